This design comes from an exercise in tuning for small area, a short achievable clock period and few clock cycles on the open sky130 flow, not from production work. Function was checked by simulation only, so behaviour that the tests miss may differ from the original. Order is by start time. A run may have started before the one above it ended, and the first run may already hold edits. The series may have gaps, and a smaller design here may also do less where the tests do not look.

## flow/config.mk

```make
export PLATFORM = sky130hd
export DESIGN_NAME = fmcore
export DESIGN_NICKNAME = fmcore
export VERILOG_FILES = /design/flow/design.v
export SDC_FILE = /design/flow/constraint.sdc
export NUM_CORES = 4
export LEC_CHECK = 0
export CAP_MARGIN = 20
export CORE_MARGIN = 2
export CORE_UTILIZATION = 45
export SLEW_MARGIN = 20
```

## flow/constraint.sdc

```tcl
create_clock -name core_clock -period 50.0 [get_ports {clk}]
set_input_delay 10.0000 -clock core_clock [delete_from_list [all_inputs] [get_ports {clk}]]
set_output_delay 10.0000 -clock core_clock [all_outputs]
set_load 0.01 [all_outputs]
```

## flow/design.v

```verilog
module fm_semi_rom (
    input  wire [3:0] addr,
    output reg  [16:0] data
);
    always @(*) begin
        case (addr)
            4'd0: data = 17'd65536;
            4'd1: data = 17'd69433;
            4'd2: data = 17'd73562;
            4'd3: data = 17'd77936;
            4'd4: data = 17'd82570;
            4'd5: data = 17'd87480;
            4'd6: data = 17'd92682;
            4'd7: data = 17'd98193;
            4'd8: data = 17'd104032;
            4'd9: data = 17'd110218;
            4'd10: data = 17'd116772;
            4'd11: data = 17'd123715;
            default: data = 17'd0;
        endcase
    end
endmodule
module fm_nfrac_rom (
    input  wire [7:0] addr,
    output reg  [16:0] data
);
    always @(*) begin
        case (addr)
            8'd0: data = 17'd65536;
            8'd1: data = 17'd65551;
            8'd2: data = 17'd65566;
            8'd3: data = 17'd65580;
            8'd4: data = 17'd65595;
            8'd5: data = 17'd65610;
            8'd6: data = 17'd65625;
            8'd7: data = 17'd65640;
            8'd8: data = 17'd65654;
            8'd9: data = 17'd65669;
            8'd10: data = 17'd65684;
            8'd11: data = 17'd65699;
            8'd12: data = 17'd65714;
            8'd13: data = 17'd65729;
            8'd14: data = 17'd65743;
            8'd15: data = 17'd65758;
            8'd16: data = 17'd65773;
            8'd17: data = 17'd65788;
            8'd18: data = 17'd65803;
            8'd19: data = 17'd65818;
            8'd20: data = 17'd65832;
            8'd21: data = 17'd65847;
            8'd22: data = 17'd65862;
            8'd23: data = 17'd65877;
            8'd24: data = 17'd65892;
            8'd25: data = 17'd65907;
            8'd26: data = 17'd65922;
            8'd27: data = 17'd65936;
            8'd28: data = 17'd65951;
            8'd29: data = 17'd65966;
            8'd30: data = 17'd65981;
            8'd31: data = 17'd65996;
            8'd32: data = 17'd66011;
            8'd33: data = 17'd66026;
            8'd34: data = 17'd66041;
            8'd35: data = 17'd66056;
            8'd36: data = 17'd66071;
            8'd37: data = 17'd66085;
            8'd38: data = 17'd66100;
            8'd39: data = 17'd66115;
            8'd40: data = 17'd66130;
            8'd41: data = 17'd66145;
            8'd42: data = 17'd66160;
            8'd43: data = 17'd66175;
            8'd44: data = 17'd66190;
            8'd45: data = 17'd66205;
            8'd46: data = 17'd66220;
            8'd47: data = 17'd66235;
            8'd48: data = 17'd66250;
            8'd49: data = 17'd66265;
            8'd50: data = 17'd66280;
            8'd51: data = 17'd66294;
            8'd52: data = 17'd66309;
            8'd53: data = 17'd66324;
            8'd54: data = 17'd66339;
            8'd55: data = 17'd66354;
            8'd56: data = 17'd66369;
            8'd57: data = 17'd66384;
            8'd58: data = 17'd66399;
            8'd59: data = 17'd66414;
            8'd60: data = 17'd66429;
            8'd61: data = 17'd66444;
            8'd62: data = 17'd66459;
            8'd63: data = 17'd66474;
            8'd64: data = 17'd66489;
            8'd65: data = 17'd66504;
            8'd66: data = 17'd66519;
            8'd67: data = 17'd66534;
            8'd68: data = 17'd66549;
            8'd69: data = 17'd66564;
            8'd70: data = 17'd66579;
            8'd71: data = 17'd66594;
            8'd72: data = 17'd66609;
            8'd73: data = 17'd66624;
            8'd74: data = 17'd66639;
            8'd75: data = 17'd66654;
            8'd76: data = 17'd66670;
            8'd77: data = 17'd66685;
            8'd78: data = 17'd66700;
            8'd79: data = 17'd66715;
            8'd80: data = 17'd66730;
            8'd81: data = 17'd66745;
            8'd82: data = 17'd66760;
            8'd83: data = 17'd66775;
            8'd84: data = 17'd66790;
            8'd85: data = 17'd66805;
            8'd86: data = 17'd66820;
            8'd87: data = 17'd66835;
            8'd88: data = 17'd66850;
            8'd89: data = 17'd66865;
            8'd90: data = 17'd66880;
            8'd91: data = 17'd66896;
            8'd92: data = 17'd66911;
            8'd93: data = 17'd66926;
            8'd94: data = 17'd66941;
            8'd95: data = 17'd66956;
            8'd96: data = 17'd66971;
            8'd97: data = 17'd66986;
            8'd98: data = 17'd67001;
            8'd99: data = 17'd67016;
            8'd100: data = 17'd67032;
            8'd101: data = 17'd67047;
            8'd102: data = 17'd67062;
            8'd103: data = 17'd67077;
            8'd104: data = 17'd67092;
            8'd105: data = 17'd67107;
            8'd106: data = 17'd67122;
            8'd107: data = 17'd67137;
            8'd108: data = 17'd67153;
            8'd109: data = 17'd67168;
            8'd110: data = 17'd67183;
            8'd111: data = 17'd67198;
            8'd112: data = 17'd67213;
            8'd113: data = 17'd67228;
            8'd114: data = 17'd67244;
            8'd115: data = 17'd67259;
            8'd116: data = 17'd67274;
            8'd117: data = 17'd67289;
            8'd118: data = 17'd67304;
            8'd119: data = 17'd67320;
            8'd120: data = 17'd67335;
            8'd121: data = 17'd67350;
            8'd122: data = 17'd67365;
            8'd123: data = 17'd67380;
            8'd124: data = 17'd67395;
            8'd125: data = 17'd67411;
            8'd126: data = 17'd67426;
            8'd127: data = 17'd67441;
            8'd128: data = 17'd67456;
            8'd129: data = 17'd67472;
            8'd130: data = 17'd67487;
            8'd131: data = 17'd67502;
            8'd132: data = 17'd67517;
            8'd133: data = 17'd67532;
            8'd134: data = 17'd67548;
            8'd135: data = 17'd67563;
            8'd136: data = 17'd67578;
            8'd137: data = 17'd67593;
            8'd138: data = 17'd67609;
            8'd139: data = 17'd67624;
            8'd140: data = 17'd67639;
            8'd141: data = 17'd67655;
            8'd142: data = 17'd67670;
            8'd143: data = 17'd67685;
            8'd144: data = 17'd67700;
            8'd145: data = 17'd67716;
            8'd146: data = 17'd67731;
            8'd147: data = 17'd67746;
            8'd148: data = 17'd67761;
            8'd149: data = 17'd67777;
            8'd150: data = 17'd67792;
            8'd151: data = 17'd67807;
            8'd152: data = 17'd67823;
            8'd153: data = 17'd67838;
            8'd154: data = 17'd67853;
            8'd155: data = 17'd67869;
            8'd156: data = 17'd67884;
            8'd157: data = 17'd67899;
            8'd158: data = 17'd67915;
            8'd159: data = 17'd67930;
            8'd160: data = 17'd67945;
            8'd161: data = 17'd67961;
            8'd162: data = 17'd67976;
            8'd163: data = 17'd67991;
            8'd164: data = 17'd68007;
            8'd165: data = 17'd68022;
            8'd166: data = 17'd68037;
            8'd167: data = 17'd68053;
            8'd168: data = 17'd68068;
            8'd169: data = 17'd68083;
            8'd170: data = 17'd68099;
            8'd171: data = 17'd68114;
            8'd172: data = 17'd68129;
            8'd173: data = 17'd68145;
            8'd174: data = 17'd68160;
            8'd175: data = 17'd68176;
            8'd176: data = 17'd68191;
            8'd177: data = 17'd68206;
            8'd178: data = 17'd68222;
            8'd179: data = 17'd68237;
            8'd180: data = 17'd68252;
            8'd181: data = 17'd68268;
            8'd182: data = 17'd68283;
            8'd183: data = 17'd68299;
            8'd184: data = 17'd68314;
            8'd185: data = 17'd68330;
            8'd186: data = 17'd68345;
            8'd187: data = 17'd68360;
            8'd188: data = 17'd68376;
            8'd189: data = 17'd68391;
            8'd190: data = 17'd68407;
            8'd191: data = 17'd68422;
            8'd192: data = 17'd68438;
            8'd193: data = 17'd68453;
            8'd194: data = 17'd68468;
            8'd195: data = 17'd68484;
            8'd196: data = 17'd68499;
            8'd197: data = 17'd68515;
            8'd198: data = 17'd68530;
            8'd199: data = 17'd68546;
            8'd200: data = 17'd68561;
            8'd201: data = 17'd68577;
            8'd202: data = 17'd68592;
            8'd203: data = 17'd68608;
            8'd204: data = 17'd68623;
            8'd205: data = 17'd68639;
            8'd206: data = 17'd68654;
            8'd207: data = 17'd68670;
            8'd208: data = 17'd68685;
            8'd209: data = 17'd68701;
            8'd210: data = 17'd68716;
            8'd211: data = 17'd68732;
            8'd212: data = 17'd68747;
            8'd213: data = 17'd68763;
            8'd214: data = 17'd68778;
            8'd215: data = 17'd68794;
            8'd216: data = 17'd68809;
            8'd217: data = 17'd68825;
            8'd218: data = 17'd68840;
            8'd219: data = 17'd68856;
            8'd220: data = 17'd68871;
            8'd221: data = 17'd68887;
            8'd222: data = 17'd68902;
            8'd223: data = 17'd68918;
            8'd224: data = 17'd68933;
            8'd225: data = 17'd68949;
            8'd226: data = 17'd68965;
            8'd227: data = 17'd68980;
            8'd228: data = 17'd68996;
            8'd229: data = 17'd69011;
            8'd230: data = 17'd69027;
            8'd231: data = 17'd69042;
            8'd232: data = 17'd69058;
            8'd233: data = 17'd69074;
            8'd234: data = 17'd69089;
            8'd235: data = 17'd69105;
            8'd236: data = 17'd69120;
            8'd237: data = 17'd69136;
            8'd238: data = 17'd69152;
            8'd239: data = 17'd69167;
            8'd240: data = 17'd69183;
            8'd241: data = 17'd69198;
            8'd242: data = 17'd69214;
            8'd243: data = 17'd69230;
            8'd244: data = 17'd69245;
            8'd245: data = 17'd69261;
            8'd246: data = 17'd69276;
            8'd247: data = 17'd69292;
            8'd248: data = 17'd69308;
            8'd249: data = 17'd69323;
            8'd250: data = 17'd69339;
            8'd251: data = 17'd69355;
            8'd252: data = 17'd69370;
            8'd253: data = 17'd69386;
            8'd254: data = 17'd69402;
            8'd255: data = 17'd69417;
            default: data = 17'd0;
        endcase
    end
endmodule
module fm_ehi_rom (
    input  wire [7:0] addr,
    output reg  [16:0] data
);
    always @(*) begin
        case (addr)
            8'd0: data = 17'd65536;
            8'd1: data = 17'd65714;
            8'd2: data = 17'd65892;
            8'd3: data = 17'd66071;
            8'd4: data = 17'd66250;
            8'd5: data = 17'd66429;
            8'd6: data = 17'd66609;
            8'd7: data = 17'd66790;
            8'd8: data = 17'd66971;
            8'd9: data = 17'd67153;
            8'd10: data = 17'd67335;
            8'd11: data = 17'd67517;
            8'd12: data = 17'd67700;
            8'd13: data = 17'd67884;
            8'd14: data = 17'd68068;
            8'd15: data = 17'd68252;
            8'd16: data = 17'd68438;
            8'd17: data = 17'd68623;
            8'd18: data = 17'd68809;
            8'd19: data = 17'd68996;
            8'd20: data = 17'd69183;
            8'd21: data = 17'd69370;
            8'd22: data = 17'd69558;
            8'd23: data = 17'd69747;
            8'd24: data = 17'd69936;
            8'd25: data = 17'd70126;
            8'd26: data = 17'd70316;
            8'd27: data = 17'd70507;
            8'd28: data = 17'd70698;
            8'd29: data = 17'd70889;
            8'd30: data = 17'd71082;
            8'd31: data = 17'd71274;
            8'd32: data = 17'd71468;
            8'd33: data = 17'd71661;
            8'd34: data = 17'd71856;
            8'd35: data = 17'd72050;
            8'd36: data = 17'd72246;
            8'd37: data = 17'd72442;
            8'd38: data = 17'd72638;
            8'd39: data = 17'd72835;
            8'd40: data = 17'd73032;
            8'd41: data = 17'd73230;
            8'd42: data = 17'd73429;
            8'd43: data = 17'd73628;
            8'd44: data = 17'd73828;
            8'd45: data = 17'd74028;
            8'd46: data = 17'd74229;
            8'd47: data = 17'd74430;
            8'd48: data = 17'd74632;
            8'd49: data = 17'd74834;
            8'd50: data = 17'd75037;
            8'd51: data = 17'd75240;
            8'd52: data = 17'd75444;
            8'd53: data = 17'd75649;
            8'd54: data = 17'd75854;
            8'd55: data = 17'd76060;
            8'd56: data = 17'd76266;
            8'd57: data = 17'd76473;
            8'd58: data = 17'd76680;
            8'd59: data = 17'd76888;
            8'd60: data = 17'd77096;
            8'd61: data = 17'd77305;
            8'd62: data = 17'd77515;
            8'd63: data = 17'd77725;
            8'd64: data = 17'd77936;
            8'd65: data = 17'd78147;
            8'd66: data = 17'd78359;
            8'd67: data = 17'd78572;
            8'd68: data = 17'd78785;
            8'd69: data = 17'd78998;
            8'd70: data = 17'd79212;
            8'd71: data = 17'd79427;
            8'd72: data = 17'd79642;
            8'd73: data = 17'd79858;
            8'd74: data = 17'd80075;
            8'd75: data = 17'd80292;
            8'd76: data = 17'd80510;
            8'd77: data = 17'd80728;
            8'd78: data = 17'd80947;
            8'd79: data = 17'd81166;
            8'd80: data = 17'd81386;
            8'd81: data = 17'd81607;
            8'd82: data = 17'd81828;
            8'd83: data = 17'd82050;
            8'd84: data = 17'd82273;
            8'd85: data = 17'd82496;
            8'd86: data = 17'd82719;
            8'd87: data = 17'd82944;
            8'd88: data = 17'd83169;
            8'd89: data = 17'd83394;
            8'd90: data = 17'd83620;
            8'd91: data = 17'd83847;
            8'd92: data = 17'd84074;
            8'd93: data = 17'd84302;
            8'd94: data = 17'd84531;
            8'd95: data = 17'd84760;
            8'd96: data = 17'd84990;
            8'd97: data = 17'd85220;
            8'd98: data = 17'd85451;
            8'd99: data = 17'd85683;
            8'd100: data = 17'd85915;
            8'd101: data = 17'd86148;
            8'd102: data = 17'd86382;
            8'd103: data = 17'd86616;
            8'd104: data = 17'd86851;
            8'd105: data = 17'd87086;
            8'd106: data = 17'd87322;
            8'd107: data = 17'd87559;
            8'd108: data = 17'd87796;
            8'd109: data = 17'd88034;
            8'd110: data = 17'd88273;
            8'd111: data = 17'd88513;
            8'd112: data = 17'd88752;
            8'd113: data = 17'd88993;
            8'd114: data = 17'd89234;
            8'd115: data = 17'd89476;
            8'd116: data = 17'd89719;
            8'd117: data = 17'd89962;
            8'd118: data = 17'd90206;
            8'd119: data = 17'd90451;
            8'd120: data = 17'd90696;
            8'd121: data = 17'd90942;
            8'd122: data = 17'd91188;
            8'd123: data = 17'd91436;
            8'd124: data = 17'd91684;
            8'd125: data = 17'd91932;
            8'd126: data = 17'd92181;
            8'd127: data = 17'd92431;
            8'd128: data = 17'd92682;
            8'd129: data = 17'd92933;
            8'd130: data = 17'd93185;
            8'd131: data = 17'd93438;
            8'd132: data = 17'd93691;
            8'd133: data = 17'd93945;
            8'd134: data = 17'd94200;
            8'd135: data = 17'd94455;
            8'd136: data = 17'd94711;
            8'd137: data = 17'd94968;
            8'd138: data = 17'd95226;
            8'd139: data = 17'd95484;
            8'd140: data = 17'd95743;
            8'd141: data = 17'd96002;
            8'd142: data = 17'd96263;
            8'd143: data = 17'd96524;
            8'd144: data = 17'd96785;
            8'd145: data = 17'd97048;
            8'd146: data = 17'd97311;
            8'd147: data = 17'd97575;
            8'd148: data = 17'd97839;
            8'd149: data = 17'd98104;
            8'd150: data = 17'd98370;
            8'd151: data = 17'd98637;
            8'd152: data = 17'd98905;
            8'd153: data = 17'd99173;
            8'd154: data = 17'd99442;
            8'd155: data = 17'd99711;
            8'd156: data = 17'd99982;
            8'd157: data = 17'd100253;
            8'd158: data = 17'd100524;
            8'd159: data = 17'd100797;
            8'd160: data = 17'd101070;
            8'd161: data = 17'd101344;
            8'd162: data = 17'd101619;
            8'd163: data = 17'd101895;
            8'd164: data = 17'd102171;
            8'd165: data = 17'd102448;
            8'd166: data = 17'd102726;
            8'd167: data = 17'd103004;
            8'd168: data = 17'd103283;
            8'd169: data = 17'd103564;
            8'd170: data = 17'd103844;
            8'd171: data = 17'd104126;
            8'd172: data = 17'd104408;
            8'd173: data = 17'd104691;
            8'd174: data = 17'd104975;
            8'd175: data = 17'd105260;
            8'd176: data = 17'd105545;
            8'd177: data = 17'd105831;
            8'd178: data = 17'd106118;
            8'd179: data = 17'd106406;
            8'd180: data = 17'd106694;
            8'd181: data = 17'd106984;
            8'd182: data = 17'd107274;
            8'd183: data = 17'd107565;
            8'd184: data = 17'd107856;
            8'd185: data = 17'd108149;
            8'd186: data = 17'd108442;
            8'd187: data = 17'd108736;
            8'd188: data = 17'd109031;
            8'd189: data = 17'd109326;
            8'd190: data = 17'd109623;
            8'd191: data = 17'd109920;
            8'd192: data = 17'd110218;
            8'd193: data = 17'd110517;
            8'd194: data = 17'd110816;
            8'd195: data = 17'd111117;
            8'd196: data = 17'd111418;
            8'd197: data = 17'd111720;
            8'd198: data = 17'd112023;
            8'd199: data = 17'd112327;
            8'd200: data = 17'd112631;
            8'd201: data = 17'd112937;
            8'd202: data = 17'd113243;
            8'd203: data = 17'd113550;
            8'd204: data = 17'd113858;
            8'd205: data = 17'd114167;
            8'd206: data = 17'd114476;
            8'd207: data = 17'd114787;
            8'd208: data = 17'd115098;
            8'd209: data = 17'd115410;
            8'd210: data = 17'd115723;
            8'd211: data = 17'd116036;
            8'd212: data = 17'd116351;
            8'd213: data = 17'd116667;
            8'd214: data = 17'd116983;
            8'd215: data = 17'd117300;
            8'd216: data = 17'd117618;
            8'd217: data = 17'd117937;
            8'd218: data = 17'd118257;
            8'd219: data = 17'd118577;
            8'd220: data = 17'd118899;
            8'd221: data = 17'd119221;
            8'd222: data = 17'd119544;
            8'd223: data = 17'd119869;
            8'd224: data = 17'd120194;
            8'd225: data = 17'd120519;
            8'd226: data = 17'd120846;
            8'd227: data = 17'd121174;
            8'd228: data = 17'd121502;
            8'd229: data = 17'd121832;
            8'd230: data = 17'd122162;
            8'd231: data = 17'd122493;
            8'd232: data = 17'd122825;
            8'd233: data = 17'd123158;
            8'd234: data = 17'd123492;
            8'd235: data = 17'd123827;
            8'd236: data = 17'd124163;
            8'd237: data = 17'd124500;
            8'd238: data = 17'd124837;
            8'd239: data = 17'd125176;
            8'd240: data = 17'd125515;
            8'd241: data = 17'd125855;
            8'd242: data = 17'd126197;
            8'd243: data = 17'd126539;
            8'd244: data = 17'd126882;
            8'd245: data = 17'd127226;
            8'd246: data = 17'd127571;
            8'd247: data = 17'd127917;
            8'd248: data = 17'd128263;
            8'd249: data = 17'd128611;
            8'd250: data = 17'd128960;
            8'd251: data = 17'd129310;
            8'd252: data = 17'd129660;
            8'd253: data = 17'd130012;
            8'd254: data = 17'd130364;
            8'd255: data = 17'd130718;
            default: data = 17'd0;
        endcase
    end
endmodule
module fm_elo_rom (
    input  wire [7:0] addr,
    output reg  [16:0] data
);
    always @(*) begin
        case (addr)
            8'd0: data = 17'd65536;
            8'd1: data = 17'd65537;
            8'd2: data = 17'd65537;
            8'd3: data = 17'd65538;
            8'd4: data = 17'd65539;
            8'd5: data = 17'd65539;
            8'd6: data = 17'd65540;
            8'd7: data = 17'd65541;
            8'd8: data = 17'd65542;
            8'd9: data = 17'd65542;
            8'd10: data = 17'd65543;
            8'd11: data = 17'd65544;
            8'd12: data = 17'd65544;
            8'd13: data = 17'd65545;
            8'd14: data = 17'd65546;
            8'd15: data = 17'd65546;
            8'd16: data = 17'd65547;
            8'd17: data = 17'd65548;
            8'd18: data = 17'd65548;
            8'd19: data = 17'd65549;
            8'd20: data = 17'd65550;
            8'd21: data = 17'd65551;
            8'd22: data = 17'd65551;
            8'd23: data = 17'd65552;
            8'd24: data = 17'd65553;
            8'd25: data = 17'd65553;
            8'd26: data = 17'd65554;
            8'd27: data = 17'd65555;
            8'd28: data = 17'd65555;
            8'd29: data = 17'd65556;
            8'd30: data = 17'd65557;
            8'd31: data = 17'd65557;
            8'd32: data = 17'd65558;
            8'd33: data = 17'd65559;
            8'd34: data = 17'd65560;
            8'd35: data = 17'd65560;
            8'd36: data = 17'd65561;
            8'd37: data = 17'd65562;
            8'd38: data = 17'd65562;
            8'd39: data = 17'd65563;
            8'd40: data = 17'd65564;
            8'd41: data = 17'd65564;
            8'd42: data = 17'd65565;
            8'd43: data = 17'd65566;
            8'd44: data = 17'd65567;
            8'd45: data = 17'd65567;
            8'd46: data = 17'd65568;
            8'd47: data = 17'd65569;
            8'd48: data = 17'd65569;
            8'd49: data = 17'd65570;
            8'd50: data = 17'd65571;
            8'd51: data = 17'd65571;
            8'd52: data = 17'd65572;
            8'd53: data = 17'd65573;
            8'd54: data = 17'd65573;
            8'd55: data = 17'd65574;
            8'd56: data = 17'd65575;
            8'd57: data = 17'd65576;
            8'd58: data = 17'd65576;
            8'd59: data = 17'd65577;
            8'd60: data = 17'd65578;
            8'd61: data = 17'd65578;
            8'd62: data = 17'd65579;
            8'd63: data = 17'd65580;
            8'd64: data = 17'd65580;
            8'd65: data = 17'd65581;
            8'd66: data = 17'd65582;
            8'd67: data = 17'd65582;
            8'd68: data = 17'd65583;
            8'd69: data = 17'd65584;
            8'd70: data = 17'd65585;
            8'd71: data = 17'd65585;
            8'd72: data = 17'd65586;
            8'd73: data = 17'd65587;
            8'd74: data = 17'd65587;
            8'd75: data = 17'd65588;
            8'd76: data = 17'd65589;
            8'd77: data = 17'd65589;
            8'd78: data = 17'd65590;
            8'd79: data = 17'd65591;
            8'd80: data = 17'd65591;
            8'd81: data = 17'd65592;
            8'd82: data = 17'd65593;
            8'd83: data = 17'd65594;
            8'd84: data = 17'd65594;
            8'd85: data = 17'd65595;
            8'd86: data = 17'd65596;
            8'd87: data = 17'd65596;
            8'd88: data = 17'd65597;
            8'd89: data = 17'd65598;
            8'd90: data = 17'd65598;
            8'd91: data = 17'd65599;
            8'd92: data = 17'd65600;
            8'd93: data = 17'd65600;
            8'd94: data = 17'd65601;
            8'd95: data = 17'd65602;
            8'd96: data = 17'd65603;
            8'd97: data = 17'd65603;
            8'd98: data = 17'd65604;
            8'd99: data = 17'd65605;
            8'd100: data = 17'd65605;
            8'd101: data = 17'd65606;
            8'd102: data = 17'd65607;
            8'd103: data = 17'd65607;
            8'd104: data = 17'd65608;
            8'd105: data = 17'd65609;
            8'd106: data = 17'd65610;
            8'd107: data = 17'd65610;
            8'd108: data = 17'd65611;
            8'd109: data = 17'd65612;
            8'd110: data = 17'd65612;
            8'd111: data = 17'd65613;
            8'd112: data = 17'd65614;
            8'd113: data = 17'd65614;
            8'd114: data = 17'd65615;
            8'd115: data = 17'd65616;
            8'd116: data = 17'd65616;
            8'd117: data = 17'd65617;
            8'd118: data = 17'd65618;
            8'd119: data = 17'd65619;
            8'd120: data = 17'd65619;
            8'd121: data = 17'd65620;
            8'd122: data = 17'd65621;
            8'd123: data = 17'd65621;
            8'd124: data = 17'd65622;
            8'd125: data = 17'd65623;
            8'd126: data = 17'd65623;
            8'd127: data = 17'd65624;
            8'd128: data = 17'd65625;
            8'd129: data = 17'd65625;
            8'd130: data = 17'd65626;
            8'd131: data = 17'd65627;
            8'd132: data = 17'd65628;
            8'd133: data = 17'd65628;
            8'd134: data = 17'd65629;
            8'd135: data = 17'd65630;
            8'd136: data = 17'd65630;
            8'd137: data = 17'd65631;
            8'd138: data = 17'd65632;
            8'd139: data = 17'd65632;
            8'd140: data = 17'd65633;
            8'd141: data = 17'd65634;
            8'd142: data = 17'd65635;
            8'd143: data = 17'd65635;
            8'd144: data = 17'd65636;
            8'd145: data = 17'd65637;
            8'd146: data = 17'd65637;
            8'd147: data = 17'd65638;
            8'd148: data = 17'd65639;
            8'd149: data = 17'd65639;
            8'd150: data = 17'd65640;
            8'd151: data = 17'd65641;
            8'd152: data = 17'd65641;
            8'd153: data = 17'd65642;
            8'd154: data = 17'd65643;
            8'd155: data = 17'd65644;
            8'd156: data = 17'd65644;
            8'd157: data = 17'd65645;
            8'd158: data = 17'd65646;
            8'd159: data = 17'd65646;
            8'd160: data = 17'd65647;
            8'd161: data = 17'd65648;
            8'd162: data = 17'd65648;
            8'd163: data = 17'd65649;
            8'd164: data = 17'd65650;
            8'd165: data = 17'd65650;
            8'd166: data = 17'd65651;
            8'd167: data = 17'd65652;
            8'd168: data = 17'd65653;
            8'd169: data = 17'd65653;
            8'd170: data = 17'd65654;
            8'd171: data = 17'd65655;
            8'd172: data = 17'd65655;
            8'd173: data = 17'd65656;
            8'd174: data = 17'd65657;
            8'd175: data = 17'd65657;
            8'd176: data = 17'd65658;
            8'd177: data = 17'd65659;
            8'd178: data = 17'd65659;
            8'd179: data = 17'd65660;
            8'd180: data = 17'd65661;
            8'd181: data = 17'd65662;
            8'd182: data = 17'd65662;
            8'd183: data = 17'd65663;
            8'd184: data = 17'd65664;
            8'd185: data = 17'd65664;
            8'd186: data = 17'd65665;
            8'd187: data = 17'd65666;
            8'd188: data = 17'd65666;
            8'd189: data = 17'd65667;
            8'd190: data = 17'd65668;
            8'd191: data = 17'd65669;
            8'd192: data = 17'd65669;
            8'd193: data = 17'd65670;
            8'd194: data = 17'd65671;
            8'd195: data = 17'd65671;
            8'd196: data = 17'd65672;
            8'd197: data = 17'd65673;
            8'd198: data = 17'd65673;
            8'd199: data = 17'd65674;
            8'd200: data = 17'd65675;
            8'd201: data = 17'd65675;
            8'd202: data = 17'd65676;
            8'd203: data = 17'd65677;
            8'd204: data = 17'd65678;
            8'd205: data = 17'd65678;
            8'd206: data = 17'd65679;
            8'd207: data = 17'd65680;
            8'd208: data = 17'd65680;
            8'd209: data = 17'd65681;
            8'd210: data = 17'd65682;
            8'd211: data = 17'd65682;
            8'd212: data = 17'd65683;
            8'd213: data = 17'd65684;
            8'd214: data = 17'd65685;
            8'd215: data = 17'd65685;
            8'd216: data = 17'd65686;
            8'd217: data = 17'd65687;
            8'd218: data = 17'd65687;
            8'd219: data = 17'd65688;
            8'd220: data = 17'd65689;
            8'd221: data = 17'd65689;
            8'd222: data = 17'd65690;
            8'd223: data = 17'd65691;
            8'd224: data = 17'd65691;
            8'd225: data = 17'd65692;
            8'd226: data = 17'd65693;
            8'd227: data = 17'd65694;
            8'd228: data = 17'd65694;
            8'd229: data = 17'd65695;
            8'd230: data = 17'd65696;
            8'd231: data = 17'd65696;
            8'd232: data = 17'd65697;
            8'd233: data = 17'd65698;
            8'd234: data = 17'd65698;
            8'd235: data = 17'd65699;
            8'd236: data = 17'd65700;
            8'd237: data = 17'd65700;
            8'd238: data = 17'd65701;
            8'd239: data = 17'd65702;
            8'd240: data = 17'd65703;
            8'd241: data = 17'd65703;
            8'd242: data = 17'd65704;
            8'd243: data = 17'd65705;
            8'd244: data = 17'd65705;
            8'd245: data = 17'd65706;
            8'd246: data = 17'd65707;
            8'd247: data = 17'd65707;
            8'd248: data = 17'd65708;
            8'd249: data = 17'd65709;
            8'd250: data = 17'd65710;
            8'd251: data = 17'd65710;
            8'd252: data = 17'd65711;
            8'd253: data = 17'd65712;
            8'd254: data = 17'd65712;
            8'd255: data = 17'd65713;
            default: data = 17'd0;
        endcase
    end
endmodule
module fm_sine (
    input  wire [31:0]        phase,
    output wire signed [24:0] s
);
    localparam signed [27:0] C1 = 28'sd26332128;
    localparam signed [27:0] C3 = -28'sd43066296;
    localparam signed [27:0] C5 = 28'sd20372901;
    localparam signed [27:0] C7 = -28'sd3638733;
    wire signed [23:0] n = phase[31:8];
    wire signed [47:0] n_sq = n * n;
    wire signed [24:0] nn   = n_sq[47:23];             
    wire signed [52:0] p5 = nn * C7;
    wire signed [27:0] t5 = C5 + (p5 >>> 23);
    wire signed [52:0] p3 = nn * t5;
    wire signed [27:0] t3 = C3 + (p3 >>> 23);
    wire signed [52:0] p1 = nn * t3;
    wire signed [27:0] t1 = C1 + (p1 >>> 23);
    wire signed [51:0] ps = n * t1;
    assign s = ps[47:23];
endmodule
module fm_clip (
    input  wire signed [31:0] x,
    output reg  signed [24:0] y
);
    wire signed [23:0] xs = x[23:0];
    wire signed [47:0] x_sq = xs * xs;
    wire signed [24:0] x2   = x_sq[47:23];
    wire signed [48:0] x_cu = x2 * xs;
    wire signed [25:0] x3   = x_cu[48:23];
    wire signed [26:0] num  = 27'sd3 * xs - x3;
    always @(*) begin
        if (x >= 32'sd8388608)
            y = 25'sd8388608;
        else if (x <= -32'sd8388608)
            y = -25'sd8388608;
        else
            y = num[25:1];
    end
endmodule
module fm_mtof #(
    parameter [63:0] KA4 = 64'd2580187286514
) (
    input  wire [15:0] code,
    output wire [31:0] inc
);
    wire signed [17:0] d  = $signed(code) - 18'sd17664;     
    wire signed [9:0]  si = d[17:8];
    wire [7:0]         fr = d[7:0];
    wire [8:0] si_b = si + 10'sd204;                         
    wire [4:0] q    = si_b / 9'd12;
    wire [3:0] s    = si_b % 9'd12;
    wire signed [5:0] oct = $signed({1'b0, q}) - 6'sd17;     
    wire [16:0] semi, nfrac;
    fm_semi_rom  u_semi  (.addr(s),  .data(semi));
    fm_nfrac_rom u_nfrac (.addr(fr), .data(nfrac));
    wire [33:0] mprod = semi * nfrac;
    wire [16:0] mant  = (mprod + 34'd32768) >> 16;
    wire [58:0] prod  = KA4[41:0] * mant;
    wire [5:0]  sh1   = 6'd31 - oct;                         
    wire [58:0] part  = prod >> sh1;
    wire [32:0] rnd   = part[32:0] + 33'd1;
    assign inc = rnd[32:1];
endmodule
module fm_dbtoa (
    input  wire [15:0]       code,
    output wire [16:0]       mant,
    output wire signed [7:0] oct
);
    localparam [17:0] L20 = 18'd174165;
    wire signed [34:0] e = $signed(code) * $signed({1'b0, L20});
    assign oct = {e[34], e[34:28]};
    wire [7:0] fh = e[27:20];
    wire [7:0] fl = e[19:12];
    wire [16:0] hi, lo;
    fm_ehi_rom u_ehi (.addr(fh), .data(hi));
    fm_elo_rom u_elo (.addr(fl), .data(lo));
    wire [33:0] prod = hi * lo;
    wire [34:0] rnd  = prod + 35'd32768;
    assign mant = rnd[32:16];
endmodule
module fmcore #(
    parameter integer FS_HZ = 48000
) (
    input  wire        clk,
    input  wire        rst,
    input  wire        cmd_valid,
    input  wire [31:0] cmd_data,
    output wire        cmd_ready,
    output reg         rsp_valid,
    output reg  [15:0] rsp_data,
    output reg         smp_valid,
    output wire [47:0] smp_data,
    output wire        err
);
    localparam [63:0] KA4 = (64'd440 * (64'd1 << 49) + FS_HZ) / (2 * FS_HZ);
    localparam [63:0] KHZ = ((64'd1 << 49) + FS_HZ) / (2 * FS_HZ);
    localparam [3:0] OP_NOP = 4'h0, OP_WR = 4'h1, OP_RD = 4'h2, OP_COMMIT = 4'h3,
                     OP_STEP = 4'h4, OP_SINE = 4'h5, OP_CLIP = 4'h6, OP_MTOF = 4'h7,
                     OP_DBTOA = 4'h8, OP_CLRERR = 4'h9;
    localparam [1:0] ST_IDLE = 2'd0, ST_EXEC = 2'd1, ST_STEP2 = 2'd2, ST_STEP3 = 2'd3;
    reg [31:0] phc, phm;
    reg [15:0] stg0, stg1, stg2, stg3, stg4;
    reg [15:0] act0, act1, act2, act3, act4;
    reg [15:0] oph;
    reg [47:0] out_r;
    reg [47:0] res;
    reg        pend, err_r;
    reg [3:0]  ecode;
    reg [1:0]  state;
    reg [31:0] cmd;
    reg signed [24:0] ms_r, cs_r, shaped_r;
    reg [31:0]        minc_r, cinc0_r;
    reg [16:0]        md_r, ma_r;
    reg signed [7:0]  od_r, oa_r;
    assign cmd_ready = (state == ST_IDLE) && !rst;
    assign smp_data  = out_r;
    assign err       = err_r;
    wire accept = cmd_valid && cmd_ready;
    wire [3:0]  op   = cmd[31:28];
    wire [6:0]  rsv  = cmd[27:21];
    wire [4:0]  addr = cmd[20:16];
    wire [15:0] imm  = cmd[15:0];
    wire addr_unmapped = (addr >= 5'h05 && addr <= 5'h07) || (addr >= 5'h16);
    wire addr_staging  = (addr <= 5'h04);
    wire step_first = (state == ST_EXEC);
    wire [31:0]        sine_in = (state == ST_STEP2) ? phc :
                                 (op == OP_SINE)     ? {oph, imm} : phm;
    wire signed [24:0] sine_out;
    fm_sine u_sine (.phase(sine_in), .s(sine_out));
    wire signed [40:0] drive_prod = $signed(act4) * ms_r;
    wire signed [31:0] drive_x    = drive_prod[39:8];
    wire signed [31:0] clip_in    = (state == ST_STEP2) ? drive_x : $signed({oph, imm});
    wire signed [24:0] clip_out;
    fm_clip u_clip (.x(clip_in), .y(clip_out));
    wire [15:0] mtof_in = (state == ST_STEP2) ? act1 :
                          (op == OP_MTOF)     ? imm : act2;
    wire [31:0] mtof_out;
    fm_mtof #(.KA4(KA4)) u_mtof (.code(mtof_in), .inc(mtof_out));
    wire [15:0] dbtoa_in = (state == ST_STEP2) ? act0 :
                           (op == OP_DBTOA)    ? imm : act3;
    wire [16:0]       dbtoa_mant;
    wire signed [7:0] dbtoa_oct;
    fm_dbtoa u_dbtoa (.code(dbtoa_in), .mant(dbtoa_mant), .oct(dbtoa_oct));
    wire signed [50:0] khz_md     = $signed({1'b0, KHZ[32:0]}) * $signed({1'b0, md_r});
    wire signed [75:0] dprod      = khz_md * shaped_r;
    wire [6:0]         dsh1       = 7'd54 - {{1{od_r[7]}}, od_r[5:0]};  
    wire signed [75:0] dpart      = dprod >>> dsh1;
    wire signed [75:0] delta_full = (dpart + 76'sd1) >>> 1;
    wire [31:0]        cinc       = cinc0_r + delta_full[31:0];
    wire signed [42:0] gprod   = cs_r * $signed({1'b0, ma_r});
    wire signed [47:0] gprod_w = gprod;
    wire signed [8:0]  gsh     = 9'sd16 - oa_r;
    wire [5:0]         gsh1    = gsh[5:0] - 6'd1;
    wire signed [47:0] gpart   = gprod_w >>> gsh1;
    wire signed [47:0] gright  = (gpart + 48'sd1) >>> 1;
    wire [2:0]         gleft   = -gsh[2:0];
    wire signed [47:0] gout    = (gsh > 0) ? gright : (gprod_w <<< gleft);
    reg [15:0] rd_val;
    always @(*) begin
        case (addr)
            5'h00: rd_val = stg0;
            5'h01: rd_val = stg1;
            5'h02: rd_val = stg2;
            5'h03: rd_val = stg3;
            5'h04: rd_val = stg4;
            5'h08: rd_val = act0;
            5'h09: rd_val = act1;
            5'h0A: rd_val = act2;
            5'h0B: rd_val = act3;
            5'h0C: rd_val = act4;
            5'h0D: rd_val = oph;
            5'h0E: rd_val = {8'h00, ecode, 2'b00, err_r, pend};
            5'h0F: rd_val = 16'h464D;
            5'h10: rd_val = out_r[15:0];
            5'h11: rd_val = out_r[31:16];
            5'h12: rd_val = out_r[47:32];
            5'h13: rd_val = res[15:0];
            5'h14: rd_val = res[31:16];
            5'h15: rd_val = res[47:32];
            default: rd_val = 16'h0000;
        endcase
    end
    task raise_error(input [3:0] code);
        begin
            if (!err_r)
                ecode <= code;
            err_r <= 1'b1;
        end
    endtask
    always @(posedge clk) begin
        if (rst) begin
            state     <= ST_IDLE;
            cmd       <= 32'd0;
            phc       <= 32'd0;
            phm       <= 32'd0;
            stg0      <= 16'd0; stg1 <= 16'd0; stg2 <= 16'd0; stg3 <= 16'd0; stg4 <= 16'd0;
            act0      <= 16'd0; act1 <= 16'd0; act2 <= 16'd0; act3 <= 16'd0; act4 <= 16'd0;
            oph       <= 16'd0;
            out_r     <= 48'd0;
            res       <= 48'd0;
            pend      <= 1'b0;
            err_r     <= 1'b0;
            ecode     <= 4'd0;
            rsp_valid <= 1'b0;
            rsp_data  <= 16'd0;
            smp_valid <= 1'b0;
            ms_r      <= 25'sd0;
            cs_r      <= 25'sd0;
            shaped_r  <= 25'sd0;
            minc_r    <= 32'd0;
            cinc0_r   <= 32'd0;
            md_r      <= 17'd0;
            ma_r      <= 17'd0;
            od_r      <= 8'sd0;
            oa_r      <= 8'sd0;
        end else begin
            rsp_valid <= 1'b0;
            smp_valid <= 1'b0;
            case (state)
                ST_IDLE: begin
                    if (accept) begin
                        cmd   <= cmd_data;
                        state <= ST_EXEC;
                    end
                end
                ST_EXEC: begin
                    state <= ST_IDLE;
                    if (op >= 4'hA) begin
                        raise_error(4'd1);
                    end else if (rsv != 7'd0) begin
                        raise_error(4'd2);
                        if (op == OP_RD) begin
                            rsp_valid <= 1'b1;
                            rsp_data  <= 16'h0000;
                        end
                        if (op == OP_STEP)
                            smp_valid <= 1'b1;
                    end else begin
                        case (op)
                            OP_WR: begin
                                if (addr_unmapped)
                                    raise_error(4'd3);
                                else if (addr_staging) begin
                                    case (addr[2:0])
                                        3'd0: stg0 <= imm;
                                        3'd1: stg1 <= imm;
                                        3'd2: stg2 <= imm;
                                        3'd3: stg3 <= imm;
                                        default: stg4 <= imm;
                                    endcase
                                    pend <= 1'b1;
                                end else if (addr == 5'h0D)
                                    oph <= imm;
                                else
                                    raise_error(4'd4);
                            end
                            OP_RD: begin
                                rsp_valid <= 1'b1;
                                rsp_data  <= rd_val;
                                if (addr_unmapped)
                                    raise_error(4'd3);
                            end
                            OP_COMMIT: begin
                                act0 <= stg0; act1 <= stg1; act2 <= stg2; act3 <= stg3; act4 <= stg4;
                                pend <= 1'b0;
                            end
                            OP_STEP: begin
                                ms_r   <= sine_out;
                                minc_r <= mtof_out;
                                md_r   <= dbtoa_mant;
                                od_r   <= dbtoa_oct;
                                state  <= ST_STEP2;
                            end
                            OP_SINE:   res <= {{23{sine_out[24]}}, sine_out};
                            OP_CLIP:   res <= {{23{clip_out[24]}}, clip_out};
                            OP_MTOF:   res <= {16'h0000, mtof_out};
                            OP_DBTOA:  res <= {16'h0000, dbtoa_oct, 7'd0, dbtoa_mant};
                            OP_CLRERR: begin
                                err_r <= 1'b0;
                                ecode <= 4'd0;
                            end
                            default: ;
                        endcase
                    end
                end
                ST_STEP2: begin
                    shaped_r <= clip_out;
                    cs_r     <= sine_out;
                    cinc0_r  <= mtof_out;
                    ma_r     <= dbtoa_mant;
                    oa_r     <= dbtoa_oct;
                    state    <= ST_STEP3;
                end
                ST_STEP3: begin
                    phm       <= phm + minc_r;
                    phc       <= phc + cinc;
                    out_r     <= gout;
                    smp_valid <= 1'b1;
                    state     <= ST_IDLE;
                end
                default: state <= ST_IDLE;
            endcase
        end
    end
endmodule
```

## flow/run.sh

```bash
#!/bin/bash
# synth_recipe.tcl (not shown) runs the flow's synth.tcl, then flattens the netlist and writes it again
# the make line also repeats each setting of config.mk as NAME=value (left out here)
make -C /OpenROAD-flow-scripts/flow DESIGN_CONFIG=/design/flow/config.mk WORK_HOME=/design/flow/orfs CLKGATE_MAP_FILE= SYNTH_SCRIPT=/design/flow/synth_recipe.tcl finish
```

==> summary.md, run 1 <==
| Metric | Value |
|---|---|
| Hold Crit Depth | `2` |
| Worst Path Max Fanout | `25` |
| Initial antenna violation count | `55` |
| Post-route ant nets | `0` |
| #FFs+latches synth | `566` |
| Grt met3 use | `6.297%` |
| Fin crit share | `95.39%` |
| GRT busiest layer | `met2` |
| CTS H-tree depth | `3` |
| Vias/cell | `5.692` |
| Area overhead of the layout relative to synthesis | `5.344%` |
| Post-synth cell types | `131` |
| # DRC | `0` |
| Number of max-cap violations | `0` |
| # Post-CTS Setup Buffers | `0` |
| Final wirelength | `1,051,000 um` |
| First-pass GRT wire length | `1,606,000 um` |
| Vias in the first global route | `255,200` |
| Critical Path AT | `48.24 ns` |
| Non-Filler Cell Area, Final | `311,300 um^2` |
| Most frequent cell after synthesis | `inv_1` |
| Worst reg-to-reg path cell count | `151` |
| Achievable frequency | `20.97 MHz` |
| Via count | `242,300` |
| CTS clk-pin slew, worst paths | `0.07 ns` |
| Core footprint | `654,400 um^2` |
| First-pass iteration count of the detailed router | `9` |
| Register area share after synthesis | `3.834%` |
| Post_cts resized | `0` |
| R2R Setup Slk | `2.31 ns` |
| Asr flop ratio synth | `0%` |
| Fraction of layout cells with a size suffix above 1 | `4.663%` |
| Largest net degree at the start of global routing | `127` |
| Area contributors post-synth | `fa_1 45%, ha_1 10%, inv_1 9.3%, nand2_1 5.9%, dfxtp_1 3.8%` |
| Setup TNS | `0 ns` |
| Syn Std Cell Area | `295,500 um^2` |
| Die ar. | `663,300 um^2` |
| Final net count | `42,910` |
| Fill count | `63,620` |
| Worst-Skew Late Latency | `0.74 ns` |
| Die span in x | `814.4 um` |
| Dpl ws | `0.8157 ns` |
| CTS max path bufs | `3` |
| Grt ovf | `0` |
| Fin. Hold Viols | `0` |
| Setup crit start kind | `flip-flop` |
| Die height | `814.4 um` |
| Critical Path RT | `50.55 ns` |
| Crit. End Element | `flip-flop` |
| Placed inst area | `308,600 um^2` |
| CTS tree | `built` |
| I/O Buffers | `102` |
| Main synth FF type | `dfxtp_1` |
| Synth warn | `6` |
| Row count | `297` |
| Worst setup margin | `2.306 ns` |
| # setup viols final | `0` |
| Area leader, netlist | `fa_1` |
| Placed Cells | `42,420` |
| Worst reg2reg startpoint | `cmd[31]$_SDFFE_PP0P_` |
| HP Start | `cmd[27]$_SDFFE_PP0P_` |
| Slew Limit Headroom | `7.999%` |
| Mapped Avg Cell Area | `8.551 um^2` |
| Syn Inst Count | `34,560` |
| Clock Tree Root | `clkbuf_16` |
| CTS Hold Bufs | `0` |
| Share of the synthesized area in the top cell type | `44.92%` |
| Met2 Track Usage GR | `50.25%` |
| Hold WC Path Type | `reg2reg` |
| Tmin final | `47.69 ns` |
| Iter 0 DRT Violations | `22,260` |
| Fin. max-slew vios | `0` |
| Slowest CP cell | `fa_1` |
| Cell Count, Final, Fillers Out | `42,570` |
| Number of synthesized flops with an enable pin | `0` |
| Clock sinks | `566` |
| IO Pins | `103` |
| DP HPWL | `853,600 um` |
| Reg2reg end | `res[27]$_SDFFE_PP0P_` |
| Setup CP Type | `reg2reg` |
| DR WL/cell | `24.70 um` |
| Initial Util | `45.16%` |
| Number of buffers created by CTS | `69` |
| Slew @ Worst Pin | `1.370 ns` |
| Worst path max stage delay | `0.77 ns` |
| Worst Clk Skew | `0.08405 ns` |
| Gpl congestion | `1.016` |
| WHS Endpoint | `cmd[27]$_SDFFE_PP0P_` |
| Status | `no timing/DRC/antenna violations` |
| Cell mode on critical path | `fa_1` |
| M1 GR Usage | `42.58%` |
| Most frequent cells after synthesis | `7,295 x inv_1, 6,632 x fa_1, 4,629 x nand2_1, 2,569 x nor2_1, 2,421 x ha_1` |
| Launch point of the critical path | `cmd[31]$_SDFFE_PP0P_` |
| All-Layer GR Usage | `31.71%` |
-- layout by cell type, fill, tap and decap left out, types with 87 or more instances in the layout --
cell,instances
clkdlybuf4s50_1,101
inv_1,7286
nor2_1,2555
and2_1,1100
nand2b_1,195
o21a_1,116
a31oi_1,179
nand2_1,4625
o21ai_0,701
and3_1,125
xor2_1,233
a211oi_1,261
o21bai_1,93
dfxtp_1,528
nand4_1,113
nand3_1,340
o211ai_1,200
nor2b_1,113
o31ai_1,87
a21o_1,322
buf_4,799
or3_1,91
nor3_1,409
xnor2_1,506
a21oi_1,1318
mux2i_1,186
a221oi_1,108
or2_2,99
a22oi_1,119
ha_1,2416
fa_1,6632
-- routing by layer --
metal,up-vias,part of all wire [%]
met3,2042,9.1
li1,105200,-
met1,124600,40
met2,10430,45
met5,-,0.019
met4,31,5.4
-- kinds of logic after synthesis --
group,share of synthesized area [%]
adder cells (fa/ha/maj),55.20
AND/OR/NAND/NOR,15.13
multiplexers,1.446
XOR/XNOR,2.630
other,0.002541
AO/OA/AOI/OAI,10.14
buffers and inverters,11.62
flip-flops,3.834
-- critical path: cells and delay by family (launching register included) --
family / cells / cell delay (ns)
adder cells (fa/ha/maj): 40 / 19.58
flip-flops: 1 / 0.50
multiplexers: 1 / 0.13
buffers and inverters: 25 / 3.18
AND/OR/NAND/NOR: 27 / 7.64
AO/OA/AOI/OAI: 55 / 15.13
XOR/XNOR: 3 / 1.19
-- state kept, by name, indices dropped and copies added, names as in the netlist, 17 cells and up, named ones only --
register and flops:
cinc0_r 32, cmd 32, cs_r 25, ma_r 17
md_r 17, minc_r 32, ms_r 25, out_r 48
phc 32, phm 32, res 33, shaped_r 25
-- through the flow --
step | util [%] | hold slack, ns
2_1_floorplan | - | 0.4308
3_3_place_gp | 47.14 | 0.4397
3_5_place_dp | 47.16 | 0.4414
4_1_cts | 47.53 | 0.4505
5_1_grt | 47.57 | 0.4657
6_report | 47.58 | 0.4491
-- worst max path at each step --
stage	end	slack, ns	cells after the start
final	res[27]$_SDFFE_PP0P_	2.31	151
after global routing	res[25]$_SDFFE_PP0P_	-0.06	167
after CTS	res[24]$_SDFFE_PP0P_	0.67	156
after detailed placement	res[24]$_SDFFE_PP0P_	0.82	156
after global placement	res[27]$_SDFFE_PP0P_	1.44	156
after floorplan	res[24]$_SDFFE_PP0P_	5.64	171
-- layout make-up --
| class | instances | area, um^2 | area share [%] |
|---|---|---|---|
| Clock buffer | 92 | 1946 | 0.6249 |
| Tap cell | 8671 | 10850 | 3.485 |
| Antenna cell | 15 | 37.54 | 0.01206 |
| Inverter | 7346 | 27590 | 8.863 |
| Timing Repair Buffer | 904 | 7089 | 2.277 |
| Clock inverter | 35 | 455.4 | 0.1463 |
| Multi-Input combinational cell | 24940 | 252000 | 80.94 |
| Sequential cell | 566 | 11380 | 3.655 |
Testbench counts, summed over its fixed seeds: cycles 25,782.
Power of run 1 is not shown: the default activity estimate is doubtful for this run.
==> run 2: changes to the inputs <==
--- a/flow/design.v
+++ b/flow/design.v
@@ -819,83 +819,120 @@
     end
 endmodule
-module fm_sine (
-    input  wire [31:0]        phase,
+module fm_sine_sq (
+    input  wire signed [23:0] n,
+    output wire        [23:0] nn
+);
+    wire signed [47:0] sq = n * n;
+    assign nn = sq[46:23];
+endmodule
+module fm_sine_t5 (
+    input  wire [23:0] nn,
+    output wire [24:0] t5
+);
+    wire signed [47:0] p = $signed({1'b0, nn}) * -48'sd3638733;
+    wire signed [47:0] t = 48'sd20372901 + (p >>> 23);
+    assign t5 = t[24:0];
+endmodule
+module fm_sine_t3 (
+    input  wire        [23:0] nn,
+    input  wire        [24:0] t5,
+    output wire signed [26:0] t3
+);
+    wire [48:0] p = nn * t5;
+    wire signed [26:0] hi = {1'b0, p[48:23]};
+    assign t3 = -27'sd43066296 + hi;
+endmodule
+module fm_sine_t1 (
+    input  wire        [23:0] nn,
+    input  wire signed [26:0] t3,
+    output wire        [24:0] t1
+);
+    wire signed [51:0] p = $signed({1'b0, nn}) * t3;
+    wire signed [28:0] hi = p[51:23];
+    wire signed [28:0] t = 29'sd26332128 + hi;
+    assign t1 = t[24:0];
+endmodule
+module fm_sine_out (
+    input  wire signed [23:0] n,
+    input  wire        [24:0] t1,
     output wire signed [24:0] s
 );
-    localparam signed [27:0] C1 = 28'sd26332128;
-    localparam signed [27:0] C3 = -28'sd43066296;
-    localparam signed [27:0] C5 = 28'sd20372901;
-    localparam signed [27:0] C7 = -28'sd3638733;
-    wire signed [23:0] n = phase[31:8];
-    wire signed [47:0] n_sq = n * n;
-    wire signed [24:0] nn   = n_sq[47:23];             
-    wire signed [52:0] p5 = nn * C7;
-    wire signed [27:0] t5 = C5 + (p5 >>> 23);
-    wire signed [52:0] p3 = nn * t5;
-    wire signed [27:0] t3 = C3 + (p3 >>> 23);
-    wire signed [52:0] p1 = nn * t3;
-    wire signed [27:0] t1 = C1 + (p1 >>> 23);
-    wire signed [51:0] ps = n * t1;
-    assign s = ps[47:23];
+    wire signed [49:0] p = n * $signed({1'b0, t1});
+    assign s = p[47:23];
 endmodule
-module fm_clip (
+module fm_clip_in (
     input  wire signed [31:0] x,
-    output reg  signed [24:0] y
+    output wire               hi,
+    output wire               lo,
+    output wire        [23:0] xs
 );
-    wire signed [23:0] xs = x[23:0];
-    wire signed [47:0] x_sq = xs * xs;
-    wire signed [24:0] x2   = x_sq[47:23];
-    wire signed [48:0] x_cu = x2 * xs;
-    wire signed [25:0] x3   = x_cu[48:23];
-    wire signed [26:0] num  = 27'sd3 * xs - x3;
-    always @(*) begin
-        if (x >= 32'sd8388608)
-            y = 25'sd8388608;
-        else if (x <= -32'sd8388608)
-            y = -25'sd8388608;
-        else
-            y = num[25:1];
-    end
+    assign hi = (x >= 32'sd8388608);
+    assign lo = (x <= -32'sd8388608);
+    assign xs = x[23:0];
+endmodule
+module fm_clip_sq (
+    input  wire signed [23:0] xs,
+    output wire        [23:0] x2
+);
+    wire signed [47:0] sq = xs * xs;
+    assign x2 = sq[46:23];
+endmodule
+module fm_clip_out (
+    input  wire               hi,
+    input  wire               lo,
+    input  wire signed [23:0] xs,
+    input  wire        [23:0] x2,
+    output wire signed [24:0] y
+);
+    wire signed [48:0] cu  = $signed({1'b0, x2}) * xs;
+    wire signed [25:0] x3  = cu[48:23];
+    wire signed [26:0] num = 27'sd3 * xs - x3;
+    assign y = hi ? 25'sd8388608 : lo ? -25'sd8388608 : num[25:1];
 endmodule
-module fm_mtof #(
+module fm_mtof_inc #(
     parameter [63:0] KA4 = 64'd2580187286514
 ) (
-    input  wire [15:0] code,
+    input  wire [16:0] mant,
+    input  wire [7:0]  oct,
     output wire [31:0] inc
 );
-    wire signed [17:0] d  = $signed(code) - 18'sd17664;     
-    wire signed [9:0]  si = d[17:8];
-    wire [7:0]         fr = d[7:0];
-    wire [8:0] si_b = si + 10'sd204;                         
-    wire [4:0] q    = si_b / 9'd12;
-    wire [3:0] s    = si_b % 9'd12;
-    wire signed [5:0] oct = $signed({1'b0, q}) - 6'sd17;     
-    wire [16:0] semi, nfrac;
-    fm_semi_rom  u_semi  (.addr(s),  .data(semi));
-    fm_nfrac_rom u_nfrac (.addr(fr), .data(nfrac));
-    wire [33:0] mprod = semi * nfrac;
-    wire [16:0] mant  = (mprod + 34'd32768) >> 16;
-    wire [58:0] prod  = KA4[41:0] * mant;
-    wire [5:0]  sh1   = 6'd31 - oct;                         
-    wire [58:0] part  = prod >> sh1;
-    wire [32:0] rnd   = part[32:0] + 33'd1;
+    wire [58:0] prod = KA4[41:0] * mant;
+    wire [5:0]  sh1  = 6'd31 - oct[5:0];                     
+    wire [58:0] part = prod >> sh1;
+    wire [32:0] rnd  = part[32:0] + 33'd1;
     assign inc = rnd[32:1];
 endmodule
-module fm_dbtoa (
-    input  wire [15:0]       code,
-    output wire [16:0]       mant,
-    output wire signed [7:0] oct
-);
-    localparam [17:0] L20 = 18'd174165;
-    wire signed [34:0] e = $signed(code) * $signed({1'b0, L20});
-    assign oct = {e[34], e[34:28]};
-    wire [7:0] fh = e[27:20];
-    wire [7:0] fl = e[19:12];
-    wire [16:0] hi, lo;
-    fm_ehi_rom u_ehi (.addr(fh), .data(hi));
-    fm_elo_rom u_elo (.addr(fl), .data(lo));
-    wire [33:0] prod = hi * lo;
-    wire [34:0] rnd  = prod + 35'd32768;
-    assign mant = rnd[32:16];
+module fm_pmap_addr (
+    input  wire        dbtoa,
+    input  wire [15:0] code,
+    output wire [16:0] ra,
+    output wire [16:0] rb,
+    output wire [7:0]  oct
+);
+    wire signed [17:0] d    = $signed(code) - 18'sd17664;
+    wire signed [9:0]  si   = d[17:8];
+    wire [7:0]         fr   = d[7:0];
+    wire [8:0]         si_b = si + 10'sd204;
+    wire [4:0]         q    = si_b / 9'd12;
+    wire [3:0]         s    = si_b % 9'd12;
+    wire signed [5:0]  noct = $signed({1'b0, q}) - 6'sd17;
+    wire signed [34:0] e = $signed(code) * $signed({1'b0, 18'd174165});
+    wire [16:0] semi, nfrac, hi, lo;
+    fm_semi_rom  u_semi  (.addr(s),        .data(semi));
+    fm_nfrac_rom u_nfrac (.addr(fr),       .data(nfrac));
+    fm_ehi_rom   u_ehi   (.addr(e[27:20]), .data(hi));
+    fm_elo_rom   u_elo   (.addr(e[19:12]), .data(lo));
+    assign ra  = dbtoa ? hi : semi;
+    assign rb  = dbtoa ? lo : nfrac;
+    assign oct = dbtoa ? {e[34], e[34:28]} : {{2{noct[5]}}, noct};
+endmodule
+module fm_pmap_mant (
+    input  wire [16:0] ra,
+    input  wire [16:0] rb,
+    output wire [16:0] mant
+);
+    wire [33:0] p = ra * rb;
+    wire [34:0] r = p + 35'd32768;
+    assign mant = r[32:16];
 endmodule
 module fmcore #(
@@ -918,6 +955,7 @@
                      OP_STEP = 4'h4, OP_SINE = 4'h5, OP_CLIP = 4'h6, OP_MTOF = 4'h7,
                      OP_DBTOA = 4'h8, OP_CLRERR = 4'h9;
-    localparam [1:0] ST_IDLE = 2'd0, ST_EXEC = 2'd1, ST_STEP2 = 2'd2, ST_STEP3 = 2'd3;
-    reg [31:0] phc, phm;
+    localparam [3:0] S_IDLE = 4'd0, S_STEP = 4'd1, S_COMMIT = 4'd2, S_SINE0 = 4'd3,
+                     S_SINE1 = 4'd4, S_CLIP0 = 4'd5, S_CLIP1 = 4'd6, S_PU0 = 4'd7,
+                     S_PU1 = 4'd8;
     reg [15:0] stg0, stg1, stg2, stg3, stg4;
     reg [15:0] act0, act1, act2, act3, act4;
@@ -927,48 +965,84 @@
     reg        pend, err_r;
     reg [3:0]  ecode;
-    reg [1:0]  state;
-    reg [31:0] cmd;
-    reg signed [24:0] ms_r, cs_r, shaped_r;
-    reg [31:0]        minc_r, cinc0_r;
-    reg [16:0]        md_r, ma_r;
-    reg signed [7:0]  od_r, oa_r;
-    assign cmd_ready = (state == ST_IDLE) && !rst;
+    reg [31:0] phm_arch;         
+    reg        rdy;
+    reg [3:0]  state;
+    reg [15:0] cimm;             
+    assign cmd_ready = rdy;
     assign smp_data  = out_r;
     assign err       = err_r;
-    wire accept = cmd_valid && cmd_ready;
-    wire [3:0]  op   = cmd[31:28];
-    wire [6:0]  rsv  = cmd[27:21];
-    wire [4:0]  addr = cmd[20:16];
-    wire [15:0] imm  = cmd[15:0];
+    wire        acc  = cmd_valid && rdy;
+    wire [3:0]  op   = cmd_data[31:28];
+    wire [6:0]  rsv  = cmd_data[27:21];
+    wire [4:0]  addr = cmd_data[20:16];
+    wire [15:0] imm  = cmd_data[15:0];
     wire addr_unmapped = (addr >= 5'h05 && addr <= 5'h07) || (addr >= 5'h16);
     wire addr_staging  = (addr <= 5'h04);
-    wire step_first = (state == ST_EXEC);
-    wire [31:0]        sine_in = (state == ST_STEP2) ? phc :
-                                 (op == OP_SINE)     ? {oph, imm} : phm;
-    wire signed [24:0] sine_out;
-    fm_sine u_sine (.phase(sine_in), .s(sine_out));
-    wire signed [40:0] drive_prod = $signed(act4) * ms_r;
-    wire signed [31:0] drive_x    = drive_prod[39:8];
-    wire signed [31:0] clip_in    = (state == ST_STEP2) ? drive_x : $signed({oph, imm});
-    wire signed [24:0] clip_out;
-    fm_clip u_clip (.x(clip_in), .y(clip_out));
-    wire [15:0] mtof_in = (state == ST_STEP2) ? act1 :
-                          (op == OP_MTOF)     ? imm : act2;
-    wire [31:0] mtof_out;
-    fm_mtof #(.KA4(KA4)) u_mtof (.code(mtof_in), .inc(mtof_out));
-    wire [15:0] dbtoa_in = (state == ST_STEP2) ? act0 :
-                           (op == OP_DBTOA)    ? imm : act3;
-    wire [16:0]       dbtoa_mant;
-    wire signed [7:0] dbtoa_oct;
-    fm_dbtoa u_dbtoa (.code(dbtoa_in), .mant(dbtoa_mant), .oct(dbtoa_oct));
-    wire signed [50:0] khz_md     = $signed({1'b0, KHZ[32:0]}) * $signed({1'b0, md_r});
-    wire signed [75:0] dprod      = khz_md * shaped_r;
-    wire [6:0]         dsh1       = 7'd54 - {{1{od_r[7]}}, od_r[5:0]};  
-    wire signed [75:0] dpart      = dprod >>> dsh1;
-    wire signed [75:0] delta_full = (dpart + 76'sd1) >>> 1;
-    wire [31:0]        cinc       = cinc0_r + delta_full[31:0];
-    wire signed [42:0] gprod   = cs_r * $signed({1'b0, ma_r});
+    reg [16:0]       ma, md;       
+    reg signed [7:0] oa, od;
+    reg [31:0]       cinc0, minc;  
+    reg              dvalid;
+    reg [3:0]        dseq;         
+    reg        u1_v, u1_db;  reg [2:0] u1_tag;  reg [15:0] u1_code;
+    reg        u2_v, u2_db;  reg [2:0] u2_tag;  reg [16:0] u2_ra, u2_rb; reg [7:0] u2_oct;
+    reg        u3_v, u3_db;  reg [2:0] u3_tag;  reg [16:0] u3_mant;     reg [7:0] u3_oct;
+    wire [16:0] pm_ra, pm_rb, pm_mant;
+    wire [7:0]  pm_oct;
+    wire [31:0] pm_inc;
+    fm_pmap_addr u_pa (.dbtoa(u1_db), .code(u1_code), .ra(pm_ra), .rb(pm_rb), .oct(pm_oct));
+    fm_pmap_mant u_pm (.ra(u2_ra), .rb(u2_rb), .mant(pm_mant));
+    fm_mtof_inc #(.KA4(KA4)) u_pi (.mant(u3_mant), .oct(u3_oct), .inc(pm_inc));
+    reg [31:0] phm_head;         
+    reg        rs;               
+    reg        fu_mode;          
+    reg        v1, v2, v3, v4, v5, v6, v7, v8, v9, v10, v11, v12, v13, v14, v15, v16;
+    reg [23:0] r1_nn;  reg signed [23:0] r1_n;
+    reg [24:0] r2_t5;  reg [23:0] r2_nn;  reg signed [23:0] r2_n;
+    reg signed [26:0] r3_t3; reg [23:0] r3_nn; reg signed [23:0] r3_n;
+    reg [24:0] r4_t1;  reg signed [23:0] r4_n;
+    reg signed [24:0] r5_ms;
+    reg        r6_hi, r6_lo; reg [23:0] r6_xs;
+    reg        r7_hi, r7_lo; reg [23:0] r7_xs; reg [23:0] r7_x2;
+    reg signed [24:0] r8_sh;
+    reg signed [42:0] r9_p;
+    reg [31:0] r10_d;
+    reg [31:0] phc_acc;          
+    reg [23:0] r12_nn; reg [31:0] r12_ph;
+    reg [24:0] r13_t5; reg [23:0] r13_nn; reg [31:0] r13_ph;
+    reg signed [26:0] r14_t3; reg [23:0] r14_nn; reg [31:0] r14_ph;
+    reg [24:0] r15_t1; reg [31:0] r15_ph;
+    reg signed [24:0] r16_cs; reg [31:0] r16_ph;
+    reg        vh, vs;
+    reg signed [24:0] h_cs; reg [31:0] h_ph;
+    reg signed [24:0] s_cs; reg [31:0] s_ph;
+    wire adv     = !vs;
+    wire inject  = adv && !rs && dvalid && !fu_mode;
+    wire deliver = adv && v16 && !fu_mode;
+    wire [23:0] m1_nn;  fm_sine_sq  u_m1 (.n(phm_head[31:8]), .nn(m1_nn));
+    wire [24:0] m2_t5;  fm_sine_t5  u_m2 (.nn(r1_nn), .t5(m2_t5));
+    wire signed [26:0] m3_t3; fm_sine_t3 u_m3 (.nn(r2_nn), .t5(r2_t5), .t3(m3_t3));
+    wire [24:0] m4_t1;  fm_sine_t1  u_m4 (.nn(r3_nn), .t3(r3_t3), .t1(m4_t1));
+    wire signed [24:0] m5_s; fm_sine_out u_m5 (.n(r4_n), .t1(r4_t1), .s(m5_s));
+    wire signed [40:0] drive_prod = $signed(act4) * r5_ms;
+    wire        m6_hi, m6_lo; wire [23:0] m6_xs;
+    fm_clip_in u_m6 (.x(drive_prod[39:8]), .hi(m6_hi), .lo(m6_lo), .xs(m6_xs));
+    wire        f6_hi, f6_lo; wire [23:0] f6_xs;
+    fm_clip_in u_f6 (.x({oph, cimm}), .hi(f6_hi), .lo(f6_lo), .xs(f6_xs));
+    wire [23:0] m7_x2;  fm_clip_sq  u_m7 (.xs(r6_xs), .x2(m7_x2));
+    wire signed [24:0] m8_y; fm_clip_out u_m8 (.hi(r7_hi), .lo(r7_lo), .xs(r7_xs), .x2(r7_x2), .y(m8_y));
+    wire signed [42:0] m9_p  = $signed({1'b0, md}) * r8_sh;
+    wire signed [75:0] dprod = r9_p * $signed({1'b0, KHZ[32:0]});
+    wire [6:0]         dsh1  = 7'd54 - {{1{od[7]}}, od[5:0]};    
+    wire signed [75:0] dpart = dprod >>> dsh1;
+    wire signed [75:0] dfull = (dpart + 76'sd1) >>> 1;
+    wire [31:0]        m10_d = dfull[31:0];
+    wire [23:0] c1_nn;  fm_sine_sq  u_c1 (.n(phc_acc[31:8]), .nn(c1_nn));
+    wire [24:0] c2_t5;  fm_sine_t5  u_c2 (.nn(r12_nn), .t5(c2_t5));
+    wire signed [26:0] c3_t3; fm_sine_t3 u_c3 (.nn(r13_nn), .t5(r13_t5), .t3(c3_t3));
+    wire [24:0] c4_t1;  fm_sine_t1  u_c4 (.nn(r14_nn), .t3(r14_t3), .t1(c4_t1));
+    wire signed [24:0] c5_s; fm_sine_out u_c5 (.n(r15_ph[31:8]), .t1(r15_t1), .s(c5_s));
+    wire signed [42:0] gprod   = h_cs * $signed({1'b0, ma});
     wire signed [47:0] gprod_w = gprod;
-    wire signed [8:0]  gsh     = 9'sd16 - oa_r;
+    wire signed [8:0]  gsh     = 9'sd16 - oa;
     wire [5:0]         gsh1    = gsh[5:0] - 6'd1;
     wire signed [47:0] gpart   = gprod_w >>> gsh1;
@@ -1001,4 +1075,30 @@
         endcase
     end
+    wire can_step = vh && dvalid;
+    wire dec_ok   = acc && (op < 4'hA) && (rsv == 7'd0);
+    wire consume = (dec_ok && op == OP_STEP && can_step) ||
+                   (state == S_STEP && can_step);
+    wire do_commit = (dec_ok && op == OP_COMMIT && vh) ||
+                     (state == S_COMMIT && vh);
+    wire do_sine = (state == S_SINE0) && vh;
+    wire do_clip = (state == S_CLIP0) && vh;
+    wire sine_done = (state == S_SINE1) && v16;
+    wire clip_done = (state == S_CLIP1) && v8;
+    wire flush = do_commit || do_sine || do_clip || sine_done || clip_done;
+    wire        pu_fu  = (state == S_PU0) && (dseq == 4'd0);
+    reg         rq_v, rq_db; reg [2:0] rq_tag; reg [15:0] rq_code;
+    always @(*) begin
+        rq_v = 1'b0; rq_db = 1'b0; rq_tag = 3'd0; rq_code = 16'd0;
+        case (dseq)
+            4'd1: begin rq_v = 1'b1; rq_db = 1'b1; rq_tag = 3'd0; rq_code = act0; end
+            4'd2: begin rq_v = 1'b1; rq_db = 1'b0; rq_tag = 3'd2; rq_code = act2; end
+            4'd3: begin rq_v = 1'b1; rq_db = 1'b1; rq_tag = 3'd3; rq_code = act3; end
+            4'd4: begin rq_v = 1'b1; rq_db = 1'b0; rq_tag = 3'd1; rq_code = act1; end
+            default: begin
+                rq_v = pu_fu; rq_db = (cimm[0] == 1'b0) ? 1'b0 : 1'b1; rq_tag = 3'd4; rq_code = cimm;
+            end
+        endcase
+    end
+    reg pu_is_db;    
     task raise_error(input [3:0] code);
         begin
@@ -1010,8 +1110,8 @@
     always @(posedge clk) begin
         if (rst) begin
-            state     <= ST_IDLE;
-            cmd       <= 32'd0;
-            phc       <= 32'd0;
-            phm       <= 32'd0;
+            rdy       <= 1'b1;
+            state     <= S_IDLE;
+            cimm      <= 16'd0;
+            pu_is_db  <= 1'b0;
             stg0      <= 16'd0; stg1 <= 16'd0; stg2 <= 16'd0; stg3 <= 16'd0; stg4 <= 16'd0;
             act0      <= 16'd0; act1 <= 16'd0; act2 <= 16'd0; act3 <= 16'd0; act4 <= 16'd0;
@@ -1025,101 +1125,243 @@
             rsp_data  <= 16'd0;
             smp_valid <= 1'b0;
-            ms_r      <= 25'sd0;
-            cs_r      <= 25'sd0;
-            shaped_r  <= 25'sd0;
-            minc_r    <= 32'd0;
-            cinc0_r   <= 32'd0;
-            md_r      <= 17'd0;
-            ma_r      <= 17'd0;
-            od_r      <= 8'sd0;
-            oa_r      <= 8'sd0;
+            phm_arch  <= 32'd0;
         end else begin
             rsp_valid <= 1'b0;
             smp_valid <= 1'b0;
+            if (consume) begin
+                out_r     <= gout;
+                phm_arch  <= phm_arch + minc;
+                smp_valid <= 1'b1;
+            end
+            if (do_commit) begin
+                act0 <= stg0; act1 <= stg1; act2 <= stg2; act3 <= stg3; act4 <= stg4;
+                pend <= 1'b0;
+            end
             case (state)
-                ST_IDLE: begin
-                    if (accept) begin
-                        cmd   <= cmd_data;
-                        state <= ST_EXEC;
-                    end
-                end
-                ST_EXEC: begin
-                    state <= ST_IDLE;
-                    if (op >= 4'hA) begin
-                        raise_error(4'd1);
-                    end else if (rsv != 7'd0) begin
-                        raise_error(4'd2);
-                        if (op == OP_RD) begin
-                            rsp_valid <= 1'b1;
-                            rsp_data  <= 16'h0000;
-                        end
-                        if (op == OP_STEP)
-                            smp_valid <= 1'b1;
-                    end else begin
-                        case (op)
-                            OP_WR: begin
-                                if (addr_unmapped)
-                                    raise_error(4'd3);
-                                else if (addr_staging) begin
-                                    case (addr[2:0])
-                                        3'd0: stg0 <= imm;
-                                        3'd1: stg1 <= imm;
-                                        3'd2: stg2 <= imm;
-                                        3'd3: stg3 <= imm;
-                                        default: stg4 <= imm;
-                                    endcase
-                                    pend <= 1'b1;
-                                end else if (addr == 5'h0D)
-                                    oph <= imm;
-                                else
-                                    raise_error(4'd4);
-                            end
-                            OP_RD: begin
+                S_IDLE: begin
+                    if (acc) begin
+                        cimm <= imm;
+                        if (op >= 4'hA) begin
+                            raise_error(4'd1);
+                        end else if (rsv != 7'd0) begin
+                            raise_error(4'd2);
+                            if (op == OP_RD) begin
                                 rsp_valid <= 1'b1;
-                                rsp_data  <= rd_val;
-                                if (addr_unmapped)
-                                    raise_error(4'd3);
-                            end
-                            OP_COMMIT: begin
-                                act0 <= stg0; act1 <= stg1; act2 <= stg2; act3 <= stg3; act4 <= stg4;
-                                pend <= 1'b0;
-                            end
-                            OP_STEP: begin
-                                ms_r   <= sine_out;
-                                minc_r <= mtof_out;
-                                md_r   <= dbtoa_mant;
-                                od_r   <= dbtoa_oct;
-                                state  <= ST_STEP2;
+                                rsp_data  <= 16'h0000;
                             end
-                            OP_SINE:   res <= {{23{sine_out[24]}}, sine_out};
-                            OP_CLIP:   res <= {{23{clip_out[24]}}, clip_out};
-                            OP_MTOF:   res <= {16'h0000, mtof_out};
-                            OP_DBTOA:  res <= {16'h0000, dbtoa_oct, 7'd0, dbtoa_mant};
-                            OP_CLRERR: begin
-                                err_r <= 1'b0;
-                                ecode <= 4'd0;
-                            end
-                            default: ;
-                        endcase
+                            if (op == OP_STEP)
+                                smp_valid <= 1'b1;
+                        end else begin
+                            case (op)
+                                OP_WR: begin
+                                    if (addr_unmapped)
+                                        raise_error(4'd3);
+                                    else if (addr_staging) begin
+                                        case (addr[2:0])
+                                            3'd0: stg0 <= imm;
+                                            3'd1: stg1 <= imm;
+                                            3'd2: stg2 <= imm;
+                                            3'd3: stg3 <= imm;
+                                            default: stg4 <= imm;
+                                        endcase
+                                        pend <= 1'b1;
+                                    end else if (addr == 5'h0D)
+                                        oph <= imm;
+                                    else
+                                        raise_error(4'd4);
+                                end
+                                OP_RD: begin
+                                    rsp_valid <= 1'b1;
+                                    rsp_data  <= rd_val;
+                                    if (addr_unmapped)
+                                        raise_error(4'd3);
+                                end
+                                OP_COMMIT: begin
+                                    if (!vh) begin
+                                        rdy   <= 1'b0;
+                                        state <= S_COMMIT;
+                                    end
+                                end
+                                OP_STEP: begin
+                                    if (!can_step) begin
+                                        rdy   <= 1'b0;
+                                        state <= S_STEP;
+                                    end
+                                end
+                                OP_SINE: begin
+                                    rdy   <= 1'b0;
+                                    state <= S_SINE0;
+                                end
+                                OP_CLIP: begin
+                                    rdy   <= 1'b0;
+                                    state <= S_CLIP0;
+                                end
+                                OP_MTOF, OP_DBTOA: begin
+                                    rdy      <= 1'b0;
+                                    pu_is_db <= (op == OP_DBTOA);
+                                    state    <= S_PU0;
+                                end
+                                OP_CLRERR: begin
+                                    err_r <= 1'b0;
+                                    ecode <= 4'd0;
+                                end
+                                default: ;
+                            endcase
+                        end
+                    end
+                end
+                S_STEP: begin
+                    if (can_step) begin
+                        rdy   <= 1'b1;
+                        state <= S_IDLE;
+                    end
+                end
+                S_COMMIT: begin
+                    if (vh) begin
+                        rdy   <= 1'b1;
+                        state <= S_IDLE;
+                    end
+                end
+                S_SINE0: if (vh) state <= S_SINE1;
+                S_SINE1: begin
+                    if (v16) begin
+                        res   <= {{23{r16_cs[24]}}, r16_cs};
+                        rdy   <= 1'b1;
+                        state <= S_IDLE;
+                    end
+                end
+                S_CLIP0: if (vh) state <= S_CLIP1;
+                S_CLIP1: begin
+                    if (v8) begin
+                        res   <= {{23{r8_sh[24]}}, r8_sh};
+                        rdy   <= 1'b1;
+                        state <= S_IDLE;
                     end
                 end
-                ST_STEP2: begin
-                    shaped_r <= clip_out;
-                    cs_r     <= sine_out;
-                    cinc0_r  <= mtof_out;
-                    ma_r     <= dbtoa_mant;
-                    oa_r     <= dbtoa_oct;
-                    state    <= ST_STEP3;
+                S_PU0: if (pu_fu) state <= S_PU1;
+                S_PU1: begin
+                    if (u3_v && u3_tag == 3'd4) begin
+                        res   <= u3_db ? {16'h0000, u3_oct, 7'd0, u3_mant} : {16'h0000, pm_inc};
+                        rdy   <= 1'b1;
+                        state <= S_IDLE;
+                    end
                 end
-                ST_STEP3: begin
-                    phm       <= phm + minc_r;
-                    phc       <= phc + cinc;
-                    out_r     <= gout;
-                    smp_valid <= 1'b1;
-                    state     <= ST_IDLE;
+                default: begin
+                    rdy   <= 1'b1;
+                    state <= S_IDLE;
                 end
-                default: state <= ST_IDLE;
             endcase
         end
     end
+    always @(posedge clk) begin
+        if (rst) begin
+            dseq   <= 4'd1;
+            dvalid <= 1'b0;
+            u1_v <= 1'b0; u2_v <= 1'b0; u3_v <= 1'b0;
+        end else begin
+            u1_v    <= rq_v;
+            u1_db   <= (dseq == 4'd0) ? pu_is_db : rq_db;
+            u1_tag  <= rq_tag;
+            u1_code <= rq_code;
+            u2_v   <= u1_v;  u2_db  <= u1_db;  u2_tag <= u1_tag;
+            u2_ra  <= pm_ra; u2_rb  <= pm_rb;  u2_oct <= pm_oct;
+            u3_v   <= u2_v;  u3_db  <= u2_db;  u3_tag <= u2_tag;
+            u3_mant <= pm_mant; u3_oct <= u2_oct;
+            if (u3_v) begin
+                case (u3_tag)
+                    3'd0: begin ma <= u3_mant; oa <= u3_oct; end
+                    3'd1: cinc0 <= pm_inc;
+                    3'd2: minc  <= pm_inc;
+                    3'd3: begin md <= u3_mant; od <= u3_oct; end
+                    default: ;
+                endcase
+            end
+            if (do_commit) begin
+                dseq   <= 4'd1;
+                dvalid <= 1'b0;
+            end else if (dseq != 4'd0) begin
+                if (dseq == 4'd7) begin
+                    dseq   <= 4'd0;
+                    dvalid <= 1'b1;
+                end else
+                    dseq <= dseq + 4'd1;
+            end
+        end
+    end
+    always @(posedge clk) begin
+        if (rst) begin
+            rs <= 1'b1;
+            fu_mode <= 1'b0;
+            {v1, v2, v3, v4, v5, v6, v7, v8, v9, v10, v11, v12, v13, v14, v15, v16} <= 16'd0;
+            vh <= 1'b1; vs <= 1'b0;
+            h_cs <= 25'sd0; h_ph <= 32'd0;
+            phm_head <= 32'd0;
+            phc_acc  <= 32'd0;
+        end else begin
+            if (rs && dvalid && !fu_mode && !flush) begin
+                rs       <= 1'b0;
+                phm_head <= phm_arch;
+                phc_acc  <= h_ph;
+            end else if (inject)
+                phm_head <= phm_head + minc;
+            if (adv) begin
+                v1 <= inject; v2 <= v1; v3 <= v2; v4 <= v3; v5 <= v4; v6 <= v5; v7 <= v6;
+                v8 <= v7; v9 <= v8; v10 <= v9; v11 <= v10; v12 <= v11; v13 <= v12;
+                v14 <= v13; v15 <= v14; v16 <= v15;
+                if (v10)
+                    phc_acc <= phc_acc + cinc0 + r10_d;
+            end
+            if (consume) begin
+                if (vs) begin
+                    h_cs <= s_cs; h_ph <= s_ph; vs <= 1'b0;
+                end else if (deliver) begin
+                    h_cs <= r16_cs; h_ph <= r16_ph;
+                end else
+                    vh <= 1'b0;
+            end else if (deliver) begin
+                if (!vh) begin
+                    h_cs <= r16_cs; h_ph <= r16_ph; vh <= 1'b1;
+                end else begin
+                    s_cs <= r16_cs; s_ph <= r16_ph; vs <= 1'b1;
+                end
+            end
+            if (flush) begin
+                {v1, v2, v3, v4, v5, v6, v7, v8, v9, v10, v11, v12, v13, v14, v15, v16} <= 16'd0;
+                vs <= 1'b0;
+                rs <= 1'b1;
+                fu_mode <= 1'b0;
+                if (do_sine) begin
+                    phc_acc <= {oph, cimm};
+                    v11     <= 1'b1;
+                    fu_mode <= 1'b1;
+                end
+                if (do_clip) begin
+                    v6      <= 1'b1;
+                    fu_mode <= 1'b1;
+                end
+            end
+        end
+    end
+    always @(posedge clk) begin
+        if (adv) begin
+            r1_nn <= m1_nn;  r1_n <= phm_head[31:8];
+            r2_t5 <= m2_t5;  r2_nn <= r1_nn; r2_n <= r1_n;
+            r3_t3 <= m3_t3;  r3_nn <= r2_nn; r3_n <= r2_n;
+            r4_t1 <= m4_t1;  r4_n <= r3_n;
+            r5_ms <= m5_s;
+            r6_hi <= m6_hi;  r6_lo <= m6_lo; r6_xs <= m6_xs;
+            r7_hi <= r6_hi;  r7_lo <= r6_lo; r7_xs <= r6_xs; r7_x2 <= m7_x2;
+            r8_sh <= m8_y;
+            r9_p  <= m9_p;
+            r10_d <= m10_d;
+            r12_nn <= c1_nn;  r12_ph <= phc_acc;
+            r13_t5 <= c2_t5;  r13_nn <= r12_nn; r13_ph <= r12_ph;
+            r14_t3 <= c3_t3;  r14_nn <= r13_nn; r14_ph <= r13_ph;
+            r15_t1 <= c4_t1;  r15_ph <= r14_ph;
+            r16_cs <= c5_s;   r16_ph <= r15_ph;
+        end
+        if (do_clip) begin
+            r6_hi <= f6_hi; r6_lo <= f6_lo; r6_xs <= f6_xs;
+        end
+    end
 endmodule
==> run 2 against run 1 <==
Net effect: die area is 31% higher; still clean on timing, DRC and antenna; register-to-register slack better by 35 ns; core utilization hardly changed; cell area is 32% higher; hold slack worse by 0.054 ns.
==> summary.md, run 2 <==
| Metric | Value |
|---|---|
| Largest regs | `out_r: 48 flops, r9_p: 43 flops, res: 33 flops` |
| CP top delay family | `buffers and inverters` |
| Fraction of layout cells with a size suffix above 1 | `3.447%` |
| Initial antenna violation count | `59` |
| Via count | `292,900` |
| Synth warn | `5` |
| Final net count | `52,800` |
| Grt ovf | `0` |
| Core footprint | `861,900 um^2` |
| Slowest CP cell | `buf_4` |
| Hold Crit Depth | `0` |
| Worst-Skew Late Latency | `1.06 ns` |
| Xor and xnor fraction of the mapped netlist area | `2.147%` |
| # setup viols final | `0` |
| Max FFs per register | `48` |
| Slew @ Worst Pin | `1.267 ns` |
| Setup CP Type | `in2reg` |
| Setup crit start kind | `input port` |
| Largest net degree at the start of global routing | `169` |
| Clock sinks | `1,521` |
| Hold WC Path Type | `reg2reg` |
| Share of the synthesized area in the top cell type | `41.89%` |
| Most frequent cell after synthesis | `inv_1` |
| Crit. End Element | `flip-flop` |
| Final wirelength | `1,215,000 um` |
| Post_cts resized | `0` |
| CTS tree | `built` |
| Setup TNS | `0 ns` |
| Clock Tree Root | `clkbuf_16` |
| Achievable frequency | `69.28 MHz` |
| CTS Hold Bufs | `0` |
| Number of buffers created by CTS | `195` |
| DR WL/cell | `22.97 um` |
| Area contributors post-synth | `fa_1 42%, ha_1 11%, inv_1 9.0%, edfxtp_1 8.0%, nand2_1 5.3%` |
| Post-route ant nets | `0` |
| Initial Util | `45.13%` |
| Row count | `341` |
| Iter 0 DRT Violations | `23,020` |
| Worst path max stage delay | `0.74 ns` |
| # Post-CTS Setup Buffers | `0` |
| All-Layer GR Usage | `28.08%` |
| Syn Std Cell Area | `389,000 um^2` |
| Simple-gate share of the synthesized area | `14.04%` |
| Critical Path AT | `15.31 ns` |
| Worst Path Max Fanout | `117` |
| Number of max-cap violations | `0` |
| Worst reg-to-reg path cell count | `45` |
| Post-synth cell types | `114` |
| Main combinational cell family by area after synthesis | `adder cells` |
| Die span in x | `933.7 um` |
| CP Buf/Inv Count | `6` |
| Compound-cell area share of the yosys netlist | `8.388%` |
| RSZ-0062 raised after global routing | `no` |
| Worst Clk Skew | `0.1507 ns` |
| Area overhead of the layout relative to synthesis | `5.351%` |
| First-pass GRT wire length | `1,898,000 um` |
| Most frequent cells in the layout | `9,324 x inv_1, 8,139 x fa_1, 5,467 x nand2_1, 3,446 x ha_1, 2,667 x and2_1` |
| First-pass iteration count of the detailed router | `9` |
| Syn Inst Count | `42,160` |
| Gpl congestion | `0.9708` |
| Tmin final | `14.43 ns` |
| Area leader, netlist | `fa_1` |
| Vias in the first global route | `316,800` |
| CTS max path bufs | `4` |
| IO Pins | `103` |
| Critical path depth | `14` |
| Vias/cell | `5.539` |
| Fin. max-slew vios | `0` |
| #FFs+latches synth | `1,521` |
| Most frequent cells after synthesis | `9,330 x inv_1, 8,140 x fa_1, 5,471 x nand2_1, 3,448 x ha_1, 2,667 x and2_1` |
| Post-synthesis adder-cell area fraction | `52.99%` |
| Die height | `933.7 um` |
| Multiplexer area fraction after synthesis | `0.9740%` |
| Biggest register | `out_r` |
| Die ar. | `871,800 um^2` |
| Mapped Avg Cell Area | `9.227 um^2` |
| Main synth FF type | `edfxtp_1` |
| CTS H-tree depth | `4` |
| Cell Chain, Critical Path | `clkdlybuf4s50_1, o21ai_0, and4_1, a22o_1, nor2b_4, buf_12, clkinv_2, buf_4, ha_1, a221oi_4, buf_4, buf_4, nor2_1, a311oi_1` |
| Critical Path RT | `50.87 ns` |
| Fin. Hold Viols | `0` |
| Slew Limit Headroom | `14.94%` |
| DP HPWL | `945,800 um` |
| CTS clk-pin slew, worst paths | `0.06 ns` |
| Number of synthesized flops with an enable pin | `1,037` |
| # DRC | `0` |
| Fin crit share | `28.87%` |
| Status | `no timing/DRC/antenna violations` |
| Register area share after synthesis | `10.50%` |
| Asr flop ratio synth | `0%` |
| Cell mode on critical path | `buf_4` |
| I/O Buffers | `102` |
| Most common cell after layout, fill and taps aside | `inv_1` |
-- run 2: cell count changes after synthesis, moves of 59 or more --
cell	change
clkbuf_1	+323
nand3_1	+76
nand2_1	+842
and2_1	+1566
o21a_1	+59
xnor2_1	+71
fa_1	+1508
inv_1	+2035
edfxtp_1	+1037
ha_1	+1027
a22oi_1	+70
nor2_1	-1136
dfxtp_1	-82
a311oi_1	+69
-- run 2: area by class of cell --
type                    count  area (um^2)
diodes                     48        120.1
clock buffers             248         5369
clock inverters           112         1291
fillers                 81980       452100
inverters                9337        35060
multi-input cells       29280       306000
flip-flops and latches   1521        40840
well taps               11490        14380
repair buffers            834         6724
-- run 2: kinds of logic (layout without fill, tap and decap cells) --
| family | after synthesis | after routing |
|---|---|---|
| adder cells (fa/ha/maj) | 11590 | 11590 |
| buffers and inverters | 11350 | 10530 |
| multiplexers | 285 | 285 |
| other | 0 | 48 |
| AO/OA/AOI/OAI | 4851 | 4851 |
| AND/OR/NAND/NOR | 11610 | 11610 |
| flip-flops | 1521 | 1521 |
| XOR/XNOR | 952 | 952 |
-- run 2: path summary, 6_finish.rpt --
kind / end / slack, ns / startpoint
worst max-delay path: h_cs[1]$_SDFFE_PP0P_ / 35.57 / cmd_data[29]
worst min-delay path: r4_n[21]$_DFFE_PN_ / 0.40 / r3_n[21]$_DFFE_PN_
worst max register to register: r8_sh[24]$_SDFFCE_PP0N_ / 37.28 / r7_xs[1]$_DFFE_PN_
worst min register to register: r4_n[21]$_DFFE_PN_ / 0.40 / r3_n[21]$_DFFE_PN_
-- run 2: layer usage --
metal | wire length, um | GRT usage [%]
met1 | 499100 | 37.43
met3 | 87440 | 4.264
met5 | 131 | 0
met2 | 568000 | 46.29
met4 | 59810 | 11.05
-- run 2: metrics by stage --
stage | hold WS, ns | worst slack (ns) | area (um^2) | cells | util (%)
2_1_floorplan | 0.4003 | 31.25 | 389000 | 42160 | -
3_3_place_gp | 0.4002 | 34.69 | 402700 | 52450 | 46.72
3_5_place_dp | 0.4045 | 34.70 | 402900 | 52460 | 46.75
4_1_cts | 0.3969 | 35.78 | 409500 | 52820 | 47.52
5_1_grt | 0.4006 | 35.33 | 409700 | 52840 | 47.54
6_report | 0.3952 | 35.57 | 409800 | 52870 | 47.55
Testbench counts for the RTL of run 2, summed over its fixed seeds: cycles 9,815.
Power of run 2 is left out: the tool's default activity adds up to more than one toggle a clock period on the data nets, which glitch-free logic cannot reach.
==> run 3: changes to the inputs <==
--- a/flow/design.v
+++ b/flow/design.v
@@ -823,5 +823,14 @@
     output wire        [23:0] nn
 );
-    wire signed [47:0] sq = n * n;
+    wire        sg = n[23];
+    wire [22:0] u  = n[22:0] ^ {23{sg}};
+    reg  [47:0] sq;
+    integer i;
+    always @(*) begin
+        sq = sg ? {23'd0, u, 1'b1} : 48'd0;
+        for (i = 0; i < 23; i = i + 1)
+            sq = sq + ((u[i] ? {47'd0, 1'b1} : 48'd0) << (2 * i))
+                    + ((u[i] ? ({25'd0, u} >> (i + 1)) : 48'd0) << (2 * i + 2));
+    end
     assign nn = sq[46:23];
 endmodule
@@ -871,10 +880,11 @@
     assign xs = x[23:0];
 endmodule
-module fm_clip_sq (
+module fm_clip_cu (
     input  wire signed [23:0] xs,
-    output wire        [23:0] x2
+    input  wire        [23:0] x2,
+    output wire signed [25:0] x3
 );
-    wire signed [47:0] sq = xs * xs;
-    assign x2 = sq[46:23];
+    wire signed [48:0] cu = $signed({1'b0, x2}) * xs;
+    assign x3 = cu[48:23];
 endmodule
 module fm_clip_out (
@@ -882,9 +892,7 @@
     input  wire               lo,
     input  wire signed [23:0] xs,
-    input  wire        [23:0] x2,
+    input  wire signed [25:0] x3,
     output wire signed [24:0] y
 );
-    wire signed [48:0] cu  = $signed({1'b0, x2}) * xs;
-    wire signed [25:0] x3  = cu[48:23];
     wire signed [26:0] num = 27'sd3 * xs - x3;
     assign y = hi ? 25'sd8388608 : lo ? -25'sd8388608 : num[25:1];
@@ -955,7 +963,8 @@
                      OP_STEP = 4'h4, OP_SINE = 4'h5, OP_CLIP = 4'h6, OP_MTOF = 4'h7,
                      OP_DBTOA = 4'h8, OP_CLRERR = 4'h9;
-    localparam [3:0] S_IDLE = 4'd0, S_STEP = 4'd1, S_COMMIT = 4'd2, S_SINE0 = 4'd3,
-                     S_SINE1 = 4'd4, S_CLIP0 = 4'd5, S_CLIP1 = 4'd6, S_PU0 = 4'd7,
-                     S_PU1 = 4'd8;
+    localparam [2:0] S_IDLE = 3'd0, S_STEP = 3'd1, S_COMMIT = 3'd2, S_SINE = 3'd3,
+                     S_CLIP = 3'd4, S_PU = 3'd5;
+    localparam [31:0] INC0  = 32'd731559;
+    localparam [16:0] MANT0 = 17'd65536;
     reg [15:0] stg0, stg1, stg2, stg3, stg4;
     reg [15:0] act0, act1, act2, act3, act4;
@@ -966,7 +975,11 @@
     reg [3:0]  ecode;
     reg [31:0] phm_arch;         
+    reg        cons_d;           
+    reg        cm_d, chg_d;      
     reg        rdy;
-    reg [3:0]  state;
+    reg [2:0]  state;
+    reg [2:0]  fcnt;             
     reg [15:0] cimm;             
+    reg [23:0] fu_nn;            
     assign cmd_ready = rdy;
     assign smp_data  = out_r;
@@ -979,12 +992,12 @@
     wire addr_unmapped = (addr >= 5'h05 && addr <= 5'h07) || (addr >= 5'h16);
     wire addr_staging  = (addr <= 5'h04);
-    reg [16:0]       ma, md;       
-    reg signed [7:0] oa, od;
-    reg [31:0]       cinc0, minc;  
-    reg              dvalid;
-    reg [3:0]        dseq;         
-    reg        u1_v, u1_db;  reg [2:0] u1_tag;  reg [15:0] u1_code;
-    reg        u2_v, u2_db;  reg [2:0] u2_tag;  reg [16:0] u2_ra, u2_rb; reg [7:0] u2_oct;
-    reg        u3_v, u3_db;  reg [2:0] u3_tag;  reg [16:0] u3_mant;     reg [7:0] u3_oct;
+    reg [16:0]       ma, md, ma_s, md_s;         
+    reg signed [7:0] oa, od, oa_s, od_s;
+    reg [31:0]       cinc0, minc, cinc0_s, minc_s;  
+    reg        u1_v, u1_db;        reg [2:0] u1_tag;  reg [15:0] u1_code;
+    reg        u2_v, u2_db, u2_c;  reg [2:0] u2_tag;  reg [16:0] u2_ra, u2_rb; reg [7:0] u2_oct;
+    reg        u3_v, u3_db, u3_c;  reg [2:0] u3_tag;  reg [16:0] u3_mant;     reg [7:0] u3_oct;
+    wire gbusy = cm_d || (u2_v && u2_c && u2_tag == 3'd0) || (u3_v && u3_c && u3_tag == 3'd0);
+    wire mbusy = cm_d || (u2_v && u2_c && u2_tag == 3'd2) || (u3_v && u3_c && u3_tag == 3'd2);
     wire [16:0] pm_ra, pm_rb, pm_mant;
     wire [7:0]  pm_oct;
@@ -994,6 +1007,4 @@
     fm_mtof_inc #(.KA4(KA4)) u_pi (.mant(u3_mant), .oct(u3_oct), .inc(pm_inc));
     reg [31:0] phm_head;         
-    reg        rs;               
-    reg        fu_mode;          
     reg        v1, v2, v3, v4, v5, v6, v7, v8, v9, v10, v11, v12, v13, v14, v15, v16;
     reg [23:0] r1_nn;  reg signed [23:0] r1_n;
@@ -1004,7 +1015,7 @@
     reg        r6_hi, r6_lo; reg [23:0] r6_xs;
     reg        r7_hi, r7_lo; reg [23:0] r7_xs; reg [23:0] r7_x2;
-    reg signed [24:0] r8_sh;
+    reg        r8_hi, r8_lo; reg [23:0] r8_xs; reg signed [25:0] r8_x3;
     reg signed [42:0] r9_p;
-    reg [31:0] r10_d;
+    reg signed [42:0] r10_dh;    
     reg [31:0] phc_acc;          
     reg [23:0] r12_nn; reg [31:0] r12_ph;
@@ -1016,7 +1027,10 @@
     reg signed [24:0] h_cs; reg [31:0] h_ph;
     reg signed [24:0] s_cs; reg [31:0] s_ph;
-    wire adv     = !vs;
-    wire inject  = adv && !rs && dvalid && !fu_mode;
-    wire deliver = adv && v16 && !fu_mode;
+    wire fu_c    = (state == S_SINE);    
+    wire fu_m    = (state == S_CLIP);    
+    wire adv     = !vs && !fu_c && !fu_m;
+    wire inject  = adv && !mbusy;
+    wire deliver = adv && v16;
+    wire [23:0] fu_n = {oph, cimm} >> 8;
     wire [23:0] m1_nn;  fm_sine_sq  u_m1 (.n(phm_head[31:8]), .nn(m1_nn));
     wire [24:0] m2_t5;  fm_sine_t5  u_m2 (.nn(r1_nn), .t5(m2_t5));
@@ -1029,17 +1043,24 @@
     wire        f6_hi, f6_lo; wire [23:0] f6_xs;
     fm_clip_in u_f6 (.x({oph, cimm}), .hi(f6_hi), .lo(f6_lo), .xs(f6_xs));
-    wire [23:0] m7_x2;  fm_clip_sq  u_m7 (.xs(r6_xs), .x2(m7_x2));
-    wire signed [24:0] m8_y; fm_clip_out u_m8 (.hi(r7_hi), .lo(r7_lo), .xs(r7_xs), .x2(r7_x2), .y(m8_y));
-    wire signed [42:0] m9_p  = $signed({1'b0, md}) * r8_sh;
+    wire [23:0] m7_x2;  fm_sine_sq  u_m7 (.n(fu_m ? f6_xs : r6_xs), .nn(m7_x2));
+    wire signed [25:0] m8_x3;
+    fm_clip_cu u_m8 (.xs(fu_m ? f6_xs : r7_xs), .x2(fu_m ? fu_nn : r7_x2), .x3(m8_x3));
+    wire signed [24:0] m9_y, f9_y;
+    fm_clip_out u_m9 (.hi(r8_hi), .lo(r8_lo), .xs(r8_xs), .x3(r8_x3), .y(m9_y));
+    fm_clip_out u_f9 (.hi(f6_hi), .lo(f6_lo), .xs(f6_xs), .x3(res[25:0]), .y(f9_y));
+    wire signed [42:0] m9_p  = $signed({1'b0, md}) * m9_y;
     wire signed [75:0] dprod = r9_p * $signed({1'b0, KHZ[32:0]});
-    wire [6:0]         dsh1  = 7'd54 - {{1{od[7]}}, od[5:0]};    
-    wire signed [75:0] dpart = dprod >>> dsh1;
-    wire signed [75:0] dfull = (dpart + 76'sd1) >>> 1;
-    wire [31:0]        m10_d = dfull[31:0];
-    wire [23:0] c1_nn;  fm_sine_sq  u_c1 (.n(phc_acc[31:8]), .nn(c1_nn));
-    wire [24:0] c2_t5;  fm_sine_t5  u_c2 (.nn(r12_nn), .t5(c2_t5));
-    wire signed [26:0] c3_t3; fm_sine_t3 u_c3 (.nn(r13_nn), .t5(r13_t5), .t3(c3_t3));
-    wire [24:0] c4_t1;  fm_sine_t1  u_c4 (.nn(r14_nn), .t3(r14_t3), .t1(c4_t1));
-    wire signed [24:0] c5_s; fm_sine_out u_c5 (.n(r15_ph[31:8]), .t1(r15_t1), .s(c5_s));
+    wire [5:0]         dsh2  = 6'd21 - od[5:0];                 
+    wire signed [42:0] dpart = r10_dh >>> dsh2;
+    wire [32:0]        dfull = dpart[32:0] + 33'd1;
+    wire [31:0]        delta = dfull[32:1];
+    wire [23:0] c1_nn;  fm_sine_sq  u_c1 (.n(fu_c ? fu_n : phc_acc[31:8]), .nn(c1_nn));
+    wire [24:0] c2_t5;  fm_sine_t5  u_c2 (.nn(fu_c ? fu_nn : r12_nn), .t5(c2_t5));
+    wire signed [26:0] c3_t3;
+    fm_sine_t3 u_c3 (.nn(fu_c ? fu_nn : r13_nn), .t5(fu_c ? res[24:0] : r13_t5), .t3(c3_t3));
+    wire [24:0] c4_t1;
+    fm_sine_t1 u_c4 (.nn(fu_c ? fu_nn : r14_nn), .t3(fu_c ? $signed(res[26:0]) : r14_t3), .t1(c4_t1));
+    wire signed [24:0] c5_s;
+    fm_sine_out u_c5 (.n(fu_c ? fu_n : r15_ph[31:8]), .t1(fu_c ? res[24:0] : r15_t1), .s(c5_s));
     wire signed [42:0] gprod   = h_cs * $signed({1'b0, ma});
     wire signed [47:0] gprod_w = gprod;
@@ -1075,5 +1096,5 @@
         endcase
     end
-    wire can_step = vh && dvalid;
+    wire can_step = vh && !gbusy && !mbusy;    
     wire dec_ok   = acc && (op < 4'hA) && (rsv == 7'd0);
     wire consume = (dec_ok && op == OP_STEP && can_step) ||
@@ -1081,24 +1102,8 @@
     wire do_commit = (dec_ok && op == OP_COMMIT && vh) ||
                      (state == S_COMMIT && vh);
-    wire do_sine = (state == S_SINE0) && vh;
-    wire do_clip = (state == S_CLIP0) && vh;
-    wire sine_done = (state == S_SINE1) && v16;
-    wire clip_done = (state == S_CLIP1) && v8;
-    wire flush = do_commit || do_sine || do_clip || sine_done || clip_done;
-    wire        pu_fu  = (state == S_PU0) && (dseq == 4'd0);
-    reg         rq_v, rq_db; reg [2:0] rq_tag; reg [15:0] rq_code;
-    always @(*) begin
-        rq_v = 1'b0; rq_db = 1'b0; rq_tag = 3'd0; rq_code = 16'd0;
-        case (dseq)
-            4'd1: begin rq_v = 1'b1; rq_db = 1'b1; rq_tag = 3'd0; rq_code = act0; end
-            4'd2: begin rq_v = 1'b1; rq_db = 1'b0; rq_tag = 3'd2; rq_code = act2; end
-            4'd3: begin rq_v = 1'b1; rq_db = 1'b1; rq_tag = 3'd3; rq_code = act3; end
-            4'd4: begin rq_v = 1'b1; rq_db = 1'b0; rq_tag = 3'd1; rq_code = act1; end
-            default: begin
-                rq_v = pu_fu; rq_db = (cimm[0] == 1'b0) ? 1'b0 : 1'b1; rq_tag = 3'd4; rq_code = cimm;
-            end
-        endcase
-    end
-    reg pu_is_db;    
+    wire chg   = (stg1 != act1) || (stg2 != act2) || (stg3 != act3) || (stg4 != act4);
+    wire flush = cm_d && chg_d;
+    wire rq_wr = dec_ok && op == OP_WR && addr <= 5'h03;
+    wire rq_fu = dec_ok && (op == OP_MTOF || op == OP_DBTOA);
     task raise_error(input [3:0] code);
         begin
@@ -1112,6 +1117,6 @@
             rdy       <= 1'b1;
             state     <= S_IDLE;
+            fcnt      <= 3'd0;
             cimm      <= 16'd0;
-            pu_is_db  <= 1'b0;
             stg0      <= 16'd0; stg1 <= 16'd0; stg2 <= 16'd0; stg3 <= 16'd0; stg4 <= 16'd0;
             act0      <= 16'd0; act1 <= 16'd0; act2 <= 16'd0; act3 <= 16'd0; act4 <= 16'd0;
@@ -1126,12 +1131,19 @@
             smp_valid <= 1'b0;
             phm_arch  <= 32'd0;
+            cons_d    <= 1'b0;
+            cm_d      <= 1'b0;
+            chg_d     <= 1'b0;
         end else begin
             rsp_valid <= 1'b0;
             smp_valid <= 1'b0;
+            cons_d <= consume;
             if (consume) begin
                 out_r     <= gout;
-                phm_arch  <= phm_arch + minc;
                 smp_valid <= 1'b1;
             end
+            if (cons_d)
+                phm_arch <= phm_arch + minc;
+            cm_d  <= do_commit;
+            chg_d <= chg;
             if (do_commit) begin
                 act0 <= stg0; act1 <= stg1; act2 <= stg2; act3 <= stg3; act4 <= stg4;
@@ -1191,14 +1203,15 @@
                                 OP_SINE: begin
                                     rdy   <= 1'b0;
-                                    state <= S_SINE0;
+                                    fcnt  <= 3'd0;
+                                    state <= S_SINE;
                                 end
                                 OP_CLIP: begin
                                     rdy   <= 1'b0;
-                                    state <= S_CLIP0;
+                                    fcnt  <= 3'd0;
+                                    state <= S_CLIP;
                                 end
                                 OP_MTOF, OP_DBTOA: begin
-                                    rdy      <= 1'b0;
-                                    pu_is_db <= (op == OP_DBTOA);
-                                    state    <= S_PU0;
+                                    rdy   <= 1'b0;
+                                    state <= S_PU;
                                 end
                                 OP_CLRERR: begin
@@ -1223,22 +1236,31 @@
                     end
                 end
-                S_SINE0: if (vh) state <= S_SINE1;
-                S_SINE1: begin
-                    if (v16) begin
-                        res   <= {{23{r16_cs[24]}}, r16_cs};
-                        rdy   <= 1'b1;
-                        state <= S_IDLE;
-                    end
+                S_SINE: begin
+                    fcnt <= fcnt + 3'd1;
+                    case (fcnt)
+                        3'd0: fu_nn <= c1_nn;
+                        3'd1: res <= {23'd0, c2_t5};
+                        3'd2: res <= {{21{c3_t3[26]}}, c3_t3};
+                        3'd3: res <= {23'd0, c4_t1};
+                        default: begin
+                            res   <= {{23{c5_s[24]}}, c5_s};
+                            rdy   <= 1'b1;
+                            state <= S_IDLE;
+                        end
+                    endcase
                 end
-                S_CLIP0: if (vh) state <= S_CLIP1;
-                S_CLIP1: begin
-                    if (v8) begin
-                        res   <= {{23{r8_sh[24]}}, r8_sh};
-                        rdy   <= 1'b1;
-                        state <= S_IDLE;
-                    end
+                S_CLIP: begin
+                    fcnt <= fcnt + 3'd1;
+                    case (fcnt)
+                        3'd0: fu_nn <= m7_x2;
+                        3'd1: res <= {{22{m8_x3[25]}}, m8_x3};
+                        default: begin
+                            res   <= {{23{f9_y[24]}}, f9_y};
+                            rdy   <= 1'b1;
+                            state <= S_IDLE;
+                        end
+                    endcase
                 end
-                S_PU0: if (pu_fu) state <= S_PU1;
-                S_PU1: begin
+                S_PU: begin
                     if (u3_v && u3_tag == 3'd4) begin
                         res   <= u3_db ? {16'h0000, u3_oct, 7'd0, u3_mant} : {16'h0000, pm_inc};
@@ -1256,41 +1278,44 @@
     always @(posedge clk) begin
         if (rst) begin
-            dseq   <= 4'd1;
-            dvalid <= 1'b0;
             u1_v <= 1'b0; u2_v <= 1'b0; u3_v <= 1'b0;
+            ma <= MANT0; oa <= 8'sd0; md <= MANT0; od <= 8'sd0; cinc0 <= INC0; minc <= INC0;
+            ma_s <= MANT0; oa_s <= 8'sd0; md_s <= MANT0; od_s <= 8'sd0; cinc0_s <= INC0; minc_s <= INC0;
         end else begin
-            u1_v    <= rq_v;
-            u1_db   <= (dseq == 4'd0) ? pu_is_db : rq_db;
-            u1_tag  <= rq_tag;
-            u1_code <= rq_code;
-            u2_v   <= u1_v;  u2_db  <= u1_db;  u2_tag <= u1_tag;
+            u1_v    <= rq_wr || rq_fu;
+            u1_db   <= rq_wr ? (addr[1:0] == 2'd0 || addr[1:0] == 2'd3) : (op == OP_DBTOA);
+            u1_tag  <= rq_wr ? {1'b0, addr[1:0]} : 3'd4;
+            u1_code <= imm;
+            u2_v   <= u1_v;  u2_db  <= u1_db;  u2_tag <= u1_tag;  u2_c <= cm_d;
             u2_ra  <= pm_ra; u2_rb  <= pm_rb;  u2_oct <= pm_oct;
-            u3_v   <= u2_v;  u3_db  <= u2_db;  u3_tag <= u2_tag;
+            u3_v   <= u2_v;  u3_db  <= u2_db;  u3_tag <= u2_tag;  u3_c <= u2_c || cm_d;
             u3_mant <= pm_mant; u3_oct <= u2_oct;
+            if (cm_d) begin
+                ma <= ma_s; oa <= oa_s; md <= md_s; od <= od_s; cinc0 <= cinc0_s; minc <= minc_s;
+            end
             if (u3_v) begin
                 case (u3_tag)
-                    3'd0: begin ma <= u3_mant; oa <= u3_oct; end
-                    3'd1: cinc0 <= pm_inc;
-                    3'd2: minc  <= pm_inc;
-                    3'd3: begin md <= u3_mant; od <= u3_oct; end
+                    3'd0: begin
+                        ma_s <= u3_mant; oa_s <= u3_oct;
+                        if (u3_c || cm_d) begin ma <= u3_mant; oa <= u3_oct; end
+                    end
+                    3'd1: begin
+                        cinc0_s <= pm_inc;
+                        if (u3_c || cm_d) cinc0 <= pm_inc;
+                    end
+                    3'd2: begin
+                        minc_s <= pm_inc;
+                        if (u3_c || cm_d) minc <= pm_inc;
+                    end
+                    3'd3: begin
+                        md_s <= u3_mant; od_s <= u3_oct;
+                        if (u3_c || cm_d) begin md <= u3_mant; od <= u3_oct; end
+                    end
                     default: ;
                 endcase
             end
-            if (do_commit) begin
-                dseq   <= 4'd1;
-                dvalid <= 1'b0;
-            end else if (dseq != 4'd0) begin
-                if (dseq == 4'd7) begin
-                    dseq   <= 4'd0;
-                    dvalid <= 1'b1;
-                end else
-                    dseq <= dseq + 4'd1;
-            end
         end
     end
     always @(posedge clk) begin
         if (rst) begin
-            rs <= 1'b1;
-            fu_mode <= 1'b0;
             {v1, v2, v3, v4, v5, v6, v7, v8, v9, v10, v11, v12, v13, v14, v15, v16} <= 16'd0;
             vh <= 1'b1; vs <= 1'b0;
@@ -1299,9 +1324,5 @@
             phc_acc  <= 32'd0;
         end else begin
-            if (rs && dvalid && !fu_mode && !flush) begin
-                rs       <= 1'b0;
-                phm_head <= phm_arch;
-                phc_acc  <= h_ph;
-            end else if (inject)
+            if (inject)
                 phm_head <= phm_head + minc;
             if (adv) begin
@@ -1310,34 +1331,29 @@
                 v14 <= v13; v15 <= v14; v16 <= v15;
                 if (v10)
-                    phc_acc <= phc_acc + cinc0 + r10_d;
+                    phc_acc <= phc_acc + cinc0 + delta;
+            end
+            if (deliver && vh) begin
+                s_cs <= r16_cs; s_ph <= r16_ph;
             end
             if (consume) begin
+                vh <= vs || deliver;
+                vs <= 1'b0;
                 if (vs) begin
-                    h_cs <= s_cs; h_ph <= s_ph; vs <= 1'b0;
-                end else if (deliver) begin
+                    h_cs <= s_cs; h_ph <= s_ph;
+                end else begin
                     h_cs <= r16_cs; h_ph <= r16_ph;
-                end else
-                    vh <= 1'b0;
+                end
             end else if (deliver) begin
+                vh <= 1'b1;
+                vs <= vh;
                 if (!vh) begin
-                    h_cs <= r16_cs; h_ph <= r16_ph; vh <= 1'b1;
-                end else begin
-                    s_cs <= r16_cs; s_ph <= r16_ph; vs <= 1'b1;
+                    h_cs <= r16_cs; h_ph <= r16_ph;
                 end
             end
             if (flush) begin
                 {v1, v2, v3, v4, v5, v6, v7, v8, v9, v10, v11, v12, v13, v14, v15, v16} <= 16'd0;
-                vs <= 1'b0;
-                rs <= 1'b1;
-                fu_mode <= 1'b0;
-                if (do_sine) begin
-                    phc_acc <= {oph, cimm};
-                    v11     <= 1'b1;
-                    fu_mode <= 1'b1;
-                end
-                if (do_clip) begin
-                    v6      <= 1'b1;
-                    fu_mode <= 1'b1;
-                end
+                vs       <= 1'b0;
+                phm_head <= phm_arch;
+                phc_acc  <= h_ph;
             end
         end
@@ -1352,7 +1368,7 @@
             r6_hi <= m6_hi;  r6_lo <= m6_lo; r6_xs <= m6_xs;
             r7_hi <= r6_hi;  r7_lo <= r6_lo; r7_xs <= r6_xs; r7_x2 <= m7_x2;
-            r8_sh <= m8_y;
+            r8_hi <= r7_hi;  r8_lo <= r7_lo; r8_xs <= r7_xs; r8_x3 <= m8_x3;
             r9_p  <= m9_p;
-            r10_d <= m10_d;
+            r10_dh <= dprod[75:33];
             r12_nn <= c1_nn;  r12_ph <= phc_acc;
             r13_t5 <= c2_t5;  r13_nn <= r12_nn; r13_ph <= r12_ph;
@@ -1361,7 +1377,4 @@
             r16_cs <= c5_s;   r16_ph <= r15_ph;
         end
-        if (do_clip) begin
-            r6_hi <= f6_hi; r6_lo <= f6_lo; r6_xs <= f6_xs;
-        end
     end
 endmodule
==> run 3 against run 2 <==
Net effect: core utilization is 0.37 points higher; fmax increased by 5.6%; final cell count decreased by 3.7%; clock skew is 0.023 ns lower; global-route usage grew 3.2 points; synthesized area fell by 5.8%; critical endpoint is now res[24]$_SDFFE_PP0P_.
==> summary.md, run 3 <==
| Metric | Value |
|---|---|
| Status | `no timing/DRC/antenna violations` |
| Critical Path RT | `50.83 ns` |
| # Post-CTS Setup Buffers | `0` |
| Cell mode on critical path | `fa_1` |
| CTS clk-pin slew, worst paths | `0.07 ns` |
| Gpl congestion | `0.9989` |
| CTS tree | `built` |
| Core footprint | `811,700 um^2` |
| # setup viols final | `0` |
| Hold Crit Depth | `0` |
| Fin. Hold Viols | `0` |
| Setup TNS | `0 ns` |
| Number of synthesized flops with an enable pin | `989` |
| Final net count | `50,510` |
| Iter 0 DRT Violations | `27,120` |
| Die height | `906.2 um` |
| Worst reg2reg startpoint | `state[2]$_SDFFE_PP0P_` |
| Tmin final | `13.66 ns` |
| Most frequent cells in the layout | `8,368 x inv_1, 7,153 x fa_1, 5,647 x nand2_1, 3,522 x ha_1, 2,562 x nor2_1` |
| Slew @ Worst Pin | `1.344 ns` |
| Met2 Track Usage GR | `46.78%` |
| Share of the synthesized area in the top cell type | `39.10%` |
| Critical Path AT | `14.49 ns` |
| IO Pins | `103` |
| Max FFs per register | `48` |
| Mapped Avg Cell Area | `9.053 um^2` |
| First-pass iteration count of the detailed router | `8` |
| Most frequent cells after synthesis | `8,371 x inv_1, 7,154 x fa_1, 5,653 x nand2_1, 3,523 x ha_1, 2,588 x nor2_1` |
| Worst reg-to-reg path cell count | `39` |
| Worst path max stage delay | `0.73 ns` |
| Simple-gate share of the synthesized area | `14.28%` |
| Post-route ant nets | `0` |
| Worst Clk Skew | `0.1276 ns` |
| Area contributors post-synth | `fa_1 39%, ha_1 12%, inv_1 8.6%, edfxtp_1 8.1%, nand2_1 5.8%` |
| DP HPWL | `1,028,000 um` |
| Post-synth cell types | `117` |
| Slowest CP cell | `o31ai_1` |
| Initial Util | `45.13%` |
| Worst Path Max Fanout | `57` |
| Clock sinks | `1,693` |
| Reg2reg end | `res[24]$_SDFFE_PP0P_` |
| CTS Hold Bufs | `0` |
| DR WL/cell | `25.25 um` |
| Grt met3 use | `7.771%` |
| Number of buffers created by CTS | `213` |
| Fin crit share | `27.33%` |
| Biggest register | `out_r` |
| CTS H-tree depth | `4` |
| CP top delay family | `adder cells` |
| Main combinational cell family by area after synthesis | `adder cells` |
| Fin. max-slew vios | `0` |
| Xor and xnor fraction of the mapped netlist area | `2.444%` |
| CTS max path bufs | `4` |
| CP Buf/Inv Count | `9` |
| Number of max-cap violations | `0` |
| Die ar. | `821,200 um^2` |
| Fin util | `47.92%` |
| Die span in x | `906.2 um` |
| Vias in the first global route | `298,000` |
| Worst-Skew Late Latency | `1.04 ns` |
| Area overhead of the layout relative to synthesis | `6.189%` |
| # DRC | `0` |
| Final wirelength | `1,286,000 um` |
| Fraction of layout cells with a size suffix above 1 | `4.995%` |
| I/O Buffers | `102` |
| Syn Inst Count | `40,460` |
| Multiplexer area fraction after synthesis | `1.316%` |
| Grt ovf | `0` |
| R2R Setup Slk | `36.34 ns` |
| Register area share after synthesis | `11.96%` |
| Compound-cell area share of the yosys netlist | `8.366%` |
| First-pass GRT wire length | `1,931,000 um` |
| M1 GR Usage | `43.57%` |
| WHS Endpoint | `r2_n[16]$_DFFE_PP_` |
| Vias/cell | `5.628` |
| HP Start | `r1_n[16]$_DFFE_PP_` |
| All-Layer GR Usage | `31.23%` |
| Post-synthesis adder-cell area fraction | `51.14%` |
| Syn Std Cell Area | `366,300 um^2` |
| RSZ-0062 raised after global routing | `no` |
| Most frequent cell after synthesis | `inv_1` |
| Hold WC Path Type | `reg2reg` |
| Post_cts resized | `0` |
| Largest net degree at the start of global routing | `132` |
| Setup CP Type | `reg2reg` |
| Initial antenna violation count | `130` |
| Row count | `331` |
| Asr flop ratio synth | `0%` |
| Main synth FF type | `edfxtp_1` |
| Via count | `286,600` |
| Area leader, netlist | `fa_1` |
| #FFs+latches synth | `1,693` |
| Achievable frequency | `73.19 MHz` |
| Synth warn | `6` |
| Setup crit start kind | `flip-flop` |
| Largest regs | `out_r: 48 flops, r10_dh: 43 flops, r9_p: 43 flops` |
| Most common cell after layout, fill and taps aside | `inv_1` |
| Clock Tree Root | `clkbuf_16` |
| GRT busiest layer | `met2` |
| Slew Limit Headroom | `10.39%` |
| Crit. End Element | `flip-flop` |
## run 3: cell types whose count changed in the layout (fill, tap and decap cells not counted), moves of 87 or more
cell and change:
mux2i_1 +154, and2_1 -1277, or2_2 +339, buf_4 +135
fa_1 -986, dfxtp_1 +218, nor2_1 +1139, a21oi_1 +111
a22oi_1 -87, nand3_1 -107, xor2_1 +109, inv_1 -956
nand2_1 +180
## run 3: cells by family (layout without fill, tap and decap cells)
family,Yosys count,in the layout
compound gates,4678,4678
xor+xnor,1022,1022
fa+ha+maj,10680,10680
buf+inv,10230,9753
flops,1693,1693
mux,426,426
other cells,0,131
simple gates,11730,11730
## run 3: through the flow
step	cells	worst slack (ns)	hold WS (ns)	instance area [um^2]
5_1_grt	50850	35.95	0.3841	388800
3_5_place_dp	50400	35.60	0.4045	381200
4_1_cts	50800	36.65	0.3730	388400
3_3_place_gp	50400	35.59	0.4003	381100
6_report	50940	36.34	0.3735	389000
2_1_floorplan	40460	24.47	0.4003	366300
## run 3: final cells by class
| cell class | instances | area, um^2 |
|---|---|---|
| Antenna cell | 131 | 327.8 |
| Clock buffer | 268 | 5753 |
| Clock inverter | 128 | 1508 |
| Fill cell | 77610 | 422800 |
| Inverter | 8397 | 31530 |
| Multi-Input combinational cell | 28540 | 284900 |
| Sequential cell | 1693 | 43800 |
| Tap cell | 10820 | 13540 |
| Timing Repair Buffer | 960 | 7570 |
## run 3: worst max-delay path by stage
stage,startpoint,end,slack (ns),cells past startpoint
after floorplan,state[2]$_SDFFE_PP0P_,r10_dh[0]$_DFFE_PP_,24.47,9
after global placement,cmd_valid,stg0[11]$_SDFFE_PP0P_,35.59,9
after detailed placement,cmd_valid,stg0[8]$_SDFFE_PP0P_,35.60,9
after CTS,cmd_valid,stg0[13]$_SDFFE_PP0P_,36.65,9
after global routing,state[2]$_SDFFE_PP0P_,res[24]$_SDFFE_PP0P_,35.95,39
final,state[2]$_SDFFE_PP0P_,res[24]$_SDFFE_PP0P_,36.34,39
## run 3: routing by layer
metal | vias to the layer above | part of all wire [%]
met4 | 56 | 4.9
met2 | 12710 | 43
met1 | 147100 | 42
li1 | 124600 | -
met3 | 2192 | 10
met5 | - | 0.030
Testbench counts for the RTL of run 3, summed over its fixed seeds: cycles 8,559.
Power of run 3 is left out for the same reason.

[port drivers added, routing unchanged]
How much do the figures lean on ideal ports? The routed layouts below were timed once more, with nothing changed but the port constraints.
Step 1 sets driving cells, clkbuf_16 on the clock port and buf_2 on the other inputs (assumed; they add their load-dependent delay and slew).
Step 2 times the ports against the registers' clock, not the clock port: input delays grow and output delays shrink by t, the midpoint of the rising clock arrivals with the driver on.
a / b / c = ideal ports / drivers / drivers and shift; a / b = the first two.
| run | shift t [ns] | setup WS [ns] | worst register clock-pin slew, ns | worst data-port slew with drivers (ns) |
|---|---|---|---|---|
| run 1 | 0.812 | 2.306 / 2.306 / 2.306 | 0.08 / 0.08 | 0.25 |
| run 2 | 1.130 | 35.565 / 35.683 / 34.553 | 0.09 / 0.09 | 0.05 |
| run 3 | 1.125 | 36.336 / 36.336 / 35.419 | 0.08 / 0.08 | 0.31 |
After both steps every run listed still meets setup and hold. The setup slack of run 2, which loses most, moves by +0.118 ns with the drivers and by -1.012 ns with both steps.
